Context: an optimization exercise on an open-source flow, tuned for small area, a short achievable clock period and few clock cycles. The choices shown serve that exercise and are no tape-out recipe.
In this exercise RTL edits were held to simulation tests only and were not proved equivalent to the original.
The runs stand in the order in which they began. Some may have run side by side, so a run need not build on the results above it, and the first need not be the original design.
Some runs may be left out. An edit can pass the tests and still lose a function that they never use.
No activity file was given, so power comes from the tool's default toggle rates.

<file path="design/flow/config.mk">
export PLATFORM = sky130hd
export DESIGN_NAME = monotonic_clock_overflow_tracker
export DESIGN_NICKNAME = monotonic_clock_overflow_tracker
export VERILOG_FILES = /design/flow/design.v
export SDC_FILE = /design/flow/constraint.sdc
export NUM_CORES = 4
export LEC_CHECK = 0
export CAP_MARGIN = 20
export CORE_MARGIN = 2
export CORE_UTILIZATION = 40
export SLEW_MARGIN = 20
</file>
<file path="design/flow/constraint.sdc">
create_clock -name core_clock -period 10.0 [get_ports {clk}]
set_input_delay 2.0000 -clock core_clock [delete_from_list [all_inputs] [get_ports {clk}]]
set_output_delay 2.0000 -clock core_clock [all_outputs]
set_load 0.01 [all_outputs]
</file>
<file path="design/flow/design.v">
module monotonic_clock_overflow_tracker (
    input             clk,
    input             rst,               
    input             in_valid,
    output            in_ready,
    input             in_src,            
    input      [63:0] in_word,
    output reg        resp_valid,
    output reg [63:0] resp_word,
    output reg        ntf_valid,
    output reg [63:0] ntf_word,
    output     [23:0] cmp_value,
    output            cmp_armed,
    output     [31:0] pin_initialized,
    output     [31:0] pin_mode,
    output     [63:0] pin_pull,
    output     [31:0] pin_out_level,
    output     [31:0] pin_sense_toggle,
    output     [63:0] pin_irq_mode,
    output     [31:0] pin_evt_en,
    output     [95:0] pin_prio
);
    localparam [23:0] MAX_TICKS = 24'hFFFFFF;
    localparam [31:0] OVF_INC   = 32'd2097151;      
    localparam [47:0] MIN_TICKS = 48'd5;
    localparam [9:0]  MS_DIV    = 10'd1000;
    localparam [7:0] ST_OK = 8'd0, ST_STATE = 8'd1, ST_NORES = 8'd2,
                     ST_PARAM = 8'd3, ST_ILLEGAL = 8'd4;
    localparam [1:0] K_WAKEUP = 2'd1, K_TIMER = 2'd2, K_GPIO = 2'd3;
    localparam [1:0] S_IDLE = 2'd0, S_EXEC = 2'd1, S_DIV = 2'd2, S_NTF = 2'd3;
    reg        ctr_run;
    reg [23:0] counter;
    reg [23:0] compare;
    reg        armed;
    reg [31:0] ts_base;
    reg [31:0] wk_cb;
    reg        hw_ok;
    reg [31:0] pin_in;
    reg [7:0]  t_created;
    reg [7:0]  t_state;
    reg [31:0] t_cb      [0:7];
    reg [31:0] t_timeout [0:7];
    reg [47:0] t_rem     [0:7];
    reg [31:0] p_init, p_mode, p_sense, p_evt, p_out;
    reg [1:0]  p_pull [0:31];
    reg [1:0]  p_irq  [0:31];
    reg [2:0]  p_prio [0:31];
    reg [31:0] handler [0:31];
    reg [1:0]  st;
    reg [63:0] cw;           
    reg        csrc;
    reg [7:0]  ntf_pend;     
    reg [2:0]  div_h;
    reg [5:0]  div_cnt;
    reg [47:0] div_q;        
    reg [9:0]  div_r;
    assign in_ready = (st == S_IDLE);
    assign cmp_value        = compare;
    assign cmp_armed        = armed;
    assign pin_initialized  = p_init;
    assign pin_mode         = p_mode;
    assign pin_out_level    = p_out;
    assign pin_sense_toggle = p_sense;
    assign pin_evt_en       = p_evt;
    genvar gp;
    generate
        for (gp = 0; gp < 32; gp = gp + 1) begin : g_pin_out
            assign pin_pull[2*gp+1:2*gp]     = p_pull[gp];
            assign pin_irq_mode[2*gp+1:2*gp] = p_irq[gp];
            assign pin_prio[3*gp+2:3*gp]     = p_prio[gp];
        end
    endgenerate
    wire [7:0]  op     = cw[63:56];
    wire [7:0]  f_idx  = cw[39:32];
    wire [2:0]  f_h    = cw[34:32];
    wire [4:0]  f_pin  = cw[36:32];
    wire        f_mode = cw[37];
    wire [1:0]  f_pull = cw[39:38];
    wire        f_flag = cw[40];
    wire [1:0]  f_edge = cw[42:41];
    wire [2:0]  f_prio = cw[50:48];
    wire [31:0] f_data = cw[31:0];
    wire fz_z  = (cw[55:0] == 56'd0);
    wire fz_d  = (cw[55:32] == 24'd0);
    wire fz_c  = (cw[55:41] == 15'd0) && (cw[39:32] == 8'd0);
    wire fz_h  = (cw[55:40] == 16'd0) && (cw[31:0] == 32'd0);
    wire fz_hd = (cw[55:40] == 16'd0);
    wire fz_p  = (cw[55:37] == 19'd0) && (cw[31:0] == 32'd0);
    wire fz_pc = (cw[55:41] == 15'd0) && (cw[31:0] == 32'd0);
    wire fz_pw = (cw[55:41] == 15'd0) && (cw[39:37] == 3'd0) && (cw[31:0] == 32'd0);
    wire fz_pa = (cw[55:51] == 5'd0) && (cw[47:43] == 5'd0) && (cw[40:37] == 4'd0);
    wire fz_ep = (cw[55:43] == 13'd0) && (cw[40:37] == 4'd0) && (cw[31:0] == 32'd0);
    wire fz_f  = (cw[55:41] == 15'd0) && (cw[39:0] == 40'd0);
    reg cmd_legal;
    always @(*) begin
        case (op)
            8'h10, 8'h11, 8'h12, 8'h14, 8'h20, 8'h44: cmd_legal = fz_z;
            8'h13:                                    cmd_legal = fz_c;
            8'h21, 8'h30, 8'h31, 8'h40, 8'h45:        cmd_legal = fz_d;
            8'h41:                                    cmd_legal = fz_hd;
            8'h42, 8'h43:                             cmd_legal = fz_h;
            8'h50:                                    cmd_legal = fz_pc && (f_pull != 2'd3);
            8'h51:                                    cmd_legal = fz_pa && (f_edge != 2'd0);
            8'h52, 8'h54, 8'h55, 8'h56:               cmd_legal = fz_p;
            8'h53:                                    cmd_legal = fz_pw;
            default:                                  cmd_legal = 1'b0;
        endcase
    end
    reg ev_legal;
    always @(*) begin
        case (op)
            8'hE0, 8'hE1, 8'hEF: ev_legal = fz_z;
            8'hE2:               ev_legal = fz_ep && (f_edge == 2'd1 || f_edge == 2'd2);
            8'hE3:               ev_legal = fz_pw;
            8'hE4:               ev_legal = fz_f;
            default:             ev_legal = 1'b0;
        endcase
    end
    wire [31:0] ts_now = ts_base + {11'd0, counter[23:3]};    
    wire        h_valid = (f_idx < 8'd8) && t_created[f_h];
    reg       slot_free;
    reg [2:0] slot_idx;
    integer   si;
    always @(*) begin
        slot_free = 1'b0;
        slot_idx  = 3'd0;
        for (si = 7; si >= 0; si = si - 1)
            if (!t_created[si]) begin
                slot_free = 1'b1;
                slot_idx  = si[2:0];
            end
    end
    wire [34:0] wk_delta   = {f_data, 3'b000};                  
    wire        wk_toolong = (wk_delta > {11'd0, MAX_TICKS});
    wire [35:0] wk_sum     = {12'd0, counter} + {1'b0, wk_delta};
    wire [23:0] wk_target  = (wk_sum > {12'd0, MAX_TICKS})
                           ? (MAX_TICKS - counter) + wk_delta[23:0]
                           : counter + wk_delta[23:0];
    wire        tick_ovf  = (counter == MAX_TICKS);
    wire [23:0] tick_next = tick_ovf ? 24'd0 : counter + 24'd1;
    wire [10:0] div_r2   = {div_r, div_q[47]};
    wire        div_ge   = (div_r2 >= {1'b0, MS_DIV});
    wire [10:0] div_rsub = div_r2 - {1'b0, MS_DIV};
    wire [47:0] div_qn   = {div_q[46:0], div_ge};
    reg [2:0] np_idx;
    integer   ni;
    always @(*) begin
        np_idx = 3'd0;
        for (ni = 7; ni >= 0; ni = ni - 1)
            if (ntf_pend[ni]) np_idx = ni[2:0];
    end
    function [63:0] mk_resp(input [7:0] status, input [31:0] data);
        mk_resp = {24'd0, status, data};
    endfunction
    function [63:0] mk_ntf(input [1:0] kind, input [7:0] index, input [31:0] token);
        mk_ntf = {8'hF0, 14'd0, kind, index, token};
    endfunction
    integer i;
    reg [47:0] rem_dec;
    reg [7:0]  exp_mask;
    reg [47:0] ticks;
    always @(posedge clk) begin
        resp_valid <= 1'b0;
        ntf_valid  <= 1'b0;
        if (rst) begin
            st       <= S_IDLE;
            cw       <= 64'd0;
            csrc     <= 1'b0;
            ntf_pend <= 8'd0;
            div_h    <= 3'd0;
            div_cnt  <= 6'd0;
            div_q    <= 48'd0;
            div_r    <= 10'd0;
            resp_word <= 64'd0;
            ntf_word  <= 64'd0;
            hw_ok    <= 1'b0;
            pin_in   <= 32'd0;
            ctr_run  <= 1'b0;
            counter  <= 24'd0;
            compare  <= 24'd0;
            armed    <= 1'b0;
            ts_base  <= 32'd0;
            wk_cb    <= 32'd0;
            t_created <= 8'd0;
            t_state   <= 8'd0;
            for (i = 0; i < 8; i = i + 1) begin
                t_cb[i]      <= 32'd0;
                t_timeout[i] <= 32'd0;
                t_rem[i]     <= 48'd0;
            end
            p_init  <= 32'd0;
            p_mode  <= 32'd0;
            p_sense <= 32'd0;
            p_evt   <= 32'd0;
            p_out   <= 32'd0;
            for (i = 0; i < 32; i = i + 1) begin
                p_pull[i]  <= 2'd0;
                p_irq[i]   <= 2'd0;
                p_prio[i]  <= 3'd0;
                handler[i] <= 32'd0;
            end
        end else begin
            case (st)
            S_IDLE: begin
                if (in_valid) begin
                    cw   <= in_word;
                    csrc <= in_src;
                    st   <= S_EXEC;
                end
            end
            S_EXEC: begin
                st <= S_IDLE;
                if (!csrc) begin
                    resp_valid <= 1'b1;
                    resp_word  <= mk_resp(ST_OK, 32'd0);
                    if (!cmd_legal) begin
                        resp_word <= mk_resp(ST_ILLEGAL, 32'd0);
                    end else begin
                        case (op)
                        8'h10: begin  
                            if (ctr_run)
                                resp_word <= mk_resp(ST_STATE, 32'd0);
                            else if (!hw_ok)
                                resp_word <= mk_resp(ST_NORES, 32'd0);
                            else begin
                                ctr_run <= 1'b1;
                                counter <= 24'd0;
                                compare <= 24'd0;
                                armed   <= 1'b0;
                            end
                        end
                        8'h11: resp_word <= mk_resp(ST_OK, {8'd0, counter});    
                        8'h12: resp_word <= mk_resp(ST_OK, {8'd0, MAX_TICKS});  
                        8'h13: begin  
                            if (!ctr_run)
                                resp_word <= mk_resp(ST_STATE, 32'd0);
                            else begin
                                compare <= f_data[23:0];
                                armed   <= f_flag;
                            end
                        end
                        8'h14: begin  
                            if (ctr_run) counter <= MAX_TICKS - 24'd15;
                        end
                        8'h20, 8'h44: resp_word <= mk_resp(ST_OK, ts_now);      
                        8'h21: ts_base <= f_data;                               
                        8'h30: begin  
                            if (!ctr_run)
                                resp_word <= mk_resp(ST_STATE, 32'd0);
                            else if (wk_toolong)
                                resp_word <= mk_resp(ST_PARAM, 32'd0);
                            else begin
                                compare <= wk_target;
                                armed   <= 1'b1;
                            end
                        end
                        8'h31: wk_cb <= f_data;                                 
                        8'h40: begin  
                            if (!slot_free)
                                resp_word <= mk_resp(ST_NORES, 32'd0);
                            else begin
                                t_created[slot_idx] <= 1'b1;
                                t_cb[slot_idx]      <= f_data;
                                t_timeout[slot_idx] <= 32'd0;
                                t_state[slot_idx]   <= 1'b0;
                                t_rem[slot_idx]     <= 48'd0;
                                resp_word <= mk_resp(ST_OK, {29'd0, slot_idx});
                            end
                        end
                        8'h41: begin  
                            if (!h_valid)
                                resp_word <= mk_resp(ST_STATE, 32'd0);
                            else
                                t_timeout[f_h] <= (f_data < 32'd10) ? 32'd10 : f_data;
                        end
                        8'h42: begin  
                            if (!h_valid)
                                resp_word <= mk_resp(ST_STATE, 32'd0);
                            else if (t_timeout[f_h] == 32'd0)
                                resp_word <= mk_resp(ST_PARAM, 32'd0);
                            else begin
                                resp_valid <= 1'b0;
                                div_h   <= f_h;
                                div_q   <= {1'b0, t_timeout[f_h], 15'd0} + 48'd500;
                                div_r   <= 10'd0;
                                div_cnt <= 6'd0;
                                st      <= S_DIV;
                            end
                        end
                        8'h43: begin  
                            if (!h_valid)
                                resp_word <= mk_resp(ST_STATE, 32'd0);
                            else begin
                                t_state[f_h] <= 1'b0;
                                t_rem[f_h]   <= 48'd0;
                            end
                        end
                        8'h45:  
                            resp_word <= mk_resp(ST_OK, (f_data < ts_now) ? ts_now - f_data : 32'd0);
                        8'h50: begin  
                            if (p_init[f_pin])
                                resp_word <= mk_resp(ST_STATE, 32'd0);
                            else begin
                                p_init[f_pin]  <= 1'b1;
                                p_mode[f_pin]  <= f_mode;
                                p_pull[f_pin]  <= f_pull;
                                p_irq[f_pin]   <= 2'd0;
                                p_evt[f_pin]   <= 1'b0;
                                p_prio[f_pin]  <= 3'd0;
                                p_sense[f_pin] <= !f_mode;
                                p_out[f_pin]   <= f_mode ? f_flag : 1'b0;
                            end
                        end
                        8'h51: begin  
                            if (!p_init[f_pin] || p_mode[f_pin])
                                resp_word <= mk_resp(ST_STATE, 32'd0);
                            else begin
                                if (p_irq[f_pin] != 2'd0) p_sense[f_pin] <= 1'b1;
                                handler[f_pin] <= f_data;
                                p_irq[f_pin]   <= f_edge;
                                p_prio[f_pin]  <= f_prio;
                                p_evt[f_pin]   <= 1'b1;
                            end
                        end
                        8'h52: p_evt[f_pin] <= 1'b0;  
                        8'h53: begin  
                            if (!p_init[f_pin] || !p_mode[f_pin])
                                resp_word <= mk_resp(ST_STATE, 32'd0);
                            else
                                p_out[f_pin] <= f_flag;
                        end
                        8'h54: begin  
                            if (!p_init[f_pin] || !p_mode[f_pin])
                                resp_word <= mk_resp(ST_STATE, 32'd0);
                            else
                                p_out[f_pin] <= !p_out[f_pin];
                        end
                        8'h55: begin  
                            if (!p_init[f_pin] || p_mode[f_pin])
                                resp_word <= mk_resp(ST_STATE, 32'd0);
                            else
                                resp_word <= mk_resp(ST_OK, {31'd0, pin_in[f_pin]});
                        end
                        8'h56: begin  
                            if (!p_init[f_pin])
                                resp_word <= mk_resp(ST_STATE, 32'd0);
                            else begin
                                p_init[f_pin]  <= 1'b0;
                                p_mode[f_pin]  <= 1'b0;
                                p_pull[f_pin]  <= 2'd0;
                                p_irq[f_pin]   <= 2'd0;
                                p_evt[f_pin]   <= 1'b0;
                                p_prio[f_pin]  <= 3'd0;
                                p_sense[f_pin] <= 1'b0;
                                p_out[f_pin]   <= 1'b0;
                            end
                        end
                        default: ;
                        endcase
                    end
                end else if (ev_legal) begin
                    case (op)
                    8'hE0: begin  
                        if (ctr_run) begin
                            counter <= tick_next;
                            if (tick_ovf) ts_base <= ts_base + OVF_INC;
                            if (armed && tick_next == compare) begin
                                armed <= 1'b0;
                                if (wk_cb != 32'd0) begin
                                    ntf_valid <= 1'b1;
                                    ntf_word  <= mk_ntf(K_WAKEUP, 8'd0, wk_cb);
                                end
                            end
                        end
                    end
                    8'hE1: begin  
                        exp_mask = 8'd0;
                        for (i = 0; i < 8; i = i + 1) begin
                            if (t_created[i] && t_state[i]) begin
                                rem_dec  = t_rem[i] - 48'd1;
                                t_rem[i] <= rem_dec;
                                if (rem_dec == 48'd0) begin
                                    t_state[i] <= 1'b0;
                                    if (t_cb[i] != 32'd0) exp_mask[i] = 1'b1;
                                end
                            end
                        end
                        ntf_pend <= exp_mask;
                        if (exp_mask != 8'd0) st <= S_NTF;
                    end
                    8'hE2: begin  
                        if (handler[f_pin] != 32'd0) begin
                            ntf_valid <= 1'b1;
                            ntf_word  <= mk_ntf(K_GPIO, {3'd0, f_pin}, handler[f_pin]);
                        end
                    end
                    8'hE3: pin_in[f_pin] <= f_flag;  
                    8'hE4: hw_ok <= f_flag;          
                    8'hEF: begin  
                        ctr_run  <= 1'b0;
                        counter  <= 24'd0;
                        compare  <= 24'd0;
                        armed    <= 1'b0;
                        ts_base  <= 32'd0;
                        wk_cb    <= 32'd0;
                        t_created <= 8'd0;
                        t_state   <= 8'd0;
                        for (i = 0; i < 8; i = i + 1) begin
                            t_cb[i]      <= 32'd0;
                            t_timeout[i] <= 32'd0;
                            t_rem[i]     <= 48'd0;
                        end
                        p_init  <= 32'd0;
                        p_mode  <= 32'd0;
                        p_sense <= 32'd0;
                        p_evt   <= 32'd0;
                        p_out   <= 32'd0;
                        for (i = 0; i < 32; i = i + 1) begin
                            p_pull[i]  <= 2'd0;
                            p_irq[i]   <= 2'd0;
                            p_prio[i]  <= 3'd0;
                            handler[i] <= 32'd0;
                        end
                    end
                    default: ;
                    endcase
                end
            end
            S_DIV: begin  
                div_q   <= div_qn;
                div_r   <= div_ge ? div_rsub[9:0] : div_r2[9:0];
                div_cnt <= div_cnt + 6'd1;
                if (div_cnt == 6'd47) begin
                    ticks = (div_qn < MIN_TICKS) ? MIN_TICKS : div_qn;
                    t_rem[div_h]   <= ticks;
                    t_state[div_h] <= 1'b1;
                    resp_valid <= 1'b1;
                    resp_word  <= mk_resp(ST_OK, 32'd0);
                    st <= S_IDLE;
                end
            end
            S_NTF: begin  
                ntf_valid <= 1'b1;
                ntf_word  <= mk_ntf(K_TIMER, {5'd0, np_idx}, t_cb[np_idx]);
                ntf_pend[np_idx] <= 1'b0;
                if ((ntf_pend & ~(8'd1 << np_idx)) == 8'd0) st <= S_IDLE;
            end
            endcase
        end
    end
endmodule
</file>
<file path="design/flow/run.sh">
#!/bin/bash
# synth_recipe.tcl (not shown) runs the flow's synth.tcl, then flattens the netlist and writes it again
# the make line also repeats each setting of config.mk as NAME=value (left out here)
make -C /OpenROAD-flow-scripts/flow DESIGN_CONFIG=/design/flow/config.mk WORK_HOME=/design/flow/orfs CLKGATE_MAP_FILE= SYNTH_SCRIPT=/design/flow/synth_recipe.tcl finish
</file>
==> results of run 1 <==
[report_power, final]
group          total (W)  leakage [nW]  internal [W]  switching [W]
Combinational    0.00231          18.7      0.000723        0.00159
Clock             0.0112          4.72       0.00633        0.00483
Sequential        0.0127          26.5        0.0124       0.000293
Total             0.0262          49.9        0.0195        0.00671
[logic make-up after synthesis]
family	count (synthesis)	synth area share [%]
AOI/OAI and AO/OA	2141	9.787
xor gates and xnor gates	457	2.980
adders and majority gates	140	1.317
buffers and inverters	1222	3.653
DFF	2691	55.70
muxes	552	7.983
other	1	0.002773
and+or+nand+nor	5479	18.58
[flip-flops by register name, indices dropped and copies added (netlist names), 48 cells and up, named ones only]
name / count
t_cb: 256
t_timeout: 256
t_rem: 384
handler: 1024
p_prio: 96
p_irq: 64
p_pull: 64
cw: 64
div_q: 48
[per-stage QoR]
stage / hold WS (ps) / setup WS (ps) / utilization [%] / total power (W)
after floorplan: 436.0 / 3444 / - / 0.01417
after global placement: 443.6 / 3678 / 43.09 / 0.01516
after detailed placement: 447.9 / 3615 / 43.09 / 0.01517
after CTS: 458.1 / 3583 / 45.97 / 0.02616
after global routing: 475.5 / 3252 / 45.99 / 0.02675
final: 457.4 / 3171 / 46.01 / 0.02616
[layout make-up]
type                    instances  area (um^2)  area share (%)
inverters                     175        659.4          0.4258
clock inverters               154         1481          0.9567
diodes                         27        67.56         0.04363
repair buffers                829         7672           4.955
flip-flops and latches       2691        75360           48.66
well taps                    4515         5649           3.648
clock buffers                 393         8199           5.295
multi-input cells            8819        55760           36.01
[synthesized netlist by cell type, types with 196 or more instances]
| master | instances |
|---|---|
| clkbuf_1 | 839 |
| xor2_1 | 196 |
| nand3_1 | 499 |
| nand2_1 | 1079 |
| edfxtp_1 | 2144 |
| nor3_1 | 532 |
| o21ai_1 | 222 |
| nor4_1 | 238 |
| mux4_2 | 421 |
| nor2_1 | 2324 |
| a21oi_1 | 535 |
| dfxtp_1 | 547 |
| xnor2_1 | 259 |
| o22ai_1 | 215 |
| o21ai_0 | 422 |
[final timing paths]
| kind | endpoint | slack, ps | depth (start not counted) |
|---|---|---|---|
| worst min register to register | cw[45] | 460 | 2 |
| worst max-delay path | t_rem[1][16] | 3170 | 13 |
| worst max register to register | t_rem[1][16] | 3170 | 13 |
| worst min-delay path | cw[45] | 460 | 2 |
[critical path, stage by stage (launching register included)]
cell and delay, ps:
dfxtp_2 320, inv_1 380, ha_1 250, buf_4 340, or4b_1 790, a21oi_1 230
nor4bb_1 320, o21ai_1 120, a21oi_1 490, nand2_2 510, nor2_1 910, nand3_1 860
nand3_2 270, buf_4 560
[routing by layer]
metal / vias up / track usage, %
li1: 47014 / -
met5: - / 0
met3: 1412 / 7.494
met4: 12 / 19.58
met1: 54342 / 39.41
met2: 6520 / 46.55
==> flow_metrics.tcl, run 1 <==
set metrics [dict create \
    synth_area_leaders "edfxtp_1 48%, dfxtp_1 8.1%, mux4_2 7.0%" \
    synth-seq-cells 2691 \
    clock_path_buffers 4 \
    cts_setup_buffers 0 \
    wl_per_cell_um 30.77 \
    fill_cells 31137 \
    regToRegStartpoint "cw[33]" \
    die_w_um 585.5 \
    pin_count 608 \
    layout_common_cells "2313 x nor2_1, 2144 x edfxtp_1, 1020 x nand2_1" \
    worst_setup_path_start_kind "flip-flop" \
    worstHoldStart "cw[45]" \
    yosys.area.top_type_share_pct 47.60 \
    wl_met1_mm 202.3 \
    maxSlewViolCount 0 \
    worst-setup-path-type "reg -> reg" \
    synth_cells 12683 \
    fin_crit_sh_pct 68.29 \
    worstSetupEndpointType "flip-flop" \
    gp_congestion 0.9842 \
    worstMarginPinSlew_ps 1235 \
    grt_setup_unrepaired "false" \
    ctsResizeCount 0 \
    wl_met2_mm 239.6 \
    cts_max_level 5 \
    fin_skew_ps 83.31 \
    synth_edf_count 2144 \
    worstPathArrival_ps 7380 \
    highest_layer "met5" \
    routed_via_density 6.209 \
    synth.cell_area_um2 135200 \
    cts_root_buffer "clkbuf_16" \
    post_dp_cell_area_um2 145100 \
    async_flop_share_pct 0 \
    hold_viol_final 0 \
    antenna_found_initial 36 \
    synth.avg_cell_area_um2 10.66 \
    grt_pass1_vias 102149 \
    nets 13026 \
    clock-sinks 2691 \
    cap_violations 0 \
    rows 213 \
    ys_warn_count 1 \
    groute.usage.overall_pct 30.72 \
    final_common_cell "nor2_1" \
    cp_data_required_time_ps 10550 \
    power_leakage_nw 49.92 \
    dp.cells 17027 \
    vdd_ir_drop_max_uv 140.0 \
    grt_pass1_wl_mm 761.5 \
    dr.pass1.iters 8 \
    wirelength_mm 541.7 \
    ant_nets 0 \
    overflow 0 \
    dieArea_um2 342800 \
    clkTransAtPathRegs_ps 60 \
    fmax_mhz 146.4 \
    insertion_delay_ps 960 \
    crit_fanout 48 \
    relSlewSlack_pct 17.43 \
    synth_top_area_cell "edfxtp_1" \
    final_layout_size_suffix_gt1_share_pct 10.76 \
    start_util_pct 40.18 \
    grt_max_degree 180 \
    synth_cell_types 125 \
    status "no timing/DRC/antenna violations" \
    critical_path.startpoint "cw[33]" \
    setup_viol 0 \
    drcViolationCount 0 \
    drt_iter0_markers 15897 \
    core_um2 336600 \
    power_density_nw_per_um2 169.0 \
    cts_hold_buf 0 \
    wl_met3_mm 59.61 \
    post-dp-hpwl_mm 374.0 \
    worstHoldPathType "reg -> reg" \
    ys_seq_area_share_pct 55.70 \
    final_cell_count_no_fill 17603 \
    cts_buffers 302 \
    synth_ff_type "edfxtp_1" \
    fin_crit_ps 6829 \
    place.port_buffers 557 \
    vias 109300 \
    area_delta_synth_final_pct 14.50 \
    fin_setup_tns_ps 0 \
    cts_tree "done" \
    design_area_um2 154900 \
    die_height_um 585.5 \
]
Testbench counts, summed over its fixed seeds: cycles 111,762.
==> run 2, diff against run 1 <==
==> design/flow/design.v (replaced) <==
module monotonic_clock_overflow_tracker (
    input             clk,
    input             rst,               
    input             in_valid,
    output            in_ready,
    input             in_src,            
    input      [63:0] in_word,
    output reg        resp_valid,
    output     [63:0] resp_word,
    output reg        ntf_valid,
    output     [63:0] ntf_word,
    output     [23:0] cmp_value,
    output            cmp_armed,
    output     [31:0] pin_initialized,
    output     [31:0] pin_mode,
    output     [63:0] pin_pull,
    output     [31:0] pin_out_level,
    output     [31:0] pin_sense_toggle,
    output     [63:0] pin_irq_mode,
    output     [31:0] pin_evt_en,
    output     [95:0] pin_prio
);
    localparam [2:0] ST_OK = 3'd0, ST_STATE = 3'd1, ST_NORES = 3'd2,
                     ST_PARAM = 3'd3, ST_ILLEGAL = 3'd4;
    reg        ctr_run;
    reg [23:0] counter;
    reg [23:0] compare;
    reg        armed;
    reg [31:0] ts_base;
    reg [31:0] wk_cb;         
    reg        wk_nz;         
    reg        hw_ok;
    reg [31:0] pin_in;
    reg [7:0]  t_created;
    reg [7:0]  t_state;       
    reg [7:0]  t_set;         
    reg [7:0]  t_cbnz;        
    reg [31:0] t_cb      [0:7];
    reg [31:0] t_timeout [0:7];
    reg [43:0] t_rem     [0:7];
    reg [31:0] p_init, p_mode, p_evt, p_out, p_hnz;
    reg [1:0]  p_pull [0:31];
    reg [1:0]  p_irq  [0:31];
    reg [2:0]  p_prio [0:31];
    reg [31:0] handler [0:31];    
    reg [7:0]  ntf_pend;      
    reg [2:0]  r_status;
    reg [31:0] r_data;
    reg [1:0]  n_kind;
    reg [4:0]  n_index;
    reg [31:0] n_token;
    assign in_ready  = (ntf_pend == 8'd0);
    assign resp_word = {24'd0, 5'd0, r_status, r_data};
    assign ntf_word  = {8'hF0, 14'd0, n_kind, 3'd0, n_index, n_token};
    assign cmp_value        = compare;
    assign cmp_armed        = armed;
    assign pin_initialized  = p_init;
    assign pin_mode         = p_mode;
    assign pin_out_level    = p_out;
    assign pin_sense_toggle = p_init & ~p_mode;
    assign pin_evt_en       = p_evt;
    genvar gp;
    generate
        for (gp = 0; gp < 32; gp = gp + 1) begin : g_pin_out
            assign pin_pull[2*gp+1:2*gp]     = p_pull[gp];
            assign pin_irq_mode[2*gp+1:2*gp] = p_irq[gp];
            assign pin_prio[3*gp+2:3*gp]     = p_prio[gp];
        end
    endgenerate
    wire [7:0]  op     = in_word[63:56];
    wire [7:0]  f_idx  = in_word[39:32];
    wire [2:0]  f_h    = in_word[34:32];
    wire [4:0]  f_pin  = in_word[36:32];
    wire        f_mode = in_word[37];
    wire [1:0]  f_pull = in_word[39:38];
    wire        f_flag = in_word[40];
    wire [1:0]  f_edge = in_word[42:41];
    wire [2:0]  f_prio = in_word[50:48];
    wire [31:0] f_data = in_word[31:0];
    wire z55_51 = (in_word[55:51] == 5'd0);
    wire z50_48 = (in_word[50:48] == 3'd0);
    wire z47_43 = (in_word[47:43] == 5'd0);
    wire z42_41 = (in_word[42:41] == 2'd0);
    wire z40    = ~in_word[40];
    wire z39_37 = (in_word[39:37] == 3'd0);
    wire z36_32 = (in_word[36:32] == 5'd0);
    wire zd     = (in_word[31:0] == 32'd0);
    wire z55_43 = z55_51 & z50_48 & z47_43;
    wire z55_41 = z55_43 & z42_41;
    wire z55_40 = z55_41 & z40;
    wire fz_d  = z55_40 & z39_37 & z36_32;
    wire fz_z  = fz_d & zd;
    wire fz_c  = z55_41 & z39_37 & z36_32;
    wire fz_h  = z55_40 & zd;
    wire fz_hd = z55_40;
    wire fz_p  = z55_40 & z39_37 & zd;
    wire fz_pc = z55_41 & zd;
    wire fz_pw = z55_41 & z39_37 & zd;
    wire fz_pa = z55_51 & z47_43 & z40 & z39_37;
    wire fz_ep = z55_43 & z40 & z39_37 & zd;
    wire fz_f  = z55_41 & z39_37 & z36_32 & zd;
    reg cmd_legal;
    always @(*) begin
        case (op)
            8'h10, 8'h11, 8'h12, 8'h14, 8'h20, 8'h44: cmd_legal = fz_z;
            8'h13:                                    cmd_legal = fz_c;
            8'h21, 8'h30, 8'h31, 8'h40, 8'h45:        cmd_legal = fz_d;
            8'h41:                                    cmd_legal = fz_hd;
            8'h42, 8'h43:                             cmd_legal = fz_h;
            8'h50:                                    cmd_legal = fz_pc && (f_pull != 2'd3);
            8'h51:                                    cmd_legal = fz_pa && (f_edge != 2'd0);
            8'h52, 8'h54, 8'h55, 8'h56:               cmd_legal = fz_p;
            8'h53:                                    cmd_legal = fz_pw;
            default:                                  cmd_legal = 1'b0;
        endcase
    end
    reg ev_legal;
    always @(*) begin
        case (op)
            8'hE0, 8'hE1, 8'hEF: ev_legal = fz_z;
            8'hE2:               ev_legal = fz_ep && (f_edge == 2'd1 || f_edge == 2'd2);
            8'hE3:               ev_legal = fz_pw;
            8'hE4:               ev_legal = fz_f;
            default:             ev_legal = 1'b0;
        endcase
    end
    wire go  = in_valid & in_ready;
    wire cgo = go & ~in_src;                
    wire c   = cgo & cmd_legal;             
    wire e   = go & in_src & ev_legal;      
    wire [31:0] ts_now = ts_base + {11'd0, counter[23:3]};
    wire        h_valid = (f_idx[7:3] == 5'd0) && t_created[f_h];
    reg       slot_free;
    reg [2:0] slot_idx;
    integer   si;
    always @(*) begin
        slot_free = 1'b0;
        slot_idx  = 3'd0;
        for (si = 7; si >= 0; si = si - 1)
            if (!t_created[si]) begin
                slot_free = 1'b1;
                slot_idx  = si[2:0];
            end
    end
    wire        wk_toolong = (f_data[31:21] != 11'd0);
    wire [20:0] wk_d       = f_data[20:0];
    wire [21:0] wk_sum_hi  = {1'b0, counter[23:3]} + {1'b0, wk_d};
    wire [20:0] wk_alt_hi  = ~counter[23:3] + wk_d;
    wire [23:0] wk_target  = wk_sum_hi[21] ? {wk_alt_hi, ~counter[2:0]}
                                           : {wk_sum_hi[20:0], counter[2:0]};
    wire        tick_ovf  = (counter == 24'hFFFFFF);
    wire [23:0] tick_next = counter + 24'd1;
    wire [31:0] elapsed = (f_data < ts_now) ? ts_now - f_data : 32'd0;
    reg  [7:0] t_exp;
    integer ti;
    always @(*)
        for (ti = 0; ti < 8; ti = ti + 1)
            t_exp[ti] = t_state[ti] && (t_rem[ti][43:8] == 36'd0) && (t_rem[ti][7:0] < 8'd250);
    wire is_tmrtick = e & (op == 8'hE1);
    wire [7:0] ntf_src = ntf_pend | ({8{is_tmrtick}} & t_exp & t_cbnz);
    reg  [2:0] np_idx;
    integer ni;
    always @(*) begin
        np_idx = 3'd0;
        for (ni = 7; ni >= 0; ni = ni - 1)
            if (ntf_src[ni]) np_idx = ni[2:0];
    end
    wire [7:0] np_onehot = 8'd1 << np_idx;
    reg [2:0]  status;
    reg [31:0] rdata;
    always @(*) begin
        status = ST_OK;
        rdata  = 32'd0;
        if (!cmd_legal) status = ST_ILLEGAL;
        else case (op)
            8'h10: if (ctr_run) status = ST_STATE; else if (!hw_ok) status = ST_NORES;
            8'h11: rdata = {8'd0, counter};
            8'h12: rdata = 32'h00FFFFFF;
            8'h13: if (!ctr_run) status = ST_STATE;
            8'h20, 8'h44: rdata = ts_now;
            8'h30: if (!ctr_run) status = ST_STATE; else if (wk_toolong) status = ST_PARAM;
            8'h40: if (!slot_free) status = ST_NORES; else rdata = {29'd0, slot_idx};
            8'h41, 8'h43: if (!h_valid) status = ST_STATE;
            8'h42: if (!h_valid) status = ST_STATE; else if (!t_set[f_h]) status = ST_PARAM;
            8'h45: rdata = elapsed;
            8'h50: if (p_init[f_pin]) status = ST_STATE;
            8'h51: if (!p_init[f_pin] || p_mode[f_pin]) status = ST_STATE;
            8'h53, 8'h54: if (!p_init[f_pin] || !p_mode[f_pin]) status = ST_STATE;
            8'h55: if (!p_init[f_pin] || p_mode[f_pin]) status = ST_STATE;
                   else rdata = {31'd0, pin_in[f_pin]};
            8'h56: if (!p_init[f_pin]) status = ST_STATE;
            default: ;
        endcase
    end
    wire ok = c & (status == ST_OK);        
    wire ev_reset = e & (op == 8'hEF);
    wire do_tick  = e & (op == 8'hE0) & ctr_run;
    wire wk_fire  = do_tick & armed & (tick_next == compare) & wk_nz;
    wire irq_fire = e & (op == 8'hE2) & p_hnz[f_pin];
    always @(posedge clk) begin
        if (rst) begin
            resp_valid <= 1'b0;
            ntf_valid  <= 1'b0;
            r_status   <= 3'd0;
            r_data     <= 32'd0;
            n_kind     <= 2'd0;
            n_index    <= 5'd0;
            n_token    <= 32'd0;
        end else begin
            resp_valid <= cgo;
            if (cgo) begin
                r_status <= status;
                r_data   <= rdata;
            end
            ntf_valid <= wk_fire | irq_fire | (ntf_src != 8'd0);
            if (wk_fire) begin
                n_kind  <= 2'd1;
                n_index <= 5'd0;
                n_token <= wk_cb;
            end else if (irq_fire) begin
                n_kind  <= 2'd3;
                n_index <= f_pin;
                n_token <= handler[f_pin];
            end else if (ntf_src != 8'd0) begin
                n_kind  <= 2'd2;
                n_index <= {2'd0, np_idx};
                n_token <= t_cb[np_idx];
            end
        end
    end
    integer i;
    always @(posedge clk) begin
        if (rst || ev_reset) begin
            ctr_run   <= 1'b0;
            counter   <= 24'd0;
            compare   <= 24'd0;
            armed     <= 1'b0;
            ts_base   <= 32'd0;
            wk_nz     <= 1'b0;
            t_created <= 8'd0;
            t_state   <= 8'd0;
            t_set     <= 8'd0;
            ntf_pend  <= 8'd0;
            p_init    <= 32'd0;
            p_mode    <= 32'd0;
            p_evt     <= 32'd0;
            p_out     <= 32'd0;
            p_hnz     <= 32'd0;
            for (i = 0; i < 32; i = i + 1) begin
                p_pull[i] <= 2'd0;
                p_irq[i]  <= 2'd0;
                p_prio[i] <= 3'd0;
            end
            if (rst) begin
                hw_ok  <= 1'b0;
                pin_in <= 32'd0;
            end
        end else begin
            ntf_pend <= ntf_src & ~np_onehot;
            if (is_tmrtick)
                t_state <= t_state & ~t_exp;
            if (ok) begin
                case (op)
                8'h10: begin
                    ctr_run <= 1'b1;
                    counter <= 24'd0;
                    compare <= 24'd0;
                    armed   <= 1'b0;
                end
                8'h13: begin
                    compare <= f_data[23:0];
                    armed   <= f_flag;
                end
                8'h14: if (ctr_run) counter <= 24'hFFFFF0;
                8'h21: ts_base <= f_data;
                8'h30: begin
                    compare <= wk_target;
                    armed   <= 1'b1;
                end
                8'h31: wk_nz <= (f_data != 32'd0);
                8'h40: t_created[slot_idx] <= 1'b1;
                8'h41: t_set[f_h] <= 1'b1;
                8'h42: t_state[f_h] <= 1'b1;
                8'h43: t_state[f_h] <= 1'b0;
                8'h50: begin
                    p_init[f_pin] <= 1'b1;
                    p_mode[f_pin] <= f_mode;
                    p_pull[f_pin] <= f_pull;
                    p_out[f_pin]  <= f_mode & f_flag;
                end
                8'h51: begin
                    p_hnz[f_pin]  <= (f_data != 32'd0);
                    p_irq[f_pin]  <= f_edge;
                    p_prio[f_pin] <= f_prio;
                    p_evt[f_pin]  <= 1'b1;
                end
                8'h52: p_evt[f_pin] <= 1'b0;
                8'h53: p_out[f_pin] <= f_flag;
                8'h54: p_out[f_pin] <= ~p_out[f_pin];
                8'h56: begin
                    p_init[f_pin] <= 1'b0;
                    p_mode[f_pin] <= 1'b0;
                    p_pull[f_pin] <= 2'd0;
                    p_irq[f_pin]  <= 2'd0;
                    p_evt[f_pin]  <= 1'b0;
                    p_prio[f_pin] <= 3'd0;
                    p_out[f_pin]  <= 1'b0;
                end
                default: ;
                endcase
            end
            if (do_tick) begin
                counter <= tick_ovf ? 24'd0 : tick_next;
                if (tick_ovf) ts_base <= ts_base + 32'd2097151;
                if (armed && tick_next == compare) armed <= 1'b0;
            end
            if (e && op == 8'hE3) pin_in[f_pin] <= f_flag;
            if (e && op == 8'hE4) hw_ok <= f_flag;
        end
    end
    integer k;
    always @(posedge clk) begin
        if (ok && op == 8'h31) wk_cb <= f_data;
        if (ok && op == 8'h51) handler[f_pin] <= f_data;
        if (ok && op == 8'h40) begin
            t_cb[slot_idx]   <= f_data;
            t_cbnz[slot_idx] <= (f_data != 32'd0);
        end
        if (ok && op == 8'h41)
            t_timeout[f_h] <= (f_data < 32'd10) ? 32'd10 : f_data;
        for (k = 0; k < 8; k = k + 1) begin
            if (ok && op == 8'h42 && f_h == k)
                t_rem[k] <= {t_timeout[k], 12'd62};
            else if (is_tmrtick)
                t_rem[k] <= t_rem[k] - 44'd125;
        end
    end
endmodule
==> run 2 against run 1 <==
Net effect: fmax shrank 7.3%; count of clock-buffer cells in the layout shrank 6; register-to-register slack better by 210 ps; clock power shrank 9%; final cell count is 24% lower; worst hold slack gained 0.73 ps; worst setup slack got worse by 530 ps; sequential power is 9% lower; flip-flop and latch count is 155 lower; synthesized cell count down 29%; clock skew shrank 4.2 ps; largest cell class unchanged; highest routed layer unchanged.
==> flow_metrics.tcl, run 2 <==
set metrics [dict create \
    rows 192 \
    netlist_top_cells_count "2089 x edfxtp_1, 824 x nand2_1, 772 x nor2_1" \
    core_um2 273400 \
    wl_per_cell_um 31.45 \
    ys_warn_count 2 \
    nets 9703 \
    grtUsageMet1_pct 39.55 \
    fin_skew_ps 79.11 \
    synth_cell_types 102 \
    drt_iter0_markers 12359 \
    cpLargestDelayFamily "simple AND/OR/NAND/NOR gates" \
    gr-max-usage-layer "met2" \
    ctsResizeCount 0 \
    cts_max_level 5 \
    groute.usage.overall_pct 29.18 \
    relSlewSlack_pct 16.65 \
    dp.cells 12811 \
    synth.cell_area_um2 109800 \
    crit_buf_inv 4 \
    crit_fanout 33 \
    power_density_nw_per_um2 175.7 \
    yosys.area.top_type_share_pct 57.14 \
    routed_via_density 6.159 \
    worst-setup-path-type "in -> reg" \
    vias 82123 \
    ys_seq_area_share_pct 65.29 \
    max_stage_delay_ps 980 \
    layout_common_cells "2089 x edfxtp_1, 822 x nand2_1, 722 x nor2_1" \
    power_leakage_nw 44.57 \
    reg.largest.list "handler x1024, t_rem x352" \
    area_delta_synth_final_pct 17.65 \
    antenna_found_initial 61 \
    post_dp_cell_area_um2 120200 \
    worstPathArrival_ps 8030 \
    hold_viol_final 0 \
    die_height_um 527.9 \
    overflow 0 \
    fin_crit_ps 7363 \
    grt_pass1_wl_mm 584.6 \
    pin_count 608 \
    drcViolationCount 0 \
    start_util_pct 40.16 \
    synth_cells 8959 \
    synth_edf_count 2089 \
    maxSlewViolCount 0 \
    cts_tree "done" \
    clock_path_buffers 4 \
    regMostFlops "handler" \
    setup_viol 0 \
    worstMarginPinSlew_ps 1233 \
    worstSetupEndpointType "flip-flop" \
    post-dp-hpwl_mm 281.6 \
    fin_setup_tns_ps 0 \
    design_area_um2 129200 \
    worstHoldPathType "reg -> reg" \
    final_common_cell "edfxtp_1" \
    cap_violations 0 \
    synth_ff_type "edfxtp_1" \
    place.port_buffers 553 \
    cts_buffers 291 \
    status "no timing/DRC/antenna violations" \
    final_cell_count_no_fill 13333 \
    clkTransAtPathRegs_ps 60 \
    synth-seq-cells 2536 \
    fin_crit_sh_pct 73.63 \
    synth_area_leaders "edfxtp_1 57%, dfxtp_1 8.2%, a22oi_1 3.0%" \
    vdd_ir_drop_max_uv 192.5 \
    grt_max_degree 178 \
    insertion_delay_ps 960 \
    cp_data_required_time_ps 10670 \
    ant_nets 0 \
    cts_hold_buf 0 \
    wirelength_mm 419.3 \
    cp_slowest_cell "or4b_1" \
    synthMostInstantiatedCell "edfxtp_1" \
    dr.pass1.iters 8 \
    worst_setup_path_start_kind "primary input" \
    total_power_w 0.02270 \
    crit_top_cell "buf_4" \
    grtUsageMet3_pct 6.321 \
    worstPathCellList "clkdlybuf4s50_1, or4b_1, a311o_1, nor4_1, nor2b_1, o32ai_1, a311o_1, nor3_4, buf_4, nand2_1, buf_4, nor2_1, nand2_1, buf_4, nor2_1" \
    largest_reg_flops 1024 \
    synth.avg_cell_area_um2 12.25 \
    gp_congestion 0.9473 \
    final_layout_size_suffix_gt1_share_pct 9.123 \
    dieArea_um2 278700 \
    cts_root_buffer "clkbuf_16" \
    clock-sinks 2536 \
    die_w_um 527.9 \
    async_flop_share_pct 0 \
    grt_setup_unrepaired "false" \
    cts_setup_buffers 0 \
    met2_usage_pct 44.26 \
    fmax_mhz 135.8 \
    synth_top_area_cell "edfxtp_1" \
    grt_pass1_vias 77018 \
]
-- run 2: changes by cell type in the layout (fill, tap and decap cells not counted), sizes merged, moves of 72 or more --
cell,previous run,this run
o22ai,215,25
a211oi,132,60
nor4,242,121
nor2,2328,772
dfxtp,547,447
or3,166,40
nor3,534,192
a21oi,536,418
mux4,421,21
nand2,1081,824
nand3,500,196
a22oi,107,442
-- run 2: path summary, 6_finish.rpt --
| path | start | depth (start not counted) | to | slack [ps] |
|---|---|---|---|---|
| setup / recovery | in_word[59] | 15 | p_prio[12][1] | 2640 |
| hold reg to reg | r_data[13] | 2 | r_data[13] | 460 |
| setup reg to reg | counter[5] | 24 | r_data[0] | 3380 |
| hold / removal | r_data[13] | 2 | r_data[13] | 460 |
-- run 2: kinds of logic after synthesis --
logic type | after synthesis | synth area share, %
flip-flops | 2536 | 65.29
AND/OR/NAND/NOR | 2692 | 11.59
AO/OA/AOI/OAI | 2240 | 13.40
adder cells (fa/ha/maj) | 119 | 1.384
multiplexers | 191 | 2.031
buffers and inverters | 747 | 2.848
XOR/XNOR | 432 | 3.446
other | 2 | 0.006841
-- run 2: cell type report --
| cell class | instances | area [um^2] |
|---|---|---|
| fill | 24136 | 144200 |
| sequential | 2536 | 71680 |
| multi-input combinational | 5729 | 35820 |
| clock buffer | 387 | 7929 |
| timing repair buffer | 806 | 7691 |
| tap | 3589 | 4491 |
| clock inverter | 113 | 935.9 |
| inverter | 152 | 570.5 |
| antenna | 21 | 52.55 |
-- run 2: per-layer routing --
layer / up-vias / wire, um
li1: 35043 / -
met5: - / 147
met1: 41027 / 163800
met3: 853 / 46910
met4: 12 / 23550
met2: 5188 / 184900
-- run 2: tightest hold or removal path, delay by kind of cell, from the launching register on --
family / cells / cell delay, ps
compound gates: 1 / 60
flops: 1 / 320
simple gates: 1 / 40
-- run 2: where the power goes --
part / leakage, nW / internal (W) / switching, W / total (W)
Clock: 4.33 / 0.00591 / 0.00426 / 0.0102
Combinational: 16.8 / 0.000249 / 0.000820 / 0.00107
Sequential: 23.5 / 0.0114 / 0.0000284 / 0.0115
-- run 2: stage by stage --
stage / utilization [%] / hold slack, ps / setup slack, ps
6_report: 47.25 / 458.1 / 2637
4_1_cts: 47.21 / 455.9 / 2712
3_3_place_gp: 43.81 / 439.7 / 1935
5_1_grt: 47.24 / 485.6 / 2517
2_1_floorplan: - / 428.0 / 1515
3_5_place_dp: 43.97 / 443.0 / 1795
Testbench counts for the RTL of run 2, summed over its fixed seeds: cycles 48,658.
==> run 3, diff against run 2 <==
==> design/flow/design.v (replaced) <==
module monotonic_clock_overflow_tracker (
    input             clk,
    input             rst,               
    input             in_valid,
    output            in_ready,
    input             in_src,            
    input      [63:0] in_word,
    output reg        resp_valid,
    output     [63:0] resp_word,
    output reg        ntf_valid,
    output     [63:0] ntf_word,
    output     [23:0] cmp_value,
    output            cmp_armed,
    output     [31:0] pin_initialized,
    output     [31:0] pin_mode,
    output     [63:0] pin_pull,
    output     [31:0] pin_out_level,
    output     [31:0] pin_sense_toggle,
    output     [63:0] pin_irq_mode,
    output     [31:0] pin_evt_en,
    output     [95:0] pin_prio
);
    localparam [2:0] ST_OK = 3'd0, ST_STATE = 3'd1, ST_NORES = 3'd2,
                     ST_PARAM = 3'd3, ST_ILLEGAL = 3'd4;
    reg        ctr_run;
    reg [23:0] counter;
    reg [23:0] compare;
    reg        armed;
    reg [31:0] ts;            
    reg [31:0] wk_cb;         
    reg        wk_nz;         
    reg        hw_ok;
    reg [31:0] pin_in;
    reg [7:0]  t_created;
    reg [7:0]  t_state;       
    reg [7:0]  t_set;         
    reg [7:0]  t_cbnz;        
    reg [31:0] t_cb      [0:7];
    reg [31:0] t_timeout [0:7];
    reg [43:0] t_rem     [0:7];
    reg [31:0] p_init, p_mode, p_evt, p_out, p_hnz;
    reg [1:0]  p_pull [0:31];
    reg [1:0]  p_irq  [0:31];
    reg [2:0]  p_prio [0:31];
    reg [31:0] handler [0:31];    
    reg [7:0]  ntf_pend;      
    reg [2:0]  r_status;
    reg [31:0] r_data;
    reg [1:0]  n_kind;
    reg [4:0]  n_index;
    reg [31:0] n_token;
    assign in_ready  = (ntf_pend == 8'd0);
    assign resp_word = {24'd0, 5'd0, r_status, r_data};
    assign ntf_word  = {8'hF0, 14'd0, n_kind, 3'd0, n_index, n_token};
    assign cmp_value        = compare;
    assign cmp_armed        = armed;
    assign pin_initialized  = p_init;
    assign pin_mode         = p_mode;
    assign pin_out_level    = p_out;
    assign pin_sense_toggle = p_init & ~p_mode;
    assign pin_evt_en       = p_evt;
    genvar gp;
    generate
        for (gp = 0; gp < 32; gp = gp + 1) begin : g_pin_out
            assign pin_pull[2*gp+1:2*gp]     = p_pull[gp];
            assign pin_irq_mode[2*gp+1:2*gp] = p_irq[gp];
            assign pin_prio[3*gp+2:3*gp]     = p_prio[gp];
        end
    endgenerate
    wire [7:0]  op     = in_word[63:56];
    wire [7:0]  f_idx  = in_word[39:32];
    wire [2:0]  f_h    = in_word[34:32];
    wire [4:0]  f_pin  = in_word[36:32];
    wire        f_mode = in_word[37];
    wire [1:0]  f_pull = in_word[39:38];
    wire        f_flag = in_word[40];
    wire [1:0]  f_edge = in_word[42:41];
    wire [2:0]  f_prio = in_word[50:48];
    wire [31:0] f_data = in_word[31:0];
    wire z55_51 = (in_word[55:51] == 5'd0);
    wire z50_48 = (in_word[50:48] == 3'd0);
    wire z47_43 = (in_word[47:43] == 5'd0);
    wire z42_41 = (in_word[42:41] == 2'd0);
    wire z40    = ~in_word[40];
    wire z39_37 = (in_word[39:37] == 3'd0);
    wire z36_32 = (in_word[36:32] == 5'd0);
    wire zd     = (in_word[31:0] == 32'd0);
    wire z55_43 = z55_51 & z50_48 & z47_43;
    wire z55_41 = z55_43 & z42_41;
    wire z55_40 = z55_41 & z40;
    wire fz_d  = z55_40 & z39_37 & z36_32;
    wire fz_z  = fz_d & zd;
    wire fz_c  = z55_41 & z39_37 & z36_32;
    wire fz_h  = z55_40 & zd;
    wire fz_hd = z55_40;
    wire fz_p  = z55_40 & z39_37 & zd;
    wire fz_pc = z55_41 & zd;
    wire fz_pw = z55_41 & z39_37 & zd;
    wire fz_pa = z55_51 & z47_43 & z40 & z39_37;
    wire fz_ep = z55_43 & z40 & z39_37 & zd;
    wire fz_f  = z55_41 & z39_37 & z36_32 & zd;
    wire go  = in_valid & in_ready;
    wire cgo = go & ~in_src;                
    wire ego = go & in_src;                 
    wire l10 = cgo & (op == 8'h10) & fz_z;
    wire l11 = cgo & (op == 8'h11) & fz_z;
    wire l12 = cgo & (op == 8'h12) & fz_z;
    wire l13 = cgo & (op == 8'h13) & fz_c;
    wire l14 = cgo & (op == 8'h14) & fz_z;
    wire l20 = cgo & (op == 8'h20) & fz_z;
    wire l21 = cgo & (op == 8'h21) & fz_d;
    wire l30 = cgo & (op == 8'h30) & fz_d;
    wire l31 = cgo & (op == 8'h31) & fz_d;
    wire l40 = cgo & (op == 8'h40) & fz_d;
    wire l41 = cgo & (op == 8'h41) & fz_hd;
    wire l42 = cgo & (op == 8'h42) & fz_h;
    wire l43 = cgo & (op == 8'h43) & fz_h;
    wire l44 = cgo & (op == 8'h44) & fz_z;
    wire l45 = cgo & (op == 8'h45) & fz_d;
    wire l50 = cgo & (op == 8'h50) & fz_pc & (f_pull != 2'd3);
    wire l51 = cgo & (op == 8'h51) & fz_pa & (f_edge != 2'd0);
    wire l52 = cgo & (op == 8'h52) & fz_p;
    wire l53 = cgo & (op == 8'h53) & fz_pw;
    wire l54 = cgo & (op == 8'h54) & fz_p;
    wire l55 = cgo & (op == 8'h55) & fz_p;
    wire l56 = cgo & (op == 8'h56) & fz_p;
    wire legal = l10 | l11 | l12 | l13 | l14 | l20 | l21 | l30 | l31 | l40 |
                 l41 | l42 | l43 | l44 | l45 | l50 | l51 | l52 | l53 | l54 |
                 l55 | l56;
    wire eE0 = ego & (op == 8'hE0) & fz_z;
    wire eE1 = ego & (op == 8'hE1) & fz_z;
    wire eE2 = ego & (op == 8'hE2) & fz_ep & (f_edge == 2'd1 || f_edge == 2'd2);
    wire eE3 = ego & (op == 8'hE3) & fz_pw;
    wire eE4 = ego & (op == 8'hE4) & fz_f;
    wire eEF = ego & (op == 8'hEF) & fz_z;
    wire [20:0] c8 = counter[23:3];
    wire [31:0] pin_sel = 32'd1 << f_pin;
    wire [7:0]  h_sel   = (f_idx[7:3] == 5'd0) ? (8'd1 << f_h) : 8'd0;
    wire [7:0] t_free   = ~t_created;
    wire [7:0] slot_oh  = t_free & ~(t_free - 8'd1);
    reg  [2:0] slot_idx;
    integer    si;
    always @(*) begin
        slot_idx = 3'd0;
        for (si = 0; si < 8; si = si + 1)
            if (slot_oh[si]) slot_idx = si[2:0];
    end
    wire        wk_toolong = (f_data[31:21] != 11'd0);
    wire [21:0] wk_sum     = {1'b0, c8} + {1'b0, f_data[20:0]};
    wire [20:0] wk_alt     = ~c8 + f_data[20:0];
    wire [23:0] wk_target  = wk_sum[21] ? {wk_alt, ~counter[2:0]}
                                        : {wk_sum[20:0], counter[2:0]};
    wire        tick_ovf  = (counter == 24'hFFFFFF);
    wire [23:0] tick_next = counter + 24'd1;
    wire        cmp_hit   = armed & (tick_next == compare);
    wire [32:0] el_diff = {1'b0, ts} - {1'b0, f_data};
    wire [31:0] elapsed = el_diff[32] ? 32'd0 : el_diff[31:0];
    reg  [7:0] t_exp;
    integer ti;
    always @(*)
        for (ti = 0; ti < 8; ti = ti + 1)
            t_exp[ti] = t_state[ti] && (t_rem[ti][43:8] == 36'd0) && (t_rem[ti][7:0] < 8'd250);
    wire [7:0] t_cand  = in_ready ? (t_exp & t_cbnz) : ntf_pend;
    wire [7:0] np_oh   = t_cand & ~(t_cand - 8'd1);
    wire [7:0] ntf_src = ntf_pend | ({8{eE1}} & t_exp & t_cbnz);
    reg  [2:0] np_idx;
    integer ni;
    always @(*) begin
        np_idx = 3'd0;
        for (ni = 0; ni < 8; ni = ni + 1)
            if (np_oh[ni]) np_idx = ni[2:0];
    end
    wire pi = p_init[f_pin];
    wire pm = p_mode[f_pin];
    wire hc = (f_idx[7:3] == 5'd0) & t_created[f_h];
    wire s_state = (l10 & ctr_run) | ((l13 | l30) & ~ctr_run) |
                   ((l41 | l42 | l43) & ~hc) |
                   (l50 & pi) | ((l51 | l55) & (~pi | pm)) |
                   ((l53 | l54) & (~pi | ~pm)) | (l56 & ~pi);
    wire s_nores = (l10 & ~ctr_run & ~hw_ok) | (l40 & (t_created == 8'hFF));
    wire s_param = (l30 & ctr_run & wk_toolong) | (l42 & hc & ~t_set[f_h]);
    wire [2:0] status = ~legal  ? ST_ILLEGAL :
                        s_state ? ST_STATE   :
                        s_nores ? ST_NORES   :
                        s_param ? ST_PARAM   : ST_OK;
    wire o11 = (op == 8'h11), o12 = (op == 8'h12), o40 = (op == 8'h40),
         o45 = (op == 8'h45), o55 = (op == 8'h55);
    wire o_ts = (op == 8'h20) | (op == 8'h44);
    wire [31:0] rsel =
          ({32{o11}}  & {8'd0, counter})
        | ({32{o12}}  & 32'h00FFFFFF)
        | ({32{o_ts}} & ts)
        | ({32{o40}}  & {29'd0, slot_idx})
        | ({32{o45}}  & elapsed)
        | ({32{o55}}  & {31'd0, pin_in[f_pin]});
    wire dok = l11 | l12 | l20 | l44 | l45 | (l40 & ~s_nores) | (l55 & pi & ~pm);
    wire [31:0] rdata = rsel & {32{dok}};
    wire do_tick  = eE0 & ctr_run;
    wire wk_fire  = do_tick & cmp_hit & wk_nz;
    wire irq_fire = eE2 & p_hnz[f_pin];
    always @(posedge clk) begin
        if (rst) begin
            resp_valid <= 1'b0;
            ntf_valid  <= 1'b0;
        end else begin
            resp_valid <= cgo;
            ntf_valid  <= wk_fire | irq_fire | (ntf_src != 8'd0);
        end
        r_status <= status;
        r_data   <= rdata;
        if (!in_ready || op[0]) begin
            n_kind  <= 2'd2;
            n_index <= {2'd0, np_idx};
            n_token <= t_cb[np_idx];
        end else if (op[1]) begin
            n_kind  <= 2'd3;
            n_index <= f_pin;
            n_token <= handler[f_pin];
        end else begin
            n_kind  <= 2'd1;
            n_index <= 5'd0;
            n_token <= wk_cb;
        end
    end
    wire clr = rst | eEF;
    always @(posedge clk) begin
        if (clr) begin
            ctr_run <= 1'b0;
            counter <= 24'd0;
            compare <= 24'd0;
            armed   <= 1'b0;
            ts      <= 32'd0;
            wk_nz   <= 1'b0;
        end else begin
            if (l10 & ~ctr_run & hw_ok) begin
                ctr_run <= 1'b1;
                counter <= 24'd0;
                compare <= 24'd0;
                armed   <= 1'b0;
                ts      <= ts - {11'd0, c8};
            end
            if (l13 & ctr_run) begin
                compare <= f_data[23:0];
                armed   <= f_flag;
            end
            if (l14 & ctr_run) begin
                counter <= 24'hFFFFF0;
                ts      <= ts - {11'd0, c8} + 32'h001FFFFE;
            end
            if (l21)
                ts <= f_data + {11'd0, c8};
            if (l30 & ctr_run & ~wk_toolong) begin
                compare <= wk_target;
                armed   <= 1'b1;
            end
            if (l31)
                wk_nz <= (f_data != 32'd0);
            if (do_tick) begin
                counter <= tick_next;
                if (counter[2:0] == 3'd7 && !tick_ovf) ts <= ts + 32'd1;
                if (cmp_hit) armed <= 1'b0;
            end
        end
        if (rst) begin
            hw_ok  <= 1'b0;
            pin_in <= 32'd0;
        end else begin
            if (eE4) hw_ok <= f_flag;
            if (eE3) pin_in <= (pin_in & ~pin_sel) | ({32{f_flag}} & pin_sel);
        end
    end
    integer h;
    always @(posedge clk) begin
        if (clr) begin
            t_created <= 8'd0;
            t_state   <= 8'd0;
            t_set     <= 8'd0;
            ntf_pend  <= 8'd0;
        end else begin
            ntf_pend <= (in_ready ? ({8{eE1}} & t_cand) : t_cand) & ~np_oh;
            for (h = 0; h < 8; h = h + 1) begin
                if (l40 & slot_oh[h]) t_created[h] <= 1'b1;
                if (l41 & h_sel[h] & t_created[h]) t_set[h] <= 1'b1;
                if (l42 & h_sel[h] & t_created[h] & t_set[h]) t_state[h] <= 1'b1;
                if (l43 & h_sel[h]) t_state[h] <= 1'b0;
                if (eE1 & t_exp[h]) t_state[h] <= 1'b0;
            end
        end
    end
    integer p;
    always @(posedge clk) begin
        if (clr) begin
            p_init <= 32'd0;
            p_mode <= 32'd0;
            p_evt  <= 32'd0;
            p_out  <= 32'd0;
            p_hnz  <= 32'd0;
            for (p = 0; p < 32; p = p + 1) begin
                p_pull[p] <= 2'd0;
                p_irq[p]  <= 2'd0;
                p_prio[p] <= 3'd0;
            end
        end else begin
            for (p = 0; p < 32; p = p + 1) begin
                if (pin_sel[p]) begin
                    if (l50 & ~p_init[p]) begin
                        p_init[p] <= 1'b1;
                        p_mode[p] <= f_mode;
                        p_pull[p] <= f_pull;
                        p_out[p]  <= f_mode & f_flag;
                    end
                    if (l51 & p_init[p] & ~p_mode[p]) begin
                        p_hnz[p]  <= (f_data != 32'd0);
                        p_irq[p]  <= f_edge;
                        p_prio[p] <= f_prio;
                        p_evt[p]  <= 1'b1;
                    end
                    if (l52)
                        p_evt[p] <= 1'b0;
                    if (l53 & p_init[p] & p_mode[p])
                        p_out[p] <= f_flag;
                    if (l54 & p_init[p] & p_mode[p])
                        p_out[p] <= ~p_out[p];
                    if (l56 & p_init[p]) begin
                        p_init[p] <= 1'b0;
                        p_mode[p] <= 1'b0;
                        p_pull[p] <= 2'd0;
                        p_irq[p]  <= 2'd0;
                        p_evt[p]  <= 1'b0;
                        p_prio[p] <= 3'd0;
                        p_out[p]  <= 1'b0;
                    end
                end
            end
        end
    end
    integer k;
    always @(posedge clk) begin
        if (l31) wk_cb <= f_data;
        for (k = 0; k < 32; k = k + 1)
            if (l51 & pin_sel[k] & p_init[k] & ~p_mode[k])
                handler[k] <= f_data;
        for (k = 0; k < 8; k = k + 1) begin
            if (l40 & slot_oh[k]) begin
                t_cb[k]   <= f_data;
                t_cbnz[k] <= (f_data != 32'd0);
            end
            if (l41 & h_sel[k])
                t_timeout[k] <= (f_data[31:4] == 28'd0 && f_data[3:0] < 4'd10) ? 32'd10 : f_data;
            if (l42 & h_sel[k])
                t_rem[k] <= {t_timeout[k], 12'd62};
            else if (eE1)
                t_rem[k] <= t_rem[k] - 44'd125;
        end
    end
endmodule
--- a/design/flow/config.mk
+++ b/design/flow/config.mk
@@ -8,4 +8,5 @@
 export CAP_MARGIN = 20
 export CORE_MARGIN = 2
 export CORE_UTILIZATION = 40
+export SETUP_SLACK_MARGIN = 5
 export SLEW_MARGIN = 20
==> run 3 against run 2 <==
Net effect: via count up 8.8%; combinational power down about 20%; count of clock-buffer cells in the layout shrank 10; highest routed layer unchanged; critical path depth is 3 lower; critical endpoint is now n_token[24]; register-to-register slack better by 1700 ps; largest cell class unchanged; non-clock buffer count grew 150.
==> flow_metrics.tcl, run 3 <==
set metrics [dict create \
    cts_buffers 285 \
    worstMarginPinSlew_ps 1225 \
    netlist_top_cells_count "1832 x edfxtp_1, 968 x nand2_1, 830 x nor2_1" \
    dieArea_um2 278800 \
    synthMostInstantiatedCell "edfxtp_1" \
    clock-sinks 2536 \
    fin_skew_ps 85.69 \
    largest_reg_flops 1024 \
    gp_congestion 0.9380 \
    synth_edf_count 1832 \
    grt_pass1_vias 82139 \
    max_stage_delay_ps 680 \
    clkTransAtPathRegs_ps 60 \
    fill_cells 24039 \
    synth-seq-cells 2536 \
    hold_viol_final 0 \
    yosys.area.top_type_share_pct 50.08 \
    final_cell_count_no_fill 13974 \
    fin_crit_sh_pct 50.92 \
    ys_seq_area_share_pct 62.91 \
    antenna_found_initial 46 \
    regMostFlops "handler" \
    die_height_um 528.0 \
    area_delta_synth_final_pct 20.77 \
    fin_setup_tns_ps 0 \
    synth_area_leaders "edfxtp_1 50%, dfxtp_1 13%, nand2_1 3.3%" \
    core_um2 273400 \
    power_density_nw_per_um2 171.2 \
    worst_setup_path_start_kind "primary input" \
    reg.largest.list "handler x1024, t_rem x352" \
    wl_per_cell_um 33.09 \
    overflow 0 \
    clock_path_buffers 4 \
    cts_root_buffer "clkbuf_16" \
    post-dp-hpwl_mm 282.8 \
    rows 192 \
    synth.avg_cell_area_um2 11.56 \
    cap_violations 0 \
    fin_crit_ps 5092 \
    final_common_cell "edfxtp_1" \
    cts_max_level 5 \
    maxSlewViolCount 0 \
    place.port_buffers 553 \
    synth_cell_types 99 \
    cp_data_required_time_ps 10700 \
    synth.cell_area_um2 109800 \
    cp_slowest_cell "buf_4" \
    ys_warn_count 8 \
    worst-setup-path-type "in -> reg" \
    dp.cells 13291 \
    crit_fanout 33 \
    ant_nets 0 \
    power_leakage_nw 42.99 \
    grt_setup_unrepaired "true" \
    worstPathCellList "clkdlybuf4s50_1, buf_4, or3_4, nor2_4, buf_4, buf_4, a21oi_1, nand4_1, o32ai_1, nand2_1, o21ai_0, a21oi_1" \
    crit_top_cell "buf_4" \
    worstHoldPathType "reg -> reg" \
    routed_via_density 6.392 \
    synth_cells 9498 \
    die_w_um 528.0 \
    drcViolationCount 0 \
    synth_ff_type "edfxtp_1" \
    layout_common_cells "1832 x edfxtp_1, 946 x nand2_1, 735 x nor2_1" \
    cpLargestDelayFamily "buffers and inverters" \
    drt_iter0_markers 13896 \
    worstSetupEndpointType "flip-flop" \
    status "no timing/DRC/antenna violations" \
    grt_pass1_wl_mm 629.1 \
    grt_max_degree 114 \
    setup_viol 0 \
    pin_count 608 \
    crit_buf_inv 4 \
    vdd_ir_drop_max_uv 160.3 \
    start_util_pct 40.18 \
    fmax_mhz 196.4 \
    final_layout_size_suffix_gt1_share_pct 12.24 \
    wirelength_mm 462.4 \
    synth_top_area_cell "edfxtp_1" \
    groute.usage.overall_pct 31.39 \
    worstPathArrival_ps 5790 \
    async_flop_share_pct 0 \
    vias 89327 \
    relSlewSlack_pct 18.22 \
    nets 10324 \
    dr.pass1.iters 6 \
    cts_tree "done" \
    insertion_delay_ps 880 \
]
run 3: cell count changes in the layout (fill, tap and decap cells not counted), sizes merged, moves of 148 or more:
cell    change
a21oi     +282
a22oi     -152
dfxtp     +257
edfxtp    -257
nand2     +148
nand3     +207
run 3: metrics by stage:
stage	total power [W]	hold WS, ps	setup WS [ps]	util (%)	instance area (um^2)
6_report	0.02271	452.1	4908	48.52	132700
5_1_grt	0.02315	476.0	4948	48.52	132600
4_1_cts	0.02270	450.6	4875	48.05	131400
3_5_place_dp	0.01223	442.7	2123	43.92	120100
3_3_place_gp	0.01223	434.5	2116	43.90	120000
2_1_floorplan	0.01180	428.7	4303	-	110400
run 3: cell families after synthesis:
logic type                 synth area share (%)
and+or+nand+nor                           12.86
DFF                                       62.91
AOI/OAI and AO/OA                         14.69
buffers and inverters                     2.890
xor gates and xnor gates                  3.746
muxes                                     1.611
adders and majority gates                 1.292
other                                  0.006837
run 3: repair_timing:
action	CTS	global route
setup buffers	90	35
hold endpoints to repair	0	0
gates resized for setup	200	128
pin swaps	45	34
hold buffers	0	0
setup endpoints to repair	2624	751
cloned	12	19
run 3: worst paths after layout:
kind                     start            to  slack (ps)  cells past startpoint
setup / recovery   in_word[36]   n_token[24]        4910                     12
hold / removal    p_irq[30][1]  p_irq[30][1]         450                      2
setup reg to reg  t_rem[3][30]   n_token[24]        5090                     13
hold reg to reg   p_irq[30][1]  p_irq[30][1]         450                      2
run 3: per-layer routing:
metal  wire length, um  share of wire [%]  global-route usage [%]
met4             28390                6.1                   15.83
met5               145              0.031                       0
met2            198500                 43                   46.73
met3             58830                 13                   7.467
met1            176500                 38                   42.67
run 3: layout make-up:
cell class | count | area (um^2) | area share [%]
sequential | 2536 | 69110 | 52.10
multi-input combinational | 6243 | 39800 | 30.00
timing repair buffer | 956 | 9447 | 7.121
clock buffer | 377 | 7856 | 5.922
tap | 3589 | 4491 | 3.385
clock inverter | 138 | 1448 | 1.091
inverter | 122 | 469.2 | 0.3537
antenna | 12 | 30.03 | 0.02264
timing repair inverter | 1 | 5.005 | 0.003773
run 3: worst reg2reg max path: stages (launching register included):
cell and delay [ps]:
edfxtp_1 470, or4_1 620, nor4_2 360, nor4bb_4 530, a41oi_1 360, nand4_1 320
nor3b_1 120, nor2b_2 160, buf_4 280, nor3_2 320, nor3b_4 240, buf_6 330
a221oi_1 180, a21oi_1 510
run 3: report_power, final:
part | internal (W) | switching, W
sequential | 0.0112 | 0.0000118
combinational | 0.000219 | 0.000637
clock | 0.00618 | 0.00442
total | 0.0176 | 0.00507
Testbench counts for the RTL of run 3, summed over its fixed seeds: cycles 48,658.
==> run 4, diff against run 3 <==
--- a/design/flow/design.v
+++ b/design/flow/design.v
@@ -38,26 +38,30 @@
     reg [31:0] t_cb      [0:7];
     reg [31:0] t_timeout [0:7];
     reg [43:0] t_rem     [0:7];
-    reg [31:0] p_init, p_mode, p_evt, p_out, p_hnz;
+    reg [31:0] p_init, p_mode, p_evt, p_out, p_hnz, p_sense;
     reg [1:0]  p_pull [0:31];
     reg [1:0]  p_irq  [0:31];
     reg [2:0]  p_prio [0:31];
     reg [31:0] handler [0:31];    
     reg [7:0]  ntf_pend;      
     reg [2:0]  r_status;
-    reg [31:0] r_data;
+    reg [31:0] r_data;        
+    reg        r_ok;          
     reg [1:0]  n_kind;
     reg [4:0]  n_index;
     reg [31:0] n_token;
-    assign in_ready  = (ntf_pend == 8'd0);
-    assign resp_word = {24'd0, 5'd0, r_status, r_data};
+    reg        rdy;           
+    reg        clrq;          
+    reg        rstq;          
+    assign in_ready  = rdy;
+    assign resp_word = {24'd0, 5'd0, r_status, r_data & {32{r_ok}}};
     assign ntf_word  = {8'hF0, 14'd0, n_kind, 3'd0, n_index, n_token};
     assign cmp_value        = compare;
     assign cmp_armed        = armed;
     assign pin_initialized  = p_init;
     assign pin_mode         = p_mode;
     assign pin_out_level    = p_out;
-    assign pin_sense_toggle = p_init & ~p_mode;
+    assign pin_sense_toggle = p_sense;            
     assign pin_evt_en       = p_evt;
     genvar gp;
     generate
@@ -154,7 +158,7 @@
     wire [23:0] tick_next = counter + 24'd1;
     wire        cmp_hit   = armed & (tick_next == compare);
     wire [32:0] el_diff = {1'b0, ts} - {1'b0, f_data};
-    wire [31:0] elapsed = el_diff[32] ? 32'd0 : el_diff[31:0];
+    wire [31:0] elapsed = el_diff[31:0];      
     reg  [7:0] t_exp;
     integer ti;
     always @(*)
@@ -162,6 +166,7 @@
             t_exp[ti] = t_state[ti] && (t_rem[ti][43:8] == 36'd0) && (t_rem[ti][7:0] < 8'd250);
     wire [7:0] t_cand  = in_ready ? (t_exp & t_cbnz) : ntf_pend;
     wire [7:0] np_oh   = t_cand & ~(t_cand - 8'd1);
+    wire [7:0] pend_next = (in_ready ? ({8{eE1}} & t_cand) : t_cand) & ~np_oh;
     wire [7:0] ntf_src = ntf_pend | ({8{eE1}} & t_exp & t_cbnz);
     reg  [2:0] np_idx;
     integer ni;
@@ -194,7 +199,7 @@
         | ({32{o45}}  & elapsed)
         | ({32{o55}}  & {31'd0, pin_in[f_pin]});
     wire dok = l11 | l12 | l20 | l44 | l45 | (l40 & ~s_nores) | (l55 & pi & ~pm);
-    wire [31:0] rdata = rsel & {32{dok}};
+    wire rok = dok & ~(o45 & el_diff[32]);
     wire do_tick  = eE0 & ctr_run;
     wire wk_fire  = do_tick & cmp_hit & wk_nz;
     wire irq_fire = eE2 & p_hnz[f_pin];
@@ -203,11 +208,12 @@
             resp_valid <= 1'b0;
             ntf_valid  <= 1'b0;
         end else begin
-            resp_valid <= cgo;
-            ntf_valid  <= wk_fire | irq_fire | (ntf_src != 8'd0);
+            resp_valid <= ~clrq & cgo;
+            ntf_valid  <= ~clrq & (wk_fire | irq_fire | (ntf_src != 8'd0));
         end
         r_status <= status;
-        r_data   <= rdata;
+        r_data   <= rsel;
+        r_ok     <= rok;
         if (!in_ready || op[0]) begin
             n_kind  <= 2'd2;
             n_index <= {2'd0, np_idx};
@@ -222,7 +228,17 @@
             n_token <= wk_cb;
         end
     end
-    wire clr = rst | eEF;
+    wire clr = clrq;
+    always @(posedge clk) begin
+        clrq <= rst | eEF;
+        rstq <= rst;
+        if (rst | eEF)
+            rdy <= 1'b0;
+        else if (clrq)
+            rdy <= 1'b1;
+        else
+            rdy <= (pend_next == 8'd0);
+    end
     always @(posedge clk) begin
         if (clr) begin
             ctr_run <= 1'b0;
@@ -261,7 +277,7 @@
                 if (cmp_hit) armed <= 1'b0;
             end
         end
-        if (rst) begin
+        if (rstq) begin
             hw_ok  <= 1'b0;
             pin_in <= 32'd0;
         end else begin
@@ -277,7 +293,7 @@
             t_set     <= 8'd0;
             ntf_pend  <= 8'd0;
         end else begin
-            ntf_pend <= (in_ready ? ({8{eE1}} & t_cand) : t_cand) & ~np_oh;
+            ntf_pend <= pend_next;
             for (h = 0; h < 8; h = h + 1) begin
                 if (l40 & slot_oh[h]) t_created[h] <= 1'b1;
                 if (l41 & h_sel[h] & t_created[h]) t_set[h] <= 1'b1;
@@ -290,8 +306,9 @@
     integer p;
     always @(posedge clk) begin
         if (clr) begin
-            p_init <= 32'd0;
-            p_mode <= 32'd0;
+            p_init  <= 32'd0;
+            p_mode  <= 32'd0;
+            p_sense <= 32'd0;
             p_evt  <= 32'd0;
             p_out  <= 32'd0;
             p_hnz  <= 32'd0;
@@ -304,8 +321,9 @@
             for (p = 0; p < 32; p = p + 1) begin
                 if (pin_sel[p]) begin
                     if (l50 & ~p_init[p]) begin
-                        p_init[p] <= 1'b1;
-                        p_mode[p] <= f_mode;
+                        p_init[p]  <= 1'b1;
+                        p_mode[p]  <= f_mode;
+                        p_sense[p] <= ~f_mode;
                         p_pull[p] <= f_pull;
                         p_out[p]  <= f_mode & f_flag;
                     end
@@ -322,8 +340,9 @@
                     if (l54 & p_init[p] & p_mode[p])
                         p_out[p] <= ~p_out[p];
                     if (l56 & p_init[p]) begin
-                        p_init[p] <= 1'b0;
-                        p_mode[p] <= 1'b0;
+                        p_init[p]  <= 1'b0;
+                        p_mode[p]  <= 1'b0;
+                        p_sense[p] <= 1'b0;
                         p_pull[p] <= 2'd0;
                         p_irq[p]  <= 2'd0;
                         p_evt[p]  <= 1'b0;
--- a/design/flow/config.mk
+++ b/design/flow/config.mk
@@ -7,6 +7,8 @@
 export LEC_CHECK = 0
 export CAP_MARGIN = 20
 export CORE_MARGIN = 2
-export CORE_UTILIZATION = 40
+export CORE_UTILIZATION = 50
+export CTS_CLUSTER_DIAMETER = 100
+export CTS_CLUSTER_SIZE = 30
 export SETUP_SLACK_MARGIN = 5
 export SLEW_MARGIN = 20
==> run 4 against run 3 <==
Net effect: combinational power is 8.2% lower; non-clock buffer count is 70 lower; worst hold slack worse by 32 ps; die area is 19% lower; worst setup slack better by 11 ps; design area is 5.2% lower; synthesized area is 0.85% higher; sequential share of layout area is 3.4 points higher; first-iteration DRC count is 0.54% higher; critical path depth is 2 higher; largest power group unchanged.
==> flow_metrics.tcl, run 4 <==
set metrics [dict create \
    status "no timing/DRC/antenna violations" \
    power_density_nw_per_um2 141.2 \
    ant_nets 0 \
    final_cell_count_no_fill 13087 \
    synth_area_leaders "edfxtp_1 50%, dfxtp_1 13%, nand2_1 3.9%" \
    synth_edf_count 1832 \
    relSlewSlack_pct 22.30 \
    reg.largest.list "handler x1024, t_rem x352" \
    drcViolationCount 0 \
    post-dp-hpwl_mm 265.3 \
    vdd_ir_drop_max_uv 160.5 \
    worst_setup_path_start_kind "primary input" \
    maxSlewViolCount 0 \
    netlist_top_cells_count "1832 x edfxtp_1, 1146 x nand2_1, 740 x dfxtp_1" \
    design_area_um2 125800 \
    worst-setup-path-type "in -> reg" \
    synth.cell_area_um2 110800 \
    nets 10216 \
    rows 172 \
    fin_crit_sh_pct 50.81 \
    antenna_found_initial 51 \
    clock_path_buffers 3 \
    cp_data_required_time_ps 10700 \
    core_um2 219900 \
    wl_per_cell_um 32.80 \
    die_w_um 474.7 \
    synth_cell_types 108 \
    grt_pass1_vias 78880 \
    power_leakage_nw 38.94 \
    layout_common_cells "1832 x edfxtp_1, 1131 x nand2_1, 736 x dfxtp_1" \
    grt_setup_unrepaired "true" \
    synthMostInstantiatedCell "edfxtp_1" \
    largest_reg_flops 1024 \
    post_dp_cell_area_um2 120300 \
    groute.usage.overall_pct 36.82 \
    multi_input_area_um2 39930 \
    worstMarginPinSlew_ps 1161 \
    wl_met1_mm 166.4 \
    routed_via_density 6.630 \
    fin_skew_ps 46.17 \
    ys_seq_area_share_pct 63.04 \
    wirelength_mm 429.2 \
    wl_met3_mm 52.84 \
    synth.avg_cell_area_um2 11.45 \
    fin_setup_tns_ps 0 \
    synth_ff_type "edfxtp_1" \
    pin_count 608 \
    worstPathArrival_ps 5780 \
    cts_root_buffer "clkbuf_16" \
    cts_hold_buf 0 \
    clkTransAtPathRegs_ps 120 \
    grt_pass1_wl_mm 593.8 \
    area_delta_synth_final_pct 13.55 \
    regArea_um2 69830 \
    synth_top_area_cell "edfxtp_1" \
    place.port_buffers 553 \
    cts_tree "done" \
    cts_max_level 3 \
    worstHoldPathType "reg -> reg" \
    ys_warn_count 8 \
    yosys.area.top_type_share_pct 49.66 \
    wl_met2_mm 185.2 \
    p_int_w 0.01366 \
    finalWorstSetupSlack_ps 4919 \
    whs_ps 420.0 \
    power_frac_clock_pct 31.5 \
    pwr-share-seq_pct 64.1 \
    final_layout_size_suffix_gt1_share_pct 9.395 \
    highest_layer "met5" \
    grt_max_degree 208 \
    fill_cells 18297 \
    clock-sinks 2572 \
    synth-seq-cells 2572 \
    place_worst_setup_slack_ps 2145 \
    worstSetupEndpointType "flip-flop" \
    vias 86763 \
    cap_violations 0 \
    insertion_delay_ps 850 \
    power.switching_w 0.004101 \
    synth_cells 9675 \
    fmax_mhz 196.8 \
    fin_crit_ps 5081 \
    crit_fanout 24 \
    switching_share_pct 23.09 \
    hold_viol_final 0 \
    drt_iter0_markers 13971 \
    pwr-share-comb_pct 4.4 \
    gp_congestion 0.9508 \
    cts_buffers 102 \
    dieArea_um2 225300 \
    regMostFlops "handler" \
    dr.pass1.iters 6 \
    setup_viol 0 \
    die_height_um 474.7 \
    async_flop_share_pct 0 \
    dp.cells 12808 \
    start_util_pct 50.37 \
    final_common_cell "edfxtp_1" \
    overflow 0 \
]
-- run 4: changes by cell type after synthesis, moves of 27 or more --
cell	before	now
nor2_1	830	550
nand3_1	403	594
nand2_1	968	1146
nor3_1	211	359
a22oi_1	290	217
or3_1	71	129
a221o_1	99	48
mux2i_1	71	30
dfxtp_1	704	740
clkbuf_1	539	572
and2_1	25	55
or2_2	29	58
a211oi_1	74	47
-- run 4: power groups by stage --
| stage | Combinational (W) | Sequential, W | Clock, W |
|---|---|---|---|
| 2_1_floorplan | 0.000312 | 0.0116 | 0 |
| 3_3_place_gp | 0.000724 | 0.0116 | 0 |
| 3_5_place_dp | 0.000732 | 0.0116 | 0 |
| 4_1_cts | 0.000757 | 0.0114 | 0.00560 |
| 5_1_grt | 0.000802 | 0.0114 | 0.00593 |
| 6_report | 0.000786 | 0.0114 | 0.00559 |
-- run 4: cells by family (layout without fill, tap and decap cells) --
group / Yosys count / count (layout) / synth area share (%)
other: 2 / 72 / 0.006780
DFF: 2572 / 2572 / 63.04
buffers and inverters: 804 / 1182 / 2.954
muxes: 80 / 80 / 1.227
xor gates and xnor gates: 489 / 489 / 3.866
and+or+nand+nor: 3383 / 3389 / 14.53
adders and majority gates: 111 / 111 / 1.281
AOI/OAI and AO/OA: 2234 / 2234 / 13.10
-- run 4: final timing paths --
kind,startpoint,endpoint,slack (ps),cells after the start
max,in_word[35],n_token[30],4920,14
min,rstq,hw_ok,420,1
max reg2reg,counter[4],ts[30],5190,15
min reg2reg,rstq,hw_ok,420,1
-- run 4: final cells by class --
cell class | instances | share of cell area (%)
flip-flops and latches | 2572 | 55.52
multi-input cells | 6358 | 31.74
well taps | 2958 | 2.942
clock inverters | 31 | 0.3511
inverters | 117 | 0.3491
diodes | 17 | 0.03382
clock buffers | 148 | 2.224
repair buffers | 886 | 6.838
-- run 4: per-stage QoR --
stage | total power [W] | utilization [%]
2_1_floorplan | 0.01193 | -
3_3_place_gp | 0.01235 | 54.69
3_5_place_dp | 0.01236 | 54.72
6_report | 0.01776 | 57.19
4_1_cts | 0.01774 | 56.77
5_1_grt | 0.01812 | 57.18
-- run 4: critical path: stages --
cell	delay, ps
clkdlybuf4s50_1	470
buf_6	280
nand3b_1	290
buf_4	240
nor2_4	280
buf_6	310
buf_6	380
a22o_1	200
a221oi_1	50
nand4_1	180
o32ai_1	100
nand2_1	120
o21ai_0	290
a21oi_2	500
-- run 4: what timing repair did --
item,CTS,global route
setup buffers,49,22
gates resized for setup,152,145
gates cloned,7,5
pin swaps,22,18
setup endpoints to repair,2454,1994
-- run 4: per-layer routing --
layer	GRT usage [%]	vias up
li1	-	36721
met1	52.10	43519
met2	54.05	5644
met3	7.677	863
met4	17.86	16
met5	0	-
Testbench counts for the RTL of run 4, summed over its fixed seeds: cycles 48,658.
==> run 5, diff against run 4 <==
--- a/design/flow/design.v
+++ b/design/flow/design.v
@@ -1,3 +1,133 @@
+module mcot_dec (
+    input         go,
+    input         in_src,
+    input  [63:0] in_word,
+    output [21:0] lc,         
+    output [5:0]  le,         
+    output [31:0] pin_sel,
+    output [7:0]  h_sel
+);
+    wire [7:0] op = in_word[63:56];
+    wire z55_51 = (in_word[55:51] == 5'd0);
+    wire z50_48 = (in_word[50:48] == 3'd0);
+    wire z47_43 = (in_word[47:43] == 5'd0);
+    wire z42_41 = (in_word[42:41] == 2'd0);
+    wire z40    = ~in_word[40];
+    wire z39_37 = (in_word[39:37] == 3'd0);
+    wire z36_32 = (in_word[36:32] == 5'd0);
+    wire zd     = (in_word[31:0] == 32'd0);
+    wire z55_43 = z55_51 & z50_48 & z47_43;
+    wire z55_41 = z55_43 & z42_41;
+    wire z55_40 = z55_41 & z40;
+    wire fz_d  = z55_40 & z39_37 & z36_32;
+    wire fz_z  = fz_d & zd;
+    wire fz_c  = z55_41 & z39_37 & z36_32;
+    wire fz_h  = z55_40 & zd;
+    wire fz_hd = z55_40;
+    wire fz_p  = z55_40 & z39_37 & zd;
+    wire fz_pc = z55_41 & zd & ~(in_word[39] & in_word[38]);
+    wire fz_pw = z55_41 & z39_37 & zd;
+    wire fz_pa = z55_51 & z47_43 & z40 & z39_37 & ~z42_41;
+    wire fz_ep = z55_43 & z40 & z39_37 & zd & (in_word[42] ^ in_word[41]);
+    wire fz_f  = z55_41 & z39_37 & z36_32 & zd;
+    wire cgo = go & ~in_src;
+    wire ego = go & in_src;
+    assign lc[0]  = cgo & (op == 8'h10) & fz_z;
+    assign lc[1]  = cgo & (op == 8'h11) & fz_z;
+    assign lc[2]  = cgo & (op == 8'h12) & fz_z;
+    assign lc[3]  = cgo & (op == 8'h13) & fz_c;
+    assign lc[4]  = cgo & (op == 8'h14) & fz_z;
+    assign lc[5]  = cgo & (op == 8'h20) & fz_z;
+    assign lc[6]  = cgo & (op == 8'h21) & fz_d;
+    assign lc[7]  = cgo & (op == 8'h30) & fz_d;
+    assign lc[8]  = cgo & (op == 8'h31) & fz_d;
+    assign lc[9]  = cgo & (op == 8'h40) & fz_d;
+    assign lc[10] = cgo & (op == 8'h41) & fz_hd;
+    assign lc[11] = cgo & (op == 8'h42) & fz_h;
+    assign lc[12] = cgo & (op == 8'h43) & fz_h;
+    assign lc[13] = cgo & (op == 8'h44) & fz_z;
+    assign lc[14] = cgo & (op == 8'h45) & fz_d;
+    assign lc[15] = cgo & (op == 8'h50) & fz_pc;
+    assign lc[16] = cgo & (op == 8'h51) & fz_pa;
+    assign lc[17] = cgo & (op == 8'h52) & fz_p;
+    assign lc[18] = cgo & (op == 8'h53) & fz_pw;
+    assign lc[19] = cgo & (op == 8'h54) & fz_p;
+    assign lc[20] = cgo & (op == 8'h55) & fz_p;
+    assign lc[21] = cgo & (op == 8'h56) & fz_p;
+    assign le[0] = ego & (op == 8'hE0) & fz_z;
+    assign le[1] = ego & (op == 8'hE1) & fz_z;
+    assign le[2] = ego & (op == 8'hE2) & fz_ep;
+    assign le[3] = ego & (op == 8'hE3) & fz_pw;
+    assign le[4] = ego & (op == 8'hE4) & fz_f;
+    assign le[5] = ego & (op == 8'hEF) & fz_z;
+    assign pin_sel = 32'd1 << in_word[36:32];
+    assign h_sel   = (in_word[39:35] == 5'd0) ? (8'd1 << in_word[34:32]) : 8'd0;
+endmodule
+module mcot_pre (
+    input  [23:0]  counter, compare,
+    input          armed, ctr_run, wk_nz,
+    input  [31:0]  ts,
+    input  [351:0] rem_flat,
+    input  [7:0]   t_state, t_cbnz, t_created, ntf_pend,
+    input          rdy,
+    output [23:0]  tick_next,
+    output         ts_step, hit_pre, wk_pre,
+    output [31:0]  ts_init, ts_tovf, ts_inc,
+    output [7:0]   t_exp, cand_rest,
+    output [2:0]   np_idx,
+    output         pend_any, cand_any, rest_any,
+    output [7:0]   slot_oh,
+    output [2:0]   slot_idx,
+    output         all_created
+);
+    wire [20:0] c8 = counter[23:3];
+    assign tick_next = counter + 24'd1;
+    assign ts_step = (counter[2:0] == 3'd7) & (c8 != 21'h1FFFFF);
+    assign hit_pre = armed & (tick_next == compare);
+    assign wk_pre  = ctr_run & hit_pre & wk_nz;
+    assign ts_init = ts - {11'd0, c8};
+    assign ts_tovf = ts_init + 32'h001FFFFE;
+    assign ts_inc  = ts + 32'd1;
+    genvar g;
+    generate
+        for (g = 0; g < 8; g = g + 1) begin : g_exp
+            wire [43:0] r = rem_flat[44*g +: 44];
+            assign t_exp[g] = t_state[g] & (r[43:8] == 36'd0) & (r[7:0] < 8'd250);
+        end
+    endgenerate
+    wire [7:0] t_cand = rdy ? (t_exp & t_cbnz) : ntf_pend;
+    wire [7:0] np_oh  = t_cand & ~(t_cand - 8'd1);
+    assign cand_rest = t_cand & ~np_oh;
+    assign np_idx    = {|np_oh[7:4], |(np_oh & 8'hCC), |(np_oh & 8'hAA)};
+    assign pend_any  = |ntf_pend;
+    assign cand_any  = |t_cand;
+    assign rest_any  = |cand_rest;
+    wire [7:0] t_free = ~t_created;
+    assign slot_oh     = t_free & ~(t_free - 8'd1);
+    assign slot_idx    = {|slot_oh[7:4], |(slot_oh & 8'hCC), |(slot_oh & 8'hAA)};
+    assign all_created = &t_created;
+endmodule
+module mcot_arith_in (
+    input  [31:0] data,
+    input  [23:0] counter,
+    input  [31:0] ts,
+    output [31:0] ts_upd,
+    output [23:0] wk_target,
+    output        wk_toolong,
+    output [31:0] elapsed,
+    output        el_borrow
+);
+    wire [20:0] c8 = counter[23:3];
+    assign ts_upd = data + {11'd0, c8};
+    assign wk_toolong = (data[31:21] != 11'd0);
+    wire [21:0] wk_sum = {1'b0, c8} + {1'b0, data[20:0]};
+    wire [20:0] wk_alt = ~c8 + data[20:0];
+    assign wk_target = wk_sum[21] ? {wk_alt, ~counter[2:0]}
+                                  : {wk_sum[20:0], counter[2:0]};
+    wire [32:0] el_diff = {1'b0, ts} - {1'b0, data};
+    assign elapsed   = el_diff[31:0];
+    assign el_borrow = el_diff[32];
+endmodule
 module monotonic_clock_overflow_tracker (
     input             clk,
     input             rst,               
@@ -81,100 +211,48 @@
     wire [1:0]  f_edge = in_word[42:41];
     wire [2:0]  f_prio = in_word[50:48];
     wire [31:0] f_data = in_word[31:0];
-    wire z55_51 = (in_word[55:51] == 5'd0);
-    wire z50_48 = (in_word[50:48] == 3'd0);
-    wire z47_43 = (in_word[47:43] == 5'd0);
-    wire z42_41 = (in_word[42:41] == 2'd0);
-    wire z40    = ~in_word[40];
-    wire z39_37 = (in_word[39:37] == 3'd0);
-    wire z36_32 = (in_word[36:32] == 5'd0);
-    wire zd     = (in_word[31:0] == 32'd0);
-    wire z55_43 = z55_51 & z50_48 & z47_43;
-    wire z55_41 = z55_43 & z42_41;
-    wire z55_40 = z55_41 & z40;
-    wire fz_d  = z55_40 & z39_37 & z36_32;
-    wire fz_z  = fz_d & zd;
-    wire fz_c  = z55_41 & z39_37 & z36_32;
-    wire fz_h  = z55_40 & zd;
-    wire fz_hd = z55_40;
-    wire fz_p  = z55_40 & z39_37 & zd;
-    wire fz_pc = z55_41 & zd;
-    wire fz_pw = z55_41 & z39_37 & zd;
-    wire fz_pa = z55_51 & z47_43 & z40 & z39_37;
-    wire fz_ep = z55_43 & z40 & z39_37 & zd;
-    wire fz_f  = z55_41 & z39_37 & z36_32 & zd;
     wire go  = in_valid & in_ready;
     wire cgo = go & ~in_src;                
-    wire ego = go & in_src;                 
-    wire l10 = cgo & (op == 8'h10) & fz_z;
-    wire l11 = cgo & (op == 8'h11) & fz_z;
-    wire l12 = cgo & (op == 8'h12) & fz_z;
-    wire l13 = cgo & (op == 8'h13) & fz_c;
-    wire l14 = cgo & (op == 8'h14) & fz_z;
-    wire l20 = cgo & (op == 8'h20) & fz_z;
-    wire l21 = cgo & (op == 8'h21) & fz_d;
-    wire l30 = cgo & (op == 8'h30) & fz_d;
-    wire l31 = cgo & (op == 8'h31) & fz_d;
-    wire l40 = cgo & (op == 8'h40) & fz_d;
-    wire l41 = cgo & (op == 8'h41) & fz_hd;
-    wire l42 = cgo & (op == 8'h42) & fz_h;
-    wire l43 = cgo & (op == 8'h43) & fz_h;
-    wire l44 = cgo & (op == 8'h44) & fz_z;
-    wire l45 = cgo & (op == 8'h45) & fz_d;
-    wire l50 = cgo & (op == 8'h50) & fz_pc & (f_pull != 2'd3);
-    wire l51 = cgo & (op == 8'h51) & fz_pa & (f_edge != 2'd0);
-    wire l52 = cgo & (op == 8'h52) & fz_p;
-    wire l53 = cgo & (op == 8'h53) & fz_pw;
-    wire l54 = cgo & (op == 8'h54) & fz_p;
-    wire l55 = cgo & (op == 8'h55) & fz_p;
-    wire l56 = cgo & (op == 8'h56) & fz_p;
-    wire legal = l10 | l11 | l12 | l13 | l14 | l20 | l21 | l30 | l31 | l40 |
-                 l41 | l42 | l43 | l44 | l45 | l50 | l51 | l52 | l53 | l54 |
-                 l55 | l56;
-    wire eE0 = ego & (op == 8'hE0) & fz_z;
-    wire eE1 = ego & (op == 8'hE1) & fz_z;
-    wire eE2 = ego & (op == 8'hE2) & fz_ep & (f_edge == 2'd1 || f_edge == 2'd2);
-    wire eE3 = ego & (op == 8'hE3) & fz_pw;
-    wire eE4 = ego & (op == 8'hE4) & fz_f;
-    wire eEF = ego & (op == 8'hEF) & fz_z;
-    wire [20:0] c8 = counter[23:3];
-    wire [31:0] pin_sel = 32'd1 << f_pin;
-    wire [7:0]  h_sel   = (f_idx[7:3] == 5'd0) ? (8'd1 << f_h) : 8'd0;
-    wire [7:0] t_free   = ~t_created;
-    wire [7:0] slot_oh  = t_free & ~(t_free - 8'd1);
-    reg  [2:0] slot_idx;
-    integer    si;
-    always @(*) begin
-        slot_idx = 3'd0;
-        for (si = 0; si < 8; si = si + 1)
-            if (slot_oh[si]) slot_idx = si[2:0];
-    end
-    wire        wk_toolong = (f_data[31:21] != 11'd0);
-    wire [21:0] wk_sum     = {1'b0, c8} + {1'b0, f_data[20:0]};
-    wire [20:0] wk_alt     = ~c8 + f_data[20:0];
-    wire [23:0] wk_target  = wk_sum[21] ? {wk_alt, ~counter[2:0]}
-                                        : {wk_sum[20:0], counter[2:0]};
-    wire        tick_ovf  = (counter == 24'hFFFFFF);
-    wire [23:0] tick_next = counter + 24'd1;
-    wire        cmp_hit   = armed & (tick_next == compare);
-    wire [32:0] el_diff = {1'b0, ts} - {1'b0, f_data};
-    wire [31:0] elapsed = el_diff[31:0];      
-    reg  [7:0] t_exp;
-    integer ti;
-    always @(*)
-        for (ti = 0; ti < 8; ti = ti + 1)
-            t_exp[ti] = t_state[ti] && (t_rem[ti][43:8] == 36'd0) && (t_rem[ti][7:0] < 8'd250);
-    wire [7:0] t_cand  = in_ready ? (t_exp & t_cbnz) : ntf_pend;
-    wire [7:0] np_oh   = t_cand & ~(t_cand - 8'd1);
-    wire [7:0] pend_next = (in_ready ? ({8{eE1}} & t_cand) : t_cand) & ~np_oh;
-    wire [7:0] ntf_src = ntf_pend | ({8{eE1}} & t_exp & t_cbnz);
-    reg  [2:0] np_idx;
-    integer ni;
-    always @(*) begin
-        np_idx = 3'd0;
-        for (ni = 0; ni < 8; ni = ni + 1)
-            if (np_oh[ni]) np_idx = ni[2:0];
-    end
+    wire [21:0] lc;
+    wire [5:0]  le;
+    wire [31:0] pin_sel;
+    wire [7:0]  h_sel;
+    mcot_dec u_dec (.go(go), .in_src(in_src), .in_word(in_word),
+                    .lc(lc), .le(le), .pin_sel(pin_sel), .h_sel(h_sel));
+    wire l10 = lc[0],  l11 = lc[1],  l12 = lc[2],  l13 = lc[3],  l14 = lc[4];
+    wire l20 = lc[5],  l21 = lc[6],  l30 = lc[7],  l31 = lc[8],  l40 = lc[9];
+    wire l41 = lc[10], l42 = lc[11], l43 = lc[12], l44 = lc[13], l45 = lc[14];
+    wire l50 = lc[15], l51 = lc[16], l52 = lc[17], l53 = lc[18], l54 = lc[19];
+    wire l55 = lc[20], l56 = lc[21];
+    wire legal = |lc;
+    wire eE0 = le[0], eE1 = le[1], eE2 = le[2], eE3 = le[3], eE4 = le[4], eEF = le[5];
+    wire [351:0] rem_flat = {t_rem[7], t_rem[6], t_rem[5], t_rem[4],
+                             t_rem[3], t_rem[2], t_rem[1], t_rem[0]};
+    wire [23:0] tick_next;
+    wire        ts_step, hit_pre, wk_pre, pend_any, cand_any, rest_any;
+    wire [31:0] ts_init, ts_tovf, ts_inc;
+    wire [7:0]  t_exp, cand_rest, slot_oh;
+    wire [2:0]  np_idx, slot_idx;
+    wire        all_created;
+    mcot_pre u_pre (.counter(counter), .compare(compare), .armed(armed),
+        .ctr_run(ctr_run), .wk_nz(wk_nz), .ts(ts), .rem_flat(rem_flat),
+        .t_state(t_state), .t_cbnz(t_cbnz), .t_created(t_created),
+        .ntf_pend(ntf_pend), .rdy(rdy),
+        .tick_next(tick_next), .ts_step(ts_step), .hit_pre(hit_pre), .wk_pre(wk_pre),
+        .ts_init(ts_init), .ts_tovf(ts_tovf), .ts_inc(ts_inc),
+        .t_exp(t_exp), .cand_rest(cand_rest), .np_idx(np_idx),
+        .pend_any(pend_any), .cand_any(cand_any), .rest_any(rest_any),
+        .slot_oh(slot_oh), .slot_idx(slot_idx), .all_created(all_created));
+    wire [31:0] ts_upd, elapsed;
+    wire [23:0] wk_target;
+    wire        wk_toolong, el_borrow;
+    mcot_arith_in u_ain (.data(f_data), .counter(counter), .ts(ts),
+        .ts_upd(ts_upd), .wk_target(wk_target), .wk_toolong(wk_toolong),
+        .elapsed(elapsed), .el_borrow(el_borrow));
+    wire       cmp_hit   = hit_pre;
+    wire [7:0] pend_next = (rdy ? {8{eE1}} : 8'hFF) & cand_rest;
+    wire       rdy_next  = rdy ? ~(eE1 & rest_any) : ~rest_any;
+    wire       ntf_any   = pend_any | (eE1 & cand_any);
     wire pi = p_init[f_pin];
     wire pm = p_mode[f_pin];
     wire hc = (f_idx[7:3] == 5'd0) & t_created[f_h];
@@ -182,7 +260,7 @@
                    ((l41 | l42 | l43) & ~hc) |
                    (l50 & pi) | ((l51 | l55) & (~pi | pm)) |
                    ((l53 | l54) & (~pi | ~pm)) | (l56 & ~pi);
-    wire s_nores = (l10 & ~ctr_run & ~hw_ok) | (l40 & (t_created == 8'hFF));
+    wire s_nores = (l10 & ~ctr_run & ~hw_ok) | (l40 & all_created);
     wire s_param = (l30 & ctr_run & wk_toolong) | (l42 & hc & ~t_set[f_h]);
     wire [2:0] status = ~legal  ? ST_ILLEGAL :
                         s_state ? ST_STATE   :
@@ -199,9 +277,9 @@
         | ({32{o45}}  & elapsed)
         | ({32{o55}}  & {31'd0, pin_in[f_pin]});
     wire dok = l11 | l12 | l20 | l44 | l45 | (l40 & ~s_nores) | (l55 & pi & ~pm);
-    wire rok = dok & ~(o45 & el_diff[32]);
+    wire rok = dok & ~(o45 & el_borrow);
     wire do_tick  = eE0 & ctr_run;
-    wire wk_fire  = do_tick & cmp_hit & wk_nz;
+    wire wk_fire  = eE0 & wk_pre;
     wire irq_fire = eE2 & p_hnz[f_pin];
     always @(posedge clk) begin
         if (rst) begin
@@ -209,7 +287,7 @@
             ntf_valid  <= 1'b0;
         end else begin
             resp_valid <= ~clrq & cgo;
-            ntf_valid  <= ~clrq & (wk_fire | irq_fire | (ntf_src != 8'd0));
+            ntf_valid  <= ~clrq & (wk_fire | irq_fire | ntf_any);
         end
         r_status <= status;
         r_data   <= rsel;
@@ -237,7 +315,7 @@
         else if (clrq)
             rdy <= 1'b1;
         else
-            rdy <= (pend_next == 8'd0);
+            rdy <= rdy_next;
     end
     always @(posedge clk) begin
         if (clr) begin
@@ -253,7 +331,7 @@
                 counter <= 24'd0;
                 compare <= 24'd0;
                 armed   <= 1'b0;
-                ts      <= ts - {11'd0, c8};
+                ts      <= ts_init;
             end
             if (l13 & ctr_run) begin
                 compare <= f_data[23:0];
@@ -261,10 +339,10 @@
             end
             if (l14 & ctr_run) begin
                 counter <= 24'hFFFFF0;
-                ts      <= ts - {11'd0, c8} + 32'h001FFFFE;
+                ts      <= ts_tovf;
             end
             if (l21)
-                ts <= f_data + {11'd0, c8};
+                ts <= ts_upd;
             if (l30 & ctr_run & ~wk_toolong) begin
                 compare <= wk_target;
                 armed   <= 1'b1;
@@ -273,7 +351,7 @@
                 wk_nz <= (f_data != 32'd0);
             if (do_tick) begin
                 counter <= tick_next;
-                if (counter[2:0] == 3'd7 && !tick_ovf) ts <= ts + 32'd1;
+                if (ts_step) ts <= ts_inc;
                 if (cmp_hit) armed <= 1'b0;
             end
         end
--- a/design/flow/config.mk
+++ b/design/flow/config.mk
@@ -7,8 +7,9 @@
 export LEC_CHECK = 0
 export CAP_MARGIN = 20
 export CORE_MARGIN = 2
-export CORE_UTILIZATION = 50
-export CTS_CLUSTER_DIAMETER = 100
+export CORE_UTILIZATION = 55
+export CTS_CLUSTER_DIAMETER = 80
 export CTS_CLUSTER_SIZE = 30
 export SETUP_SLACK_MARGIN = 5
 export SLEW_MARGIN = 20
+export SYNTH_HIERARCHICAL = 1
==> run 5 against run 4 <==
Net effect: synthesized cell count up 1.2%; final cell count is 0.86% lower; synthesized area rose by 2.2%; sequential share of layout area fell by 0.77 points; non-clock buffer count down 38; fmax is 0.88% lower.
==> flow_metrics.tcl, run 5 <==
set metrics [dict create \
    status "no timing/DRC/antenna violations" \
    synth-simple-area-share_pct 14.30 \
    worstSetupEndpointType "flip-flop" \
    regMostFlops "handler" \
    maxSlewViolCount 0 \
    design_area_um2 127600 \
    vias 88165 \
    power_density_nw_per_um2 146.7 \
    cts_root_buffer "clkbuf_16" \
    worstHoldPathCells 2 \
    clkTransAtPathRegs_ps 110 \
    layout_common_cells "1832 x edfxtp_1, 1043 x nor2_1, 794 x nand2_1" \
    die_w_um 457.7 \
    worstHoldPathType "reg -> reg" \
    netlist_top_cells_count "1832 x edfxtp_1, 1051 x nor2_1, 808 x nand2_1" \
    die_height_um 457.7 \
    grt_pass1_vias 81676 \
    p_int_w 0.01438 \
    cts_max_level 4 \
    ys_seq_area_share_pct 61.67 \
    switching_share_pct 23.17 \
    fin_skew_ps 59.13 \
    final_common_cell "edfxtp_1" \
    hold_viol_final 0 \
    cts_tree "done" \
    cp_data_required_time_ps 10730 \
    synth.avg_cell_area_um2 11.56 \
    fmax_mhz 195.1 \
    grtUsageMet3_pct 9.777 \
    clock-sinks 2572 \
    fin_setup_tns_ps 0 \
    worst-setup-path-type "in -> reg" \
    ys_warn_count 14 \
    post-route-util_pct 62.36 \
    core_um2 204600 \
    synth_top_area_cell "edfxtp_1" \
    synthXorXnorAreaFrac_pct 3.931 \
    cts_buffers 130 \
    muxShareOfSynthArea_pct 2.200 \
    power.switching_w 0.004336 \
    dieArea_um2 209500 \
    grt_setup_unrepaired "true" \
    worstPathArrival_ps 5860 \
    grt_pass1_wl_mm 614.5 \
    synth-seq-cells 2572 \
    regToRegStartpoint "t_rem[6][25]" \
    synth_cells 9795 \
    rows 166 \
    vdd_ir_drop_max_uv 203.5 \
    crit_fanout 25 \
    post-dp-hpwl_mm 276.2 \
    relSlewSlack_pct 14.45 \
    final_layout_size_suffix_gt1_share_pct 9.166 \
    area_delta_synth_final_pct 12.67 \
    post_dp_cell_area_um2 121500 \
    place_worst_setup_slack_ps 2319 \
    drt_iter0_markers 13501 \
    synthAdderAreaFrac_pct 1.262 \
    pwr-share-seq_pct 60.8 \
    routed_via_density 6.796 \
    groute.usage.overall_pct 40.96 \
    cap_violations 0 \
    wl_per_cell_um 34.05 \
    drcViolationCount 0 \
    critical_path.startpoint "in_word[33]" \
    grtUsageMet1_pct 55.70 \
    start_util_pct 55.34 \
    synth_cell_types 107 \
    dr.pass1.iters 8 \
    yosys.area.top_type_share_pct 48.59 \
    overflow 0 \
    power_frac_clock_pct 34.9 \
    fin_crit_sh_pct 51.26 \
    nets 10333 \
    synthMostInstantiatedCell "edfxtp_1" \
    power_leakage_nw 41.84 \
    worstMarginPinSlew_ps 1283 \
    synth_area_leaders "edfxtp_1 49%, dfxtp_1 13%, a22oi_1 4.7%" \
    clock_path_buffers 3 \
    synth_edf_count 1832 \
    worst_setup_path_start_kind "primary input" \
    synth_comb_area_leader "simple AND/OR/NAND/NOR gates" \
    ant_nets 0 \
    synth_compound_area_share_pct 13.52 \
    synth.cell_area_um2 113200 \
    place.port_buffers 553 \
    largest_reg_flops 1024 \
    gr-max-usage-layer "met2" \
    fill_cells 16209 \
    antenna_found_initial 37 \
    setup_viol 0 \
    reg.largest.list "handler x1024, t_rem x352" \
    fin_crit_ps 5126 \
    wirelength_mm 441.8 \
    finalWorstSetupSlack_ps 4874 \
    rr_worst_depth 15 \
    synth_ff_type "edfxtp_1" \
    insertion_delay_ps 860 \
    pin_count 608 \
    grt_max_degree 230 \
    async_flop_share_pct 0 \
    pwr-share-comb_pct 4.3 \
    met2_usage_pct 60.23 \
    gp_congestion 0.9805 \
    cts_hold_buf 0 \
]
[run 5: cells by family after synthesis]
group           after synthesis
compound gates             2248
xor+xnor                    506
fa+ha+maj                   112
buf+inv                     871
flops                      2572
mux                         167
other cells                   3
simple gates               3316
[run 5: per-stage QoR]
step | hold WS, ps | total power [W] | std cells
floorplan | 428.8 | 0.01194 | 9847
global placement | 438.3 | 0.01237 | 12661
detailed placement | 445.1 | 0.01238 | 12664
CTS | 459.5 | 0.01870 | 12919
global route | 481.8 | 0.01907 | 12949
finish | 455.8 | 0.01872 | 12974
[run 5: per-module statistics from Yosys (local to each module, per instance)]
module	cells inside	area, um^2	flops+latches
monotonic_clock_overflow_tracker	8246	103100	2572
mcot_pre	756	4915	0
mcot_arith_in	644	4362	0
mcot_dec	149	818.3	0
[run 5: layout make-up]
type	instances	area [um^2]	share of cell area (%)
diodes	31	77.57	0.06081
repair buffers	848	8242	6.461
multi-input cells	6410	40900	32.06
clock buffers	159	3541	2.776
clock inverters	74	874.6	0.6856
inverters	192	725.7	0.5689
flip-flops and latches	2572	69840	54.75
well taps	2688	3363	2.636
[run 5: routing by layer]
metal	up-vias	wire, um
li1	37371	-
met1	43743	166200
met2	5919	190900
met3	1120	55000
met4	12	29620
met5	-	82
[run 5: power groups by stage]
stage               clock, W  sequential, W  combinational [W]
floorplan                  0         0.0116           0.000316
global placement           0         0.0116           0.000745
detailed placement         0         0.0116           0.000752
CTS                  0.00655         0.0114           0.000764
global route         0.00688         0.0114           0.000810
finish               0.00654         0.0114           0.000798
[run 5: final timing paths]
path | endpoint | slack, ps
setup / recovery | n_token[9] | 4870
setup reg to reg | n_token[14] | 5140
hold reg to reg | flip-flop | 460
hold / removal | flip-flop | 460
[run 5: what timing repair did]
item / CTS / global route
setup buffers: 16 / 19
resized for setup: 140 / 132
endpoints found under the setup margin: 2549 / 1268
cloned: 6 / 5
hold endpoints to repair: 0 / 0
pin swaps: 11 / 16
[run 5: critical path: stages]
cell and delay (ps):
buf_2 70, buf_4 350, buf_8 340, nor2b_4 200
and2_2 440, buf_4 400, a2111oi_0 720, nand3_1 220
nor4_1 630, a21o_1 260, a21oi_1 100
Testbench counts for the RTL of run 5, summed over its fixed seeds: cycles 48,658.
==> run 6, diff against run 5 <==
--- a/design/flow/config.mk
+++ b/design/flow/config.mk
@@ -7,7 +7,7 @@
 export LEC_CHECK = 0
 export CAP_MARGIN = 20
 export CORE_MARGIN = 2
-export CORE_UTILIZATION = 55
+export CORE_UTILIZATION = 60
 export CTS_CLUSTER_DIAMETER = 80
 export CTS_CLUSTER_SIZE = 30
 export SETUP_SLACK_MARGIN = 5
==> run 6 against run 5 <==
Net effect: still clean on timing, DRC and antenna; clock skew down 13 ps; via count up 1.6%; wire length down 1.5%; flip-flop and latch count unchanged; worst hold slack better by 7.1 ps; global-route usage up 2.8 points; critical path depth down 2; total power up 0.37%; combinational power up 2%; fmax down 0.76%.
==> flow_metrics.tcl, run 6 <==
set metrics [dict create \
    vias 89600 \
    synth_cells 9795 \
    netlist_top_cells_count "1832 x edfxtp_1, 1051 x nor2_1, 808 x nand2_1" \
    final_common_cell "edfxtp_1" \
    largest_reg_flops 1024 \
    power_density_nw_per_um2 146.6 \
    fin_crit_ps 5166 \
    r2r_slack_ps 5100 \
    grt_pass1_wl_mm 602.4 \
    critical_path.startpoint "in_word[36]" \
    reg2reg_to "n_token[23]" \
    post_dp_cell_area_um2 121300 \
    rr_worst_depth 15 \
    grtUsageMet3_pct 12.11 \
    worst_setup_path_start_kind "primary input" \
    cts_max_level 4 \
    drcViolationCount 0 \
    clock_path_buffers 3 \
    async_flop_share_pct 0 \
    worstHoldPathType "reg -> reg" \
    hold_viol_final 0 \
    synth_area_leaders "edfxtp_1 49%, dfxtp_1 13%, a22oi_1 4.7%" \
    nets 10356 \
    gp_congestion 0.9903 \
    regArea_um2 69840 \
    power_leakage_nw 42.17 \
    relSlewSlack_pct 13.23 \
    ant_nets 0 \
    fin_crit_sh_pct 51.66 \
    fmax_mhz 193.6 \
    start_util_pct 60.35 \
    ys_warn_count 14 \
    insertion_delay_ps 870 \
    synth.avg_cell_area_um2 11.56 \
    synth_edf_count 1832 \
    cp_data_required_time_ps 10720 \
    core_um2 187600 \
    dieArea_um2 192200 \
    dr.pass1.iters 8 \
    grt_max_degree 109 \
    design_area_um2 128200 \
    wirelength_mm 435.1 \
    synth.cell_area_um2 113200 \
    crit_fanout 21 \
    grtUsageMet1_pct 58.14 \
    synth_cell_types 107 \
    place.port_buffers 553 \
    routed_via_density 6.993 \
    synth_top_area_cell "edfxtp_1" \
    area_delta_synth_final_pct 13.21 \
    rows 159 \
    die_w_um 438.4 \
    endpoint "n_token[20]" \
    wl_per_cell_um 33.96 \
    clkTransAtPathRegs_ps 110 \
    worstMarginPinSlew_ps 1269 \
    worstHoldPathCells 2 \
    total_power_w 0.01879 \
    clock-sinks 2572 \
    worstSetupEndpointType "flip-flop" \
    cts_root_buffer "clkbuf_16" \
    overflow 0 \
    cts_hold_buf 0 \
    grt_setup_unrepaired "true" \
    whs_ps 462.9 \
    worst-setup-path-type "in -> reg" \
    vdd_ir_drop_max_uv 148.4 \
    met2_usage_pct 64.00 \
    regToRegStartpoint "t_rem[4][22]" \
    maxSlewViolCount 0 \
    die_height_um 438.4 \
    drt_iter0_markers 15196 \
    final_layout_size_suffix_gt1_share_pct 9.382 \
    fill_cells 13786 \
    cap_violations 0 \
    layout_common_cells "1832 x edfxtp_1, 1042 x nor2_1, 787 x nand2_1" \
    synthMostInstantiatedCell "edfxtp_1" \
    synth_ff_type "edfxtp_1" \
    multi_input_area_um2 41020 \
    cts_buffers 133 \
    groute.usage.overall_pct 43.76 \
    pin_count 608 \
    setup_viol 0 \
    reg.largest.list "handler x1024, t_rem x352" \
    antenna_found_initial 47 \
    cts_tree "done" \
    synth-seq-cells 2572 \
    post-dp-hpwl_mm 267.7 \
    status "no timing/DRC/antenna violations" \
    gr-max-usage-layer "met2" \
    regMostFlops "handler" \
    ys_seq_area_share_pct 61.67 \
    fin_setup_tns_ps 0 \
    fin_skew_ps 46.54 \
    grt_pass1_vias 82380 \
    worstPathArrival_ps 5890 \
    yosys.area.top_type_share_pct 48.59 \
]
-- run 6: cell count changes in the layout (fill, tap and decap cells not counted), sizes merged, moves of 2 or more --
cell,previous run,this run
clkbuf,165,185
nor2,1053,1051
buf,334,344
clkinvlp,10,3
clkinv,25,22
diode,31,42
-- run 6: what timing repair did --
item	4_1_cts	5_1_grt
pin swaps	11	15
setup buffers	24	28
gates cloned	6	12
gates resized for setup	186	173
endpoints found under the setup margin	2448	1454
endpoints found under the hold margin	0	0
-- run 6: logic make-up (layout without fill, tap and decap cells) --
| family | count (synthesis) | in the layout | synth area share [%] |
|---|---|---|---|
| xor gates and xnor gates | 506 | 506 | 3.931 |
| other | 3 | 97 | 0.009945 |
| buffers and inverters | 871 | 1294 | 3.107 |
| muxes | 167 | 167 | 2.200 |
| DFF | 2572 | 2572 | 61.67 |
| and+or+nand+nor | 3316 | 3321 | 14.30 |
| adders and majority gates | 112 | 112 | 1.262 |
| AOI/OAI and AO/OA | 2248 | 2248 | 13.52 |
-- run 6: layer usage --
metal  part of all wire (%)  up-vias  wire [um]
met5                  0.026        -        115
met4                    7.6       18      33280
met3                     15     1426      63450
met2                     43     7051     185300
met1                     35    43700     152900
li1                       -    37405          -
-- run 6: worst min path at each step --
stage | slack (ps) | startpoint | endpoint
after global placement | 440 | flip-flop | flip-flop
final | 460 | flip-flop | flip-flop
after floorplan | 430 | t_state[0] | t_state[0]
after detailed placement | 450 | flip-flop | flip-flop
after CTS | 460 | flip-flop | flip-flop
after global routing | 480 | flip-flop | flip-flop
-- run 6: power breakdown --
part           leakage (nW)  switching, W  total [W]  internal, W
logic                  18.1      0.000628   0.000814     0.000186
registers              21.9     0.0000102     0.0114       0.0114
clock network          2.19       0.00372    0.00659      0.00288
total                  42.2       0.00435     0.0188       0.0144
-- run 6: per-module statistics from Yosys (local to each module, per instance) --
module                            copies in the design  cells inside  flip-flops and latches  cell area (um^2)
mcot_dec                                             1           149                       0             818.3
mcot_pre                                             1           756                       0              4915
monotonic_clock_overflow_tracker                     1          8246                    2572            103100
mcot_arith_in                                        1           644                       0              4362
-- run 6: per-stage QoR --
step	utilization, %	cells	worst slack (ps)
detailed placement	64.64	12467	2826
floorplan	-	9847	4605
CTS	67.66	12730	4928
global route	68.29	12788	4908
finish	68.33	12812	4834
global placement	64.62	12466	2891
-- run 6: critical path, stage by stage --
cell and delay [ps]:
clkdlybuf4s50_1 480, buf_6 330, nor3b_2 200, and2_1 390, a2111oi_0 960, nand3_1 240, nor4_2 810, a2bb2oi_1 290
a21oi_1 140
-- run 6: layout make-up --
class | count | share of cell area, %
flip-flops and latches | 2572 | 54.49
multi-input cells | 6409 | 32.00
repair buffers | 868 | 6.896
clock buffers | 170 | 2.853
well taps | 2495 | 2.435
clock inverters | 63 | 0.6550
inverters | 192 | 0.5827
diodes | 42 | 0.08199
repair inverters | 1 | 0.006833

port drivers added, routing unchanged:
Ports are ideal in the flow. The routed layouts listed here were re-timed in OpenROAD. Step 1 sets driving cells, clkbuf_16 on the clock port and buf_2 on the other inputs (assumed; they add their load-dependent delay and slew). Step 2 adds t to the input delays and takes it off the output delays; t is the mean of the earliest and latest rising clock arrival at the registers after step 1. Input paths then give back, and output paths get back, about the clock's delay inside the block. a / b / c = ideal ports / drivers / drivers and shift; a / b = the first two.
run	t, ns	setup WS [ns]	cell pins on the clock port's net
run 1	1.046	3.171 / 3.171 / 3.171	1
run 2	1.011	2.637 / 2.704 / 1.693	1
run 3	0.953	4.908 / 4.866 / 4.002	1
run 4	0.923	4.919 / 4.981 / 4.058	1
run 5	0.933	4.874 / 4.955 / 4.022	1
run 6	0.939	4.834 / 4.874 / 3.935	1
After both steps setup and hold are still met in every run listed. For run 2, which loses most, drivers alone change the setup slack by +0.067 ns; drivers and shift together by -0.944 ns.
